From an optimization exercise on the open Yosys and OpenROAD flow, aimed at small area, a short achievable clock period and few clock cycles per item; shortcuts taken in it are not production practice.
Where RTL was checked, it was by simulation tests only, not by an equivalence proof against the original.
Order is by start time. A run may have started before the one above it ended, and the first run may already hold edits.
Some runs may be left out. An edit can pass the tests and still lose a function that they never use.
Only the layout flow was run in runs 2 and 3; the RTL was not checked for function there.
Power and IR drop assume default switching activity.

### flow/config.mk
export PLATFORM = sky130hd
export DESIGN_NAME = ccu
export DESIGN_NICKNAME = ccu
export VERILOG_FILES = /design/flow/design.v
export SDC_FILE = /design/flow/constraint.sdc
export NUM_CORES = 4
export LEC_CHECK = 0
export CAP_MARGIN = 20
export CORE_MARGIN = 2
export CORE_UTILIZATION = 40
export PLACE_DENSITY = 0.6
export SLEW_MARGIN = 20
### flow/constraint.sdc
create_clock -name core_clock -period 12.0 [get_ports {clk}]
set_input_delay 2.4000 -clock core_clock [delete_from_list [all_inputs] [get_ports {clk}]]
set_output_delay 2.4000 -clock core_clock [all_outputs]
set_load 0.01 [all_outputs]
### flow/design.v
module ccu_ch (
    input  wire [31:0] m,
    input  wire [7:0]  d,
    input  wire [31:0] src,      
    input  wire [7:0]  c,        
    input  wire        unp,      
    output wire        ok,       
    output wire [7:0]  q,        
    output wire [31:0] pk        
);
    integer i;
    reg [4:0] top, tz;
    always @(*) begin
        top = 5'd0;
        for (i = 0; i < 32; i = i + 1)
            if (m[i]) top = i[4:0];
        tz = 5'd0;
        for (i = 31; i >= 0; i = i - 1)
            if (m[i]) tz = i[4:0];
    end
    reg [31:0] lo_or, hi_or;
    always @(*) begin
        lo_or[0] = m[0];
        for (i = 1; i < 32; i = i + 1)
            lo_or[i] = lo_or[i-1] | m[i];
        hi_or[31] = m[31];
        for (i = 30; i >= 0; i = i - 1)
            hi_or[i] = hi_or[i+1] | m[i];
    end
    wire contig = ((lo_or & hi_or) == m);
    wire mz     = (m == 32'd0);
    wire len_ok = ({2'b0, tz} + {1'b0, d[5:0]}) == ({2'b0, top} + 7'd1);
    assign ok = mz ? (d == 8'd0) : (contig && d[7:6] == 2'b00 && len_ok);
    wire [4:0] lzc = ~top;
    reg  [31:0] x;
    always @(*) begin
        if (unp)
            x = src & m;
        else
            for (i = 0; i < 32; i = i + 1)
                x[i] = (i < 8) ? c[7-i] : 1'b0;
    end
    wire [31:0] z = x << lzc;
    reg [31:0] zr;
    always @(*)
        for (i = 0; i < 32; i = i + 1)
            zr[i] = z[31-i];
    assign pk = zr & m;
    wire [7:0]  a_big = z[31:24];
    wire [4:0]  k     = d[4:0] - 5'd8;
    wire [31:0] y     = {z[23:0], 8'd0} | ({a_big, 24'd0} >> k);
    wire        b_big = (y < z);
    reg [7:0] a_sm;
    reg [6:0] xs, ys;
    integer dd, j;
    always @(*) begin
        a_sm = 8'd0;
        xs   = 7'd0;
        ys   = 7'd0;
        for (dd = 1; dd < 8; dd = dd + 1)
            if (d[2:0] == dd) begin
                for (j = 0; j < 8; j = j + 1)
                    a_sm[7-j] = z[31 - (j % dd)];
                for (j = 0; j < dd; j = j + 1) begin
                    xs[6-j] = z[31 - j];
                    ys[6-j] = z[31 - ((8 + j) % dd)];
                end
            end
    end
    wire b_sm = (ys < xs);
    wire big = (d[5:3] != 3'd0);
    assign q = big ? (a_big - {7'd0, b_big}) : (a_sm - {7'd0, b_sm});
endmodule
module ccu (
    input  wire        clk,
    input  wire        rst,
    input  wire        in_valid,
    output wire        in_ready,
    input  wire [7:0]  in_op,
    input  wire [31:0] in_cmask_r,
    input  wire [31:0] in_cmask_g,
    input  wire [31:0] in_cmask_b,
    input  wire [31:0] in_cmask_a,
    input  wire [31:0] in_cdepth,
    input  wire [7:0]  in_ctotal,
    input  wire [31:0] in_raw,
    input  wire [31:0] in_comp_r,
    input  wire [31:0] in_comp_g,
    input  wire [31:0] in_comp_b,
    input  wire [31:0] in_comp_a,
    input  wire [63:0] in_bytes,
    output wire        out_valid,
    input  wire        out_ready,
    output wire [3:0]  out_err,
    output wire [2:0]  out_errinfo,
    output wire [31:0] out_raw,
    output wire [31:0] out_rgba,
    output wire [63:0] out_bytes
);
    localparam [7:0] OP_VALIDATE = 8'h10;
    localparam [7:0] OP_UNPACK   = 8'h11;
    localparam [7:0] OP_PACK     = 8'h12;
    localparam [7:0] OP_DECODE   = 8'h13;
    localparam [7:0] OP_ENCODE   = 8'h14;
    localparam [3:0] E_NONE     = 4'd0;
    localparam [3:0] E_SPEC     = 4'd4;
    localparam [3:0] E_COMP     = 4'd5;
    localparam [3:0] E_ILLEGAL  = 4'd9;
    wire [7:0] T   = in_ctotal;
    wire [3:0] bpp = T[6:3];
    wire is_legal  = (in_op >= OP_VALIDATE) && (in_op <= OP_ENCODE);
    wire is_unpack = (in_op == OP_UNPACK) || (in_op == OP_DECODE);
    wire is_pack   = (in_op == OP_PACK);
    wire is_encode = (in_op == OP_ENCODE);
    reg [31:0] src;
    always @(*) begin
        if (in_op == OP_DECODE) begin
            case (bpp)
                4'd1:    src = {24'd0, in_bytes[7:0]};
                4'd2:    src = {16'd0, in_bytes[15:0]};
                4'd3:    src = {8'd0, in_bytes[23:0]};
                default: src = in_bytes[31:0];
            endcase
        end else begin
            src = in_raw;
        end
    end
    wire [31:0] comp0 = in_comp_r, comp1 = in_comp_g, comp2 = in_comp_b, comp3 = in_comp_a;
    wire [7:0]  c0 = is_encode ? in_bytes[7:0]   : comp0[7:0];
    wire [7:0]  c1 = is_encode ? in_bytes[15:8]  : comp1[7:0];
    wire [7:0]  c2 = is_encode ? in_bytes[23:16] : comp2[7:0];
    wire [7:0]  c3 = is_encode ? in_bytes[31:24] : comp3[7:0];
    wire        ok0, ok1, ok2, ok3;
    wire [7:0]  q0, q1, q2, q3;
    wire [31:0] pk0, pk1, pk2, pk3;
    ccu_ch ch0 (.m(in_cmask_r), .d(in_cdepth[7:0]),   .src(src), .c(c0), .unp(is_unpack), .ok(ok0), .q(q0), .pk(pk0));
    ccu_ch ch1 (.m(in_cmask_g), .d(in_cdepth[15:8]),  .src(src), .c(c1), .unp(is_unpack), .ok(ok1), .q(q1), .pk(pk1));
    ccu_ch ch2 (.m(in_cmask_b), .d(in_cdepth[23:16]), .src(src), .c(c2), .unp(is_unpack), .ok(ok2), .q(q2), .pk(pk2));
    ccu_ch ch3 (.m(in_cmask_a), .d(in_cdepth[31:24]), .src(src), .c(c3), .unp(is_unpack), .ok(ok3), .q(q3), .pk(pk3));
    wire [7:0] dsum = {2'b0, in_cdepth[5:0]}   + {2'b0, in_cdepth[13:8]} +
                      {2'b0, in_cdepth[21:16]} + {2'b0, in_cdepth[29:24]};
    wire t_bad = (T == 8'd0) || (T[2:0] != 3'd0) || (T > 8'd64);
    wire s_bad = (dsum > T);
    wire cb0 = |comp0[31:8], cb1 = |comp1[31:8], cb2 = |comp2[31:8], cb3 = |comp3[31:8];
    reg [3:0] err;
    reg [2:0] info;
    always @(*) begin
        err  = E_NONE;
        info = 3'd0;
        if (!is_legal)                 err = E_ILLEGAL;
        else if (!ok0)               begin err = E_SPEC; info = 3'd0; end
        else if (!ok1)               begin err = E_SPEC; info = 3'd1; end
        else if (!ok2)               begin err = E_SPEC; info = 3'd2; end
        else if (!ok3)               begin err = E_SPEC; info = 3'd3; end
        else if (t_bad)              begin err = E_SPEC; info = 3'd4; end
        else if (s_bad)              begin err = E_SPEC; info = 3'd5; end
        else if (is_pack && cb0)     begin err = E_COMP; info = 3'd0; end
        else if (is_pack && cb1)     begin err = E_COMP; info = 3'd1; end
        else if (is_pack && cb2)     begin err = E_COMP; info = 3'd2; end
        else if (is_pack && cb3)     begin err = E_COMP; info = 3'd3; end
    end
    wire [31:0] pack_raw = pk0 | pk1 | pk2 | pk3;
    reg  [31:0] data;
    always @(*) begin
        if (is_unpack)
            data = {q3, q2, q1, q0};
        else if (is_encode)
            case (bpp)
                4'd1:    data = {24'd0, pack_raw[7:0]};
                4'd2:    data = {16'd0, pack_raw[15:0]};
                4'd3:    data = {8'd0, pack_raw[23:0]};
                default: data = pack_raw;
            endcase
        else
            data = pack_raw;
    end
    reg        res_valid;
    reg [3:0]  res_err;
    reg [2:0]  res_info;
    reg [31:0] res_data;
    assign in_ready = !res_valid || out_ready;
    always @(posedge clk) begin
        if (rst)
            res_valid <= 1'b0;
        else if (in_ready)
            res_valid <= in_valid;
    end
    always @(posedge clk) begin
        if (in_ready) begin
            res_err  <= err;
            res_info <= info;
            res_data <= data;
        end
    end
    assign out_valid   = res_valid;
    assign out_err     = res_err;
    assign out_errinfo = res_info;
    assign out_raw     = res_data;
    assign out_rgba    = res_data;
    assign out_bytes   = {32'd0, res_data};
endmodule
### flow/run.sh
#!/bin/bash
# synth_recipe.tcl (not shown) runs the flow's synth.tcl, then flattens the netlist and writes it again
# the make line also repeats each setting of config.mk as NAME=value (left out here)
make -C /OpenROAD-flow-scripts/flow DESIGN_CONFIG=/design/flow/config.mk WORK_HOME=/design/flow/orfs CLKGATE_MAP_FILE= SYNTH_SCRIPT=/design/flow/synth_recipe.tcl finish
==> results of run 1 <==
## layer usage
metal	wire length (µm)	vias up	global-route usage [%]
met3	26400	686	16.9
met2	72300	3137	65.7
met5	66	-	0
met4	14600	10	31.3
met1	69600	18500	59.5
li1	-	17200	-
## state kept, by name, indices dropped and copies added, names as in the netlist
name       count
res_data      32
res_err        3
res_info       3
res_valid      1
## metrics by stage
| step | cells | utilization, % |
|---|---|---|
| 5_1_grt | 5684 | 48.9 |
| 6_report | 5699 | 48.9 |
| 3_3_place_gp | 5673 | 48.6 |
| 2_1_floorplan | 4436 | - |
| 4_1_cts | 5684 | 48.9 |
| 3_5_place_dp | 5676 | 48.7 |
## worst max-delay path by stage
stage / cells past startpoint / endpoint / from
after floorplan: 35 / res_data[6] / in_op[5]
after global placement: 35 / res_data[23] / in_cmask_b[5]
after detailed placement: 40 / res_data[7] / in_op[5]
after CTS: 40 / res_data[7] / in_op[5]
after global routing: 37 / res_data[7] / in_cmask_r[9]
final: 37 / res_data[7] / in_cmask_r[9]
## worst max-delay path: cells and delay by family
kind	cells	cell delay, ns
adder cells (fa/ha/maj)	2	0.51
AND/OR/NAND/NOR	10	2.05
AO/OA/AOI/OAI	16	4.06
buffers and inverters	5	1.63
multiplexers	3	0.76
XOR/XNOR	1	0.11
## where the power goes
part	internal [µW]	total [µW]	switching, µW
clock	78.2	181	102
sequential	169	181	12.5
combinational	628	1610	986
## layout by cell type, fill, tap and decap left out, drive strengths merged, types with 20 or more instances in the layout
| master | n |
|---|---|
| and3 | 37 |
| o211ai | 66 |
| a211oi | 66 |
| o221ai | 39 |
| edfxtp | 38 |
| a211o | 20 |
| xor2 | 25 |
| a222oi | 33 |
| xnor2 | 75 |
| nand2b | 64 |
| o21ai | 308 |
| o21bai | 25 |
| nand2 | 429 |
| buf | 253 |
| or4 | 31 |
| a21o | 67 |
| and2 | 47 |
| inv | 186 |
| a221oi | 38 |
| a2111oi | 21 |
| a31oi | 40 |
| or2 | 41 |
| nor2 | 442 |
| nor2b | 46 |
| o31ai | 33 |
| o21a | 29 |
| conb | 33 |
| clkdlybuf4s50 | 474 |
| a22oi | 32 |
| mux2i | 188 |
| mux2 | 67 |
| or3 | 31 |
| o22ai | 52 |
| nand3 | 167 |
| nor4 | 107 |
| nand4 | 75 |
| a21oi | 350 |
| ha | 207 |
| nor3 | 152 |
## layout make-up
class,count,area [µm²]
timing repair buffer,727,6660
clock inverter,3,20.0
antenna,15,37.5
clock buffer,5,125
tap,950,1190
inverter,197,752
fill,7598,36600
multi-input combinational,3763,25100
sequential,39,1160
## logic make-up (layout without fill, tap and decap cells)
| logic type | Yosys count | in the layout |
|---|---|---|
| XOR/XNOR | 100 | 100 |
| adder cells (fa/ha/maj) | 223 | 223 |
| AND/OR/NAND/NOR | 1701 | 1701 |
| flip-flops | 39 | 39 |
| other | 1 | 48 |
| buffers and inverters | 634 | 932 |
| AO/OA/AOI/OAI | 1433 | 1433 |
| multiplexers | 273 | 273 |
==> results.json, run 1 <==
{
  "routed_via_density": 6.94,
  "setup_tns_ns": 0,
  "finalCritPeriodShare_pct": 95.1,
  "vias": 39500,
  "synthAdderAreaFrac_pct": 10.0,
  "synth.area.top_cells": "ha_1 (8.9%), mux2i_1 (6.3%), a21oi_1 (5.9%)",
  "critPathMaxFanout": 24,
  "regToRegEndpoint": "res_data[8]",
  "whs_ns": 1.18,
  "area_growth_pct": 20.5,
  "cp.arrival_ns": 11.53,
  "rsz0062_at_grt": "no",
  "critPathKind": "primary input to register",
  "whs_path_depth": 2,
  "clk_pin_slew_worst_paths_ns": 0.09,
  "tightestPinTransition_ns": 1.19,
  "grt_pass1_wl_mm": 258,
  "antenna_found_initial": 16,
  "synth_comb_area_leader": "compound AO/OA/AOI/OAI gates",
  "ys.flop_type": "edfxtp_1",
  "status": "complete, no violations",
  "dp_hpwl_mm": 149,
  "final_layout_size_suffix_gt1_share_pct": 10.2,
  "synthTopCellsByCount": "nor2_1 (438), nand2_1 (428), a21oi_1 (346)",
  "cts-root-buf": "clkbuf_16",
  "synth_cells": 4404,
  "hold_class": "register to register",
  "fmax_mhz": 87.6,
  "final_cell_area_um2": 35100,
  "fin_ws_ns": 0.590,
  "hold_end": "res_data[25]",
  "slowest_delay_ns": 0.69,
  "dieArea_um2": 75000,
  "drt_first_pass_iters": 13,
  "fin_nets": 5360,
  "min-delay-start": "res_valid",
  "finalSetupViolations": 0,
  "ant_nets": 0,
  "clock-sinks": 39,
  "ff2ff_path_depth": 2,
  "first_iter_violations": 6520,
  "portBuffers": 475,
  "skew_ns": 0.0260,
  "synth-compound-area-share_pct": 33.6,
  "r2r_start": "res_valid",
  "synth.area.mux_share_pct": 10.5,
  "yosysMostFrequentCell": "nor2_1",
  "grt_max_degree": 44,
  "final.min_clock_period_ns": 11.41,
  "hold_buffers": 0,
  "max_cap_viol_count": 0,
  "synth_edf_count": 38,
  "start_kind": "primary input",
  "synthXorXnorAreaFrac_pct": 3.01,
  "relSlewSlack_pct": 20.0,
  "clk_latency_ns": 0.37,
  "die_h_um": 274,
  "p_per_area_nw_per_um2": 56.3,
  "yosysTopAreaCell": "ha_1",
  "cp_slowest_cell": "clkdlybuf4s50_1",
  "synthArstFlopShare_pct": 0,
  "synth_cell_types": 124,
  "slew_viol_final": 0,
  "cp.required_ns": 12.12,
  "place.gp.congestion": 1.09,
  "htreeDepth": 2,
  "place_area_um2": 34900,
  "fin_total_pwr_uw": 1980,
  "critPathCaptureType": "register",
  "start_util_pct": 40.6,
  "yosys.area_share.simple_pct": 28.5,
  "first_global_vias": 36500,
  "p_leak_uw": 0.0138,
  "gr-usage-all-layers_pct": 46.8,
  "fp.coreArea_um2": 71700,
  "yosysTopAreaCellShare_pct": 8.90,
  "cts_resized": 0,
  "cts_buffer_depth": 2,
  "pre_cts_ws_ns": 0.803,
  "cts_inserted_buffers": 5,
  "grt_overflow": 0,
  "drt_wl_total_mm": 183,
  "vdd_ir_drop_max_v": 0.0000547,
  "io_pins": 541,
  "drc_errors": 0,
  "synth_area_per_cell_um2": 6.61,
  "ys_seq_area_share_pct": 3.99,
  "fp-row-count": 98,
  "syn_area_um2": 29100,
  "dieWidth_um": 274,
  "ys_ff_latch": 39,
  "synth_warnings": 2,
  "hold_viol": 0,
  "ff2ff_setup_slack_ns": 10.46,
  "post-cts-setup-buffers": 0,
  "routedWlPerCell_um": 32.1,
  "cts_tree": "done"
}
Testbench counts, summed over its fixed seeds: cycles 12,008, items 12,000.
==> inputs of run 2 (changes only) <==
--- a/flow/design.v
+++ b/flow/design.v
@@ -5,3 +5,2 @@
     input  wire [7:0]  c,        
-    input  wire        unp,      
     output wire        ok,       
@@ -13,5 +12,12 @@
     always @(*) begin
-        top = 5'd0;
-        for (i = 0; i < 32; i = i + 1)
-            if (m[i]) top = i[4:0];
+        top[4] = |m[31:16];
+        top[3] = top[4] ? |m[31:24] : |m[15:8];
+        case (top[4:3])
+            2'd3: top[2] = |m[31:28];
+            2'd2: top[2] = |m[23:20];
+            2'd1: top[2] = |m[15:12];
+            default: top[2] = |m[7:4];
+        endcase
+        top[1] = |m[{top[4:2], 2'b10} +: 2];
+        top[0] = m[{top[4:1], 1'b1}];
         tz = 5'd0;
@@ -33,12 +39,11 @@
     assign ok = mz ? (d == 8'd0) : (contig && d[7:6] == 2'b00 && len_ok);
-    wire [4:0] lzc = ~top;
-    reg  [31:0] x;
-    always @(*) begin
-        if (unp)
-            x = src & m;
-        else
-            for (i = 0; i < 32; i = i + 1)
-                x[i] = (i < 8) ? c[7-i] : 1'b0;
-    end
-    wire [31:0] z = x << lzc;
+    reg [31:0] x;
+    always @(*)
+        for (i = 0; i < 32; i = i + 1)
+            x[i] = (src[i] & m[i]) | ((i < 8) ? c[7-i] : 1'b0);
+    wire [31:0] z16 = top[4] ? x   : {x[15:0], 16'd0};
+    wire [31:0] z8  = top[3] ? z16 : {z16[23:0], 8'd0};
+    wire [31:0] z4  = top[2] ? z8  : {z8[27:0], 4'd0};
+    wire [31:0] z2  = top[1] ? z4  : {z4[29:0], 2'd0};
+    wire [31:0] z   = top[0] ? z2  : {z2[30:0], 1'd0};
     reg [31:0] zr;
@@ -49,5 +54,13 @@
     wire [7:0]  a_big = z[31:24];
-    wire [4:0]  k     = d[4:0] - 5'd8;
-    wire [31:0] y     = {z[23:0], 8'd0} | ({a_big, 24'd0} >> k);
-    wire        b_big = (y < z);
+    reg  [23:0] th;
+    always @(*)
+        for (i = 8; i < 32; i = i + 1)
+            th[i-8] = ({2'b0, d[5:0]} >= 8'd40 - i);
+    wire [23:0] zl   = z[23:0];
+    wire [23:0] zh   = z[31:8] & th;
+    wire        lt_t = zl < zh;
+    wire        eq_t = zl == zh;
+    wire [15:0] a2   = {a_big, a_big} << d[2:0];
+    wire [7:0]  arot = a2[15:8];
+    wire        b_big = lt_t | (eq_t & (a_big < arot));
     reg [7:0] a_sm;
@@ -70,4 +83,7 @@
     wire b_sm = (ys < xs);
-    wire big = (d[5:3] != 3'd0);
-    assign q = big ? (a_big - {7'd0, b_big}) : (a_sm - {7'd0, b_sm});
+    wire       big = (d[5:3] != 3'd0);
+    wire [7:0] a   = big ? a_big : a_sm;
+    wire [7:0] am1 = a - 8'd1;
+    wire       b   = big ? b_big : b_sm;
+    assign q = b ? am1 : a;
 endmodule
@@ -123,4 +139,6 @@
             endcase
+        end else if (in_op == OP_UNPACK) begin
+            src = in_raw;
         end else begin
-            src = in_raw;
+            src = 32'd0;
         end
@@ -128,6 +146,6 @@
     wire [31:0] comp0 = in_comp_r, comp1 = in_comp_g, comp2 = in_comp_b, comp3 = in_comp_a;
-    wire [7:0]  c0 = is_encode ? in_bytes[7:0]   : comp0[7:0];
-    wire [7:0]  c1 = is_encode ? in_bytes[15:8]  : comp1[7:0];
-    wire [7:0]  c2 = is_encode ? in_bytes[23:16] : comp2[7:0];
-    wire [7:0]  c3 = is_encode ? in_bytes[31:24] : comp3[7:0];
+    wire [7:0]  c0 = is_encode ? in_bytes[7:0] : is_pack ? comp0[7:0] : 8'd0;
+    wire [7:0]  c1 = is_encode ? in_bytes[15:8] : is_pack ? comp1[7:0] : 8'd0;
+    wire [7:0]  c2 = is_encode ? in_bytes[23:16] : is_pack ? comp2[7:0] : 8'd0;
+    wire [7:0]  c3 = is_encode ? in_bytes[31:24] : is_pack ? comp3[7:0] : 8'd0;
     wire        ok0, ok1, ok2, ok3;
@@ -135,6 +153,6 @@
     wire [31:0] pk0, pk1, pk2, pk3;
-    ccu_ch ch0 (.m(in_cmask_r), .d(in_cdepth[7:0]),   .src(src), .c(c0), .unp(is_unpack), .ok(ok0), .q(q0), .pk(pk0));
-    ccu_ch ch1 (.m(in_cmask_g), .d(in_cdepth[15:8]),  .src(src), .c(c1), .unp(is_unpack), .ok(ok1), .q(q1), .pk(pk1));
-    ccu_ch ch2 (.m(in_cmask_b), .d(in_cdepth[23:16]), .src(src), .c(c2), .unp(is_unpack), .ok(ok2), .q(q2), .pk(pk2));
-    ccu_ch ch3 (.m(in_cmask_a), .d(in_cdepth[31:24]), .src(src), .c(c3), .unp(is_unpack), .ok(ok3), .q(q3), .pk(pk3));
+    ccu_ch ch0 (.m(in_cmask_r), .d(in_cdepth[7:0]),   .src(src), .c(c0), .ok(ok0), .q(q0), .pk(pk0));
+    ccu_ch ch1 (.m(in_cmask_g), .d(in_cdepth[15:8]),  .src(src), .c(c1), .ok(ok1), .q(q1), .pk(pk1));
+    ccu_ch ch2 (.m(in_cmask_b), .d(in_cdepth[23:16]), .src(src), .c(c2), .ok(ok2), .q(q2), .pk(pk2));
+    ccu_ch ch3 (.m(in_cmask_a), .d(in_cdepth[31:24]), .src(src), .c(c3), .ok(ok3), .q(q3), .pk(pk3));
     wire [7:0] dsum = {2'b0, in_cdepth[5:0]}   + {2'b0, in_cdepth[13:8]} +
==> results.json, run 2 <==
{
  "synthArstFlopShare_pct": 0,
  "htreeDepth": 2,
  "drc_errors": 0,
  "die_h_um": 259,
  "hold_end": "res_valid",
  "yosysTopAreaCellShare_pct": 9.19,
  "slew_viol_final": 0,
  "wl_met1_mm": 62.0,
  "start_kind": "primary input",
  "rsz0062_at_grt": "no",
  "fin_nets": 4929,
  "p_per_area_nw_per_um2": 52.0,
  "antenna_found_initial": 20,
  "slowest_delay_ns": 0.81,
  "grt_max_degree": 55,
  "ys_ff_latch": 39,
  "final_common_cell": "clkdlybuf4s50_1",
  "critPathCaptureType": "register",
  "status": "complete, no violations",
  "regToRegEndpoint": "res_data[2]",
  "cts_resized": 0,
  "final.min_clock_period_ns": 10.95,
  "syn_area_um2": 26000,
  "cts-root-buf": "clkbuf_16",
  "yosysTopAreaCell": "ha_1",
  "min-delay-start": "res_valid",
  "ff2ff_setup_slack_ns": 10.69,
  "routedWlPerCell_um": 31.0,
  "largest_register_ffs": 32,
  "synth_edf_count": 38,
  "vdd_ir_drop_max_v": 0.0000517,
  "post-cts-setup-buffers": 0,
  "ff2ff_path_depth": 2,
  "critPathMaxFanout": 37,
  "routed_via_density": 6.87,
  "gr-usage-all-layers_pct": 45.8,
  "cts_inserted_buffers": 5,
  "synth_area_per_cell_um2": 6.52,
  "grt_overflow": 0,
  "ys_seq_area_share_pct": 4.46,
  "top_regs": "res_data: 32 flops, res_err: 3 flops, res_info: 3 flops",
  "hold_buffers": 0,
  "io_pins": 541,
  "wl_met3_mm": 21.5,
  "yosysMostFrequentCell": "nor2_1",
  "synth.area.top_cells": "ha_1 (9.2%), mux2i_1 (7.7%), a21oi_1 (7.5%)",
  "drt_first_pass_iters": 10,
  "dp_hpwl_mm": 127,
  "synth_cells": 3986,
  "fp.coreArea_um2": 64300,
  "drt_wl_total_mm": 161,
  "final_layout_size_suffix_gt1_share_pct": 8.84,
  "clk_latency_ns": 0.34,
  "portBuffers": 475,
  "whs_ns": 0.969,
  "setup_tns_ns": 0,
  "ys.flop_type": "edfxtp_1",
  "hold_viol": 0,
  "skew_ns": 0.00957,
  "relSlewSlack_pct": 18.9,
  "first_global_vias": 32400,
  "hold_class": "register to register",
  "fmax_mhz": 91.3,
  "layout_common_cells": "clkdlybuf4s50_1 (472), nor2_1 (408), nand2_1 (398)",
  "clk_pin_slew_worst_paths_ns": 0.07,
  "cts_tree": "done",
  "largest_register": "res_data",
  "grt_pass1_wl_mm": 227,
  "synthTopCellsByCount": "nor2_1 (411), nand2_1 (398), a21oi_1 (388)",
  "dieArea_um2": 67100,
  "synth_warnings": 2,
  "start_util_pct": 40.4,
  "synth_cell_types": 113,
  "area_growth_pct": 23.1,
  "place.gp.congestion": 1.06,
  "clock-sinks": 39,
  "first_iter_violations": 5387,
  "max_cap_viol_count": 0,
  "critPathKind": "primary input to register",
  "vias": 35700,
  "finalSetupViolations": 0,
  "ant_nets": 0,
  "routed.top_layer": "met5",
  "whs_path_depth": 3,
  "fp-row-count": 93,
  "r2r_start": "res_valid",
  "dieWidth_um": 259,
  "cp.arrival_ns": 10.98,
  "cp_slowest_cell": "nor4_1",
  "tightestPinTransition_ns": 1.22,
  "cp.required_ns": 12.03,
  "cts_buffer_depth": 2,
  "p_leak_uw": 0.0124,
  "wl_met2_mm": 65.5,
  "finalCritPeriodShare_pct": 91.2
}
==> run 2: how the worst max path moves through the flow <==
stage	cells past startpoint	slack, ns	startpoint	endpoint
after floorplan	33	2.77	in_cmask_g[29]	res_data[14]
after global placement	30	1.05	in_cmask_g[15]	res_data[14]
after detailed placement	30	1.08	in_cmask_g[15]	res_data[14]
after CTS	30	1.40	in_cmask_g[15]	res_data[14]
after global routing	30	0.47	in_cmask_g[15]	res_data[15]
final	30	1.05	in_cmask_g[15]	res_data[15]
==> run 2: critical path, delay by kind of cell <==
kind            cells  cell delay (ns)
compound gates     10             2.85
simple gates        9             2.43
buf+inv             6             1.90
mux                 4             1.05
fa+ha+maj           1             0.34
==> run 2: cell type report <==
| cell class | instances | area (µm²) |
|---|---|---|
| fill | 6738 | 32300 |
| multi-input combinational | 3449 | 22700 |
| timing repair buffer | 700 | 6440 |
| sequential | 39 | 1160 |
| tap | 855 | 1070 |
| inverter | 123 | 462 |
| clock buffer | 5 | 125 |
| antenna | 20 | 50.0 |
| clock inverter | 3 | 38.8 |
==> run 2: kinds of logic after synthesis <==
| kind of cell | synth area share (%) |
|---|---|
| simple gates | 27.9 |
| compound gates | 34.8 |
| buf+inv | 9.24 |
| mux | 10.6 |
| fa+ha+maj | 10.5 |
| xor+xnor | 2.42 |
| flops | 4.46 |
| other cells | 0.0144 |
==> run 2: power by group <==
| part | switching (µW) | total, µW | internal [µW] | leakage [µW] |
|---|---|---|---|---|
| sequential | 13.9 | 181 | 167 | 0.000432 |
| clock | 78.6 | 176 | 97.7 | 0.0000813 |
| combinational | 783 | 1310 | 525 | 0.0119 |
| total | 876 | 1670 | 790 | 0.0124 |
==> run 2: through the flow <==
step	utilization [%]	cell area (µm²)	cells	setup WS, ns	power (µW)
3_5_place_dp	49.4	31800	5165	1.08	1440
4_1_cts	49.6	31900	5173	1.40	1620
6_report	49.7	32000	5194	1.05	1670
5_1_grt	49.7	32000	5177	0.467	1730
2_1_floorplan	-	26100	4018	2.77	907
3_3_place_gp	49.4	31800	5165	1.05	1440
==> run 2: metal layers <==
layer  track usage (%)  vias up
li1                  -    15700
met1              58.5    16600
met2              66.8     2801
met3              14.1      618
met4              28.9       14
met5                 0        -
==> inputs of run 3 (changes only) <==
--- a/flow/design.v
+++ b/flow/design.v
@@ -10,2 +10,17 @@
     integer i;
+    function [1:0] cmp32;
+        input [31:0] a, b;
+        reg   [31:0] lt, eq;
+        integer l, n;
+        begin
+            lt = b;
+            eq = ~(a ^ b);
+            for (l = 0; l < 5; l = l + 1)
+                for (n = 0; n < (16 >> l); n = n + 1) begin
+                    lt[n] = eq[2*n+1] ? lt[2*n] : lt[2*n+1];
+                    eq[n] = eq[2*n+1] & eq[2*n];
+                end
+            cmp32 = {lt[0] & ~eq[0], eq[0]};
+        end
+    endfunction
     reg [4:0] top, tz;
@@ -55,12 +70,16 @@
     reg  [23:0] th;
-    always @(*)
-        for (i = 8; i < 32; i = i + 1)
-            th[i-8] = ({2'b0, d[5:0]} >= 8'd40 - i);
+    always @(*) begin
+        th = 24'd0;
+        for (i = 9; i <= 32; i = i + 1)
+            if (d[5:0] == i) th = ~(24'hffffff >> (i - 8));
+    end
     wire [23:0] zl   = z[23:0];
     wire [23:0] zh   = z[31:8] & th;
-    wire        lt_t = zl < zh;
-    wire        eq_t = zl == zh;
+    wire [1:0]  ct   = cmp32({8'd0, zl}, {8'd0, zh});
+    wire        lt_t = ct[1];
+    wire        eq_t = ct[0];
     wire [15:0] a2   = {a_big, a_big} << d[2:0];
     wire [7:0]  arot = a2[15:8];
-    wire        b_big = lt_t | (eq_t & (a_big < arot));
+    wire [1:0]  cb   = cmp32({24'd0, a_big}, {24'd0, arot});
+    wire        b_big = lt_t | (eq_t & cb[1]);
     reg [7:0] a_sm;
@@ -82,6 +101,10 @@
     end
-    wire b_sm = (ys < xs);
+    wire [1:0] cs = cmp32({25'd0, ys}, {25'd0, xs});
+    wire b_sm = cs[1];
     wire       big = (d[5:3] != 3'd0);
     wire [7:0] a   = big ? a_big : a_sm;
-    wire [7:0] am1 = a - 8'd1;
+    reg  [7:0] am1;
+    always @(*)
+        for (i = 0; i < 8; i = i + 1)
+            am1[i] = a[i] ^ ~|(a & ~(8'hff << i));
     wire       b   = big ? b_big : b_sm;
--- a/flow/config.mk
+++ b/flow/config.mk
@@ -9,4 +9,5 @@
 export CORE_MARGIN = 2
-export CORE_UTILIZATION = 40
-export PLACE_DENSITY = 0.6
+export CORE_UTILIZATION = 55
+export PLACE_DENSITY = 0.7
+export SETUP_SLACK_MARGIN = 4
 export SLEW_MARGIN = 20
==> results.json, run 3 <==
{
  "portBuffers": 475,
  "hold_buffers": 0,
  "synth_area_per_cell_um2": 6.48,
  "ys_seq_area_share_pct": 3.92,
  "ys_ff_latch": 39,
  "cts-root-buf": "clkbuf_16",
  "ys.flop_type": "edfxtp_1",
  "gr-usage-all-layers_pct": 82.0,
  "grt_overflow": 34,
  "grt_max_degree": 55,
  "cts_buffer_depth": 2,
  "yosysMostFrequentCell": "nor2_1",
  "endpoint_type": "sequential cell input",
  "synth_cells": 4579,
  "start_util_pct": 55.3,
  "clock-sinks": 39,
  "syn_area_um2": 29700,
  "synth.area.top_cells": "mux2i_1 (7.0%), a21oi_1 (6.8%), o21ai_0 (6.1%)",
  "lastStage": "global routing",
  "die_h_um": 236,
  "htreeDepth": 2,
  "io_pins": 541,
  "synthTopCellsByCount": "nor2_1 (471), nand2_1 (450), a21oi_1 (402)",
  "synth_edf_count": 38,
  "worst_endpoint": "res_data[29]$_DFFE_PP_/D",
  "place.gp.congestion": 1.17,
  "yosysTopAreaCellShare_pct": 7.02,
  "status": "stopped before the end",
  "synth_warnings": 2,
  "synth_cell_types": 114,
  "dieWidth_um": 236,
  "fp-row-count": 85,
  "place_area_um2": 34900,
  "synthArstFlopShare_pct": 0,
  "cts_inserted_buffers": 5,
  "dp_hpwl_mm": 136,
  "error": "[ERROR GRT-0232] Routing congestion too high. Check the congestion heatmap in the GUI.",
  "yosysTopAreaCell": "mux2i_1"
}
[run 3: cell types whose count changed after synthesis, sizes merged, moves of 20 or more]
cell    previous run  this run
xnor2             56       146
maj3               3        51
xor2              16        51
mux2              45        82
nand2            399       451
o21ai            334       380
nor2             414       476
o211ai            37        64
a211oi            44        90
buf              144       182
a221oi            19        39
nor3             101       140
ha               191        51
[run 3: cells by family after synthesis]
logic type	share of synthesized area (%)
compound gates	35.5
xor+xnor	5.82
fa+ha+maj	4.98
buf+inv	9.11
flops	3.92
mux	12.3
other cells	0.0126
simple gates	28.3
[run 3: metal layers]
metal / global-route usage [%] / overflow
met1: 82.2 / 0
met2: 94.6 / 12
met3: 72.2 / 1
met4: 79.0 / 21
met5: 44.5 / 0
[run 3: power groups by stage]
| stage | clock network (µW) | logic, µW | registers, µW |
|---|---|---|---|
| CTS | 168 | 1410 | 180 |
| floorplan | 0 | 739 | 183 |
| detailed placement | 0 | 1230 | 183 |
| global placement | 0 | 1200 | 182 |
[run 3: per-stage QoR]
step                utilization, %  cells  total power, µW  hold WS, ns  setup WS [ns]
CTS                           73.6   5784             1760         1.08           3.78
detailed placement            65.1   5514             1410         1.06           1.28
floorplan                        -   4611              922         1.48           3.76
global placement              65.1   5513             1390         1.05           1.44
[run 3: worst max path at each step]
stage,cells after the start,endpoint,startpoint
after global placement,25,res_data[7],in_cmask_r[24]
after detailed placement,25,res_data[7],in_cmask_r[24]
after floorplan,23,res_data[30],in_cmask_a[25]
after CTS,26,res_data[28],in_cmask_a[24]
[run 3: what timing repair did]
item                       CTS
setup buffers              246
setup endpoints to repair   37
cloned                      16
resized for setup          846
pin swaps                  144
==> inputs of run 4 (changes only) <==
--- a/flow/design.v
+++ b/flow/design.v
@@ -25,14 +25,4 @@
     endfunction
-    reg [4:0] top, tz;
-    always @(*) begin
-        top[4] = |m[31:16];
-        top[3] = top[4] ? |m[31:24] : |m[15:8];
-        case (top[4:3])
-            2'd3: top[2] = |m[31:28];
-            2'd2: top[2] = |m[23:20];
-            2'd1: top[2] = |m[15:12];
-            default: top[2] = |m[7:4];
-        endcase
-        top[1] = |m[{top[4:2], 2'b10} +: 2];
-        top[0] = m[{top[4:1], 1'b1}];
+    reg [4:0] tz;
+    always @(*) begin
         tz = 5'd0;
@@ -42,11 +32,19 @@
     reg [31:0] lo_or, hi_or;
-    always @(*) begin
-        lo_or[0] = m[0];
-        for (i = 1; i < 32; i = i + 1)
-            lo_or[i] = lo_or[i-1] | m[i];
-        hi_or[31] = m[31];
-        for (i = 30; i >= 0; i = i - 1)
-            hi_or[i] = hi_or[i+1] | m[i];
+    integer s;
+    always @(*) begin
+        lo_or = m;
+        hi_or = m;
+        for (s = 1; s < 32; s = s * 2) begin
+            lo_or = lo_or | (lo_or << s);
+            hi_or = hi_or | (hi_or >> s);
+        end
     end
     wire contig = ((lo_or & hi_or) == m);
+    wire [31:0] edge_hi = hi_or & ~{1'b0, hi_or[31:1]};
+    reg  [4:0]  top;
+    always @(*) begin
+        top = 5'd0;
+        for (i = 0; i < 32; i = i + 1)
+            top = top | (edge_hi[i] ? i[4:0] : 5'd0);
+    end
     wire mz     = (m == 32'd0);
@@ -68,17 +66,11 @@
     assign pk = zr & m;
+    wire [31:0] w     = src & m;
+    wire [31:0] both  = m & {m[23:0], 8'd0};
+    wire [1:0]  ct    = cmp32({w[23:0], 8'd0} & both, w & both);
+    wire        lt_t  = ct[1];
+    wire        eq_t  = ct[0];
     wire [7:0]  a_big = z[31:24];
-    reg  [23:0] th;
-    always @(*) begin
-        th = 24'd0;
-        for (i = 9; i <= 32; i = i + 1)
-            if (d[5:0] == i) th = ~(24'hffffff >> (i - 8));
-    end
-    wire [23:0] zl   = z[23:0];
-    wire [23:0] zh   = z[31:8] & th;
-    wire [1:0]  ct   = cmp32({8'd0, zl}, {8'd0, zh});
-    wire        lt_t = ct[1];
-    wire        eq_t = ct[0];
-    wire [15:0] a2   = {a_big, a_big} << d[2:0];
-    wire [7:0]  arot = a2[15:8];
-    wire [1:0]  cb   = cmp32({24'd0, a_big}, {24'd0, arot});
+    wire [15:0] a2    = {a_big, a_big} << d[2:0];
+    wire [7:0]  arot  = a2[15:8];
+    wire [1:0]  cb    = cmp32({24'd0, a_big}, {24'd0, arot});
     wire        b_big = lt_t | (eq_t & cb[1]);
==> flow/flow/run.sh (new file) <==
#!/bin/bash
# Layout flow: the standard flow (standard.sh) with two changes:
#  - synthesis maps the logic with flow/abc.script (an area-recovering ABC
#    script) instead of ORFS's buffering speed script; everything else in the
#    synthesis, registers and their names included, is unchanged;
#  - the port buffers that ORFS inserts on every input and output are
#    sky130_fd_sc_hd__buf_2 rather than the default delay buffer.
# Each tool's log is kept in orfs/logs/; this script's own output in flow_run.log.
set -euo pipefail
W=$PWD
exec > >(tee -a "$W/flow_run.log") 2>&1

sed 's|^  log_cmd abc {\*}\$abc_args$|  log_cmd abc {*}[lreplace $abc_args 1 1 '"$W"'/flow/abc.script]|' \
    "$FLOW_HOME/scripts/synth.tcl" > "$W/synth_abc.tcl"
grep -q "flow/abc.script" "$W/synth_abc.tcl" || { echo "abc line not found in synth.tcl"; exit 1; }
sed 's|source \$::env(SCRIPTS_DIR)/synth.tcl|source '"$W"'/synth_abc.tcl|' \
    "$W/synth_recipe.tcl" > "$W/synth_recipe_abc.tcl"
grep -q "synth_abc.tcl" "$W/synth_recipe_abc.tcl" || { echo "source line not found in synth_recipe.tcl"; exit 1; }

bash "$W/standard.sh" \
    "SYNTH_SCRIPT=$W/synth_recipe_abc.tcl" \
    "BUFFER_PORTS_ARGS=-buffer_cell sky130_fd_sc_hd__buf_2" \
    finish
test -s "$W/out/final.def"
==> flow/flow/abc.script (new file) <==
strash
&get -n
&fraig -x
&put
scorr
dc2
strash
&get -n
&dch -f
&nf -R 1000
&put
==> flow/standard.sh (new file) <==
#!/bin/bash
# synth_recipe.tcl (not shown) runs the flow's synth.tcl, then flattens the netlist and writes it again
# the make line also repeats each setting of config.mk as NAME=value (left out here)
make -C /OpenROAD-flow-scripts/flow DESIGN_CONFIG=/design/flow/config.mk WORK_HOME=/design/flow/orfs CLKGATE_MAP_FILE= SYNTH_SCRIPT=/design/flow/synth_recipe.tcl "${@:-finish}"
--- a/flow/config.mk
+++ b/flow/config.mk
@@ -9,5 +9,5 @@
 export CORE_MARGIN = 2
-export CORE_UTILIZATION = 55
-export PLACE_DENSITY = 0.7
-export SETUP_SLACK_MARGIN = 4
+export CORE_UTILIZATION = 40
+export PLACE_DENSITY = 0.6
+export SETUP_SLACK_MARGIN = 3
 export SLEW_MARGIN = 20
removed: flow/run.sh
==> results.json, run 4 <==
{
  "htreeDepth": 2,
  "pwr-share-seq_pct": 13.4,
  "whs_path_depth": 2,
  "synth_cells": 3694,
  "final_layout_size_suffix_gt1_share_pct": 21.2,
  "drt_first_pass_iters": 11,
  "fin_nets": 4813,
  "clk_latency_ns": 0.31,
  "vias": 35100,
  "critPathKind": "primary input to register",
  "fp-row-count": 85,
  "portBuffers": 475,
  "die_h_um": 238,
  "drt_wl_total_mm": 150,
  "fin_ws_ns": 3.18,
  "yosysTopAreaCell": "nor2_1",
  "place.gp.congestion": 1.11,
  "largest_register_ffs": 32,
  "syn_area_um2": 22000,
  "synthArstFlopShare_pct": 0,
  "critPathCaptureType": "register",
  "cts_tree": "done",
  "antenna_found_initial": 20,
  "cts_buffer_depth": 2,
  "p_sw_uw": 775,
  "cp_top_family": "simple AND/OR/NAND/NOR gates",
  "ys_seq_area_share_pct": 5.29,
  "grt_overflow": 0,
  "pre_cts_ws_ns": 1.69,
  "final.min_clock_period_ns": 8.82,
  "utilization_pct": 52.1,
  "first_iter_violations": 5726,
  "final.fill_count": 5776,
  "synth_area_per_cell_um2": 5.95,
  "layout_common_cells": "nor2_1 (552), nand2_1 (552), buf_2 (464)",
  "slew_viol_final": 0,
  "p_int_uw": 628,
  "start_util_pct": 40.7,
  "ff2ff_path_depth": 2,
  "synth_edf_count": 38,
  "r2r_start": "res_valid",
  "path_buf_inv": 6,
  "drc_errors": 0,
  "setup_tns_ns": 0,
  "slowest_delay_ns": 0.42,
  "cp_slowest_cell": "or3_4",
  "p_sw_share_pct": 55.3,
  "min-delay-start": "res_valid",
  "synth.area.top_cells": "nor2_1 (10%), nand2_1 (9.7%), a21oi_1 (9.6%)",
  "multi_input_area_um2": 21200,
  "ff2ff_setup_slack_ns": 10.72,
  "tightestPinTransition_ns": 1.27,
  "dieArea_um2": 56800,
  "ys.flop_type": "edfxtp_1",
  "clock-sinks": 39,
  "cp.required_ns": 12.02,
  "hold_class": "register to register",
  "ant_nets": 0,
  "clk_pin_slew_worst_paths_ns": 0.07,
  "vdd_ir_drop_max_v": 0.0000594,
  "area_growth_pct": 28.1,
  "yosysTopAreaCellShare_pct": 9.98,
  "finalSetupViolations": 0,
  "grt_pass1_wl_mm": 207,
  "relSlewSlack_pct": 15.1,
  "dieWidth_um": 238,
  "largest_register": "res_data",
  "seq_area_um2": 1160,
  "hold_viol": 0,
  "cts_inserted_buffers": 5,
  "routedWlPerCell_um": 29.8,
  "first_global_vias": 30200,
  "grt_max_degree": 54,
  "pwr-share-comb_pct": 76.2,
  "synth_cell_types": 73,
  "p_per_area_nw_per_um2": 49.8,
  "critPathMostFrequentCell": "o21ai_1",
  "hold_end": "res_data[4]",
  "io_pins": 541,
  "max_cap_viol_count": 0,
  "fp.coreArea_um2": 54000,
  "skew_ns": 0.00787,
  "cts-root-buf": "clkbuf_16",
  "top_regs": "res_data: 32 flops, res_err: 3 flops, res_info: 3 flops",
  "start_kind": "primary input",
  "fin_total_pwr_uw": 1400,
  "finalCritPeriodShare_pct": 73.5,
  "fmax_mhz": 113,
  "routed_via_density": 6.95,
  "rsz0062_at_grt": "no",
  "pwr-share-clk_pct": 10.3,
  "critPathMaxFanout": 9,
  "status": "complete, no violations",
  "regToRegEndpoint": "res_data[24]",
  "cp.arrival_ns": 8.84,
  "gr-usage-all-layers_pct": 49.2,
  "synthTopCellsByCount": "nor2_1 (584), nand2_1 (568), a21oi_1 (423)",
  "ys_ff_latch": 39,
  "yosysMostFrequentCell": "nor2_1",
  "synth_warnings": 2,
  "p_leak_uw": 0.0115,
  "dp_hpwl_mm": 111
}
==> run 4: cells by family after synthesis <==
group                      share of synthesized area [%]
other                                             0.0171
buffers and inverters                               4.99
xor gates and xnor gates                            3.07
adders and majority gates                           4.54
muxes                                               7.58
and+or+nand+nor                                     38.9
AOI/OAI and AO/OA                                   35.7
DFF                                                 5.29
==> run 4: power by group through the flow <==
| stage | combinational (µW) | sequential [µW] | clock (µW) |
|---|---|---|---|
| after global placement | 937 | 190 | 0 |
| after detailed placement | 937 | 191 | 0 |
| final | 1070 | 188 | 145 |
| after global routing | 1120 | 190 | 149 |
| after CTS | 958 | 188 | 146 |
| after floorplan | 547 | 197 | 0 |
==> run 4: timing repair <==
item / 4_1_cts / 5_1_grt
gates resized for setup: 58 / 236
hold buffers: 0 / 0
endpoints found under the hold margin: 0 / 0
setup buffers: 28 / 93
endpoints found under the setup margin: 34 / 37
gates cloned: 5 / 10
pin swaps: 17 / 55
==> run 4: worst reg2reg max path: cells and delay by family (launching register included) <==
kind,cells,cell delay [ns]
flip-flops,1,0.33
buffers and inverters,1,0.49
AND/OR/NAND/NOR,1,0.07
==> run 4: metal layers <==
metal	up-vias	track usage (%)	routed length (µm)
met5	-	0	67
met4	10	33.2	12800
met3	744	17.1	24500
met2	3054	70.6	59600
met1	16000	61.6	53400
li1	15300	-	-
==> run 4: how the worst max path moves through the flow <==
stage,from,endpoint,slack [ns],cells past startpoint
2_1_floorplan,in_cmask_a[26],res_data[31],2.19,30
3_3_place_gp,in_cmask_b[29],res_data[23],1.71,38
3_5_place_dp,in_cmask_b[29],res_data[23],1.69,36
4_1_cts,in_cmask_b[24],res_data[23],2.94,34
5_1_grt,in_op[6],res_data[17],2.85,35
6_report,in_cmask_a[27],res_data[31],3.18,39
==> run 4: layout make-up <==
type                    count  share of cell area, %
clock buffers               5                  0.445
flip-flops and latches     39                   4.12
inverters                  98                   1.43
multi-input cells        3499                   75.2
repair buffers            698                   15.5
repair inverters            1                 0.0178
clock inverters             3                 0.0711
diodes                     14                  0.124
well taps                 696                   3.09
==> run 4: metrics by stage <==
step | cells | hold WS, ns | cell area [µm²]
floorplan | 3726 | 1.48 | 22500
global placement | 4894 | 0.967 | 25700
detailed placement | 4894 | 0.983 | 25700
CTS | 4935 | 0.995 | 26400
global route | 5047 | 1.01 | 28100
finish | 5053 | 0.978 | 28100
Testbench counts for the RTL of run 4, summed over its fixed seeds: cycles 12,008, items 12,000.
==> inputs of run 5 (changes only) <==
--- a/flow/design.v
+++ b/flow/design.v
@@ -6,3 +6,5 @@
     output wire        ok,       
-    output wire [7:0]  q,        
+    output wire [7:0]  a,        
+    output wire        lt_t,     
+    output wire        eq_t,     
     output wire [31:0] pk        
@@ -69,11 +71,36 @@
     wire [1:0]  ct    = cmp32({w[23:0], 8'd0} & both, w & both);
-    wire        lt_t  = ct[1];
-    wire        eq_t  = ct[0];
-    wire [7:0]  a_big = z[31:24];
-    wire [15:0] a2    = {a_big, a_big} << d[2:0];
+    assign lt_t = ct[1];
+    assign eq_t = ct[0];
+    assign a    = z[31:24];
+endmodule
+module ccu_fin (
+    input  wire [7:0] a_in,     
+    input  wire       lt_t,
+    input  wire       eq_t,
+    input  wire       big,      
+    input  wire [2:0] dl,       
+    output wire [7:0] q
+);
+    function [1:0] cmp8;
+        input [7:0] x, y;
+        reg   [7:0] lt, eq;
+        integer l, n;
+        begin
+            lt = y;
+            eq = ~(x ^ y);
+            for (l = 0; l < 3; l = l + 1)
+                for (n = 0; n < (4 >> l); n = n + 1) begin
+                    lt[n] = eq[2*n+1] ? lt[2*n] : lt[2*n+1];
+                    eq[n] = eq[2*n+1] & eq[2*n];
+                end
+            cmp8 = {lt[0] & ~eq[0], eq[0]};
+        end
+    endfunction
+    integer i;
+    wire [15:0] a2    = {a_in, a_in} << dl;
     wire [7:0]  arot  = a2[15:8];
-    wire [1:0]  cb    = cmp32({24'd0, a_big}, {24'd0, arot});
+    wire [1:0]  cb    = cmp8(a_in, arot);
     wire        b_big = lt_t | (eq_t & cb[1]);
     reg [7:0] a_sm;
-    reg [6:0] xs, ys;
+    reg [7:0] xs, ys;
     integer dd, j;
@@ -81,11 +108,11 @@
         a_sm = 8'd0;
-        xs   = 7'd0;
-        ys   = 7'd0;
+        xs   = 8'd0;
+        ys   = 8'd0;
         for (dd = 1; dd < 8; dd = dd + 1)
-            if (d[2:0] == dd) begin
+            if (dl == dd) begin
                 for (j = 0; j < 8; j = j + 1)
-                    a_sm[7-j] = z[31 - (j % dd)];
+                    a_sm[7-j] = a_in[7 - (j % dd)];
                 for (j = 0; j < dd; j = j + 1) begin
-                    xs[6-j] = z[31 - j];
-                    ys[6-j] = z[31 - ((8 + j) % dd)];
+                    xs[7-j] = a_in[7 - j];
+                    ys[7-j] = a_in[7 - ((8 + j) % dd)];
                 end
@@ -93,6 +120,6 @@
     end
-    wire [1:0] cs = cmp32({25'd0, ys}, {25'd0, xs});
-    wire b_sm = cs[1];
-    wire       big = (d[5:3] != 3'd0);
-    wire [7:0] a   = big ? a_big : a_sm;
+    wire [1:0] cs   = cmp8(ys, xs);
+    wire       b_sm = cs[1];
+    wire [7:0] a   = big ? a_in : a_sm;
+    wire       b   = big ? b_big : b_sm;
     reg  [7:0] am1;
@@ -101,3 +128,2 @@
             am1[i] = a[i] ^ ~|(a & ~(8'hff << i));
-    wire       b   = big ? b_big : b_sm;
     assign q = b ? am1 : a;
@@ -166,8 +192,9 @@
     wire        ok0, ok1, ok2, ok3;
-    wire [7:0]  q0, q1, q2, q3;
+    wire [7:0]  a0, a1, a2, a3;
+    wire [3:0]  lt, eq;
     wire [31:0] pk0, pk1, pk2, pk3;
-    ccu_ch ch0 (.m(in_cmask_r), .d(in_cdepth[7:0]),   .src(src), .c(c0), .ok(ok0), .q(q0), .pk(pk0));
-    ccu_ch ch1 (.m(in_cmask_g), .d(in_cdepth[15:8]),  .src(src), .c(c1), .ok(ok1), .q(q1), .pk(pk1));
-    ccu_ch ch2 (.m(in_cmask_b), .d(in_cdepth[23:16]), .src(src), .c(c2), .ok(ok2), .q(q2), .pk(pk2));
-    ccu_ch ch3 (.m(in_cmask_a), .d(in_cdepth[31:24]), .src(src), .c(c3), .ok(ok3), .q(q3), .pk(pk3));
+    ccu_ch ch0 (.m(in_cmask_r), .d(in_cdepth[7:0]),   .src(src), .c(c0), .ok(ok0), .a(a0), .lt_t(lt[0]), .eq_t(eq[0]), .pk(pk0));
+    ccu_ch ch1 (.m(in_cmask_g), .d(in_cdepth[15:8]),  .src(src), .c(c1), .ok(ok1), .a(a1), .lt_t(lt[1]), .eq_t(eq[1]), .pk(pk1));
+    ccu_ch ch2 (.m(in_cmask_b), .d(in_cdepth[23:16]), .src(src), .c(c2), .ok(ok2), .a(a2), .lt_t(lt[2]), .eq_t(eq[2]), .pk(pk2));
+    ccu_ch ch3 (.m(in_cmask_a), .d(in_cdepth[31:24]), .src(src), .c(c3), .ok(ok3), .a(a3), .lt_t(lt[3]), .eq_t(eq[3]), .pk(pk3));
     wire [7:0] dsum = {2'b0, in_cdepth[5:0]}   + {2'b0, in_cdepth[13:8]} +
@@ -198,3 +225,3 @@
         if (is_unpack)
-            data = {q3, q2, q1, q0};
+            data = {a3, a2, a1, a0};
         else if (is_encode)
@@ -209,2 +236,4 @@
     end
+    wire [3:0] big = {in_cdepth[29:27] != 3'd0, in_cdepth[21:19] != 3'd0,
+                      in_cdepth[13:11] != 3'd0, in_cdepth[5:3] != 3'd0};
     reg        res_valid;
@@ -213,2 +242,4 @@
     reg [31:0] res_data;
+    reg [3:0]  res_lt, res_eq, res_big;
+    reg [11:0] res_dl;
     assign in_ready = !res_valid || out_ready;
@@ -225,4 +256,13 @@
             res_data <= data;
-        end
-    end
+            res_lt   <= lt;
+            res_eq   <= eq;
+            res_big  <= big;
+            res_dl   <= {in_cdepth[26:24], in_cdepth[18:16], in_cdepth[10:8], in_cdepth[2:0]};
+        end
+    end
+    wire [7:0] q0, q1, q2, q3;
+    ccu_fin f0 (.a_in(res_data[7:0]),   .lt_t(res_lt[0]), .eq_t(res_eq[0]), .big(res_big[0]), .dl(res_dl[2:0]),  .q(q0));
+    ccu_fin f1 (.a_in(res_data[15:8]),  .lt_t(res_lt[1]), .eq_t(res_eq[1]), .big(res_big[1]), .dl(res_dl[5:3]),  .q(q1));
+    ccu_fin f2 (.a_in(res_data[23:16]), .lt_t(res_lt[2]), .eq_t(res_eq[2]), .big(res_big[2]), .dl(res_dl[8:6]),  .q(q2));
+    ccu_fin f3 (.a_in(res_data[31:24]), .lt_t(res_lt[3]), .eq_t(res_eq[3]), .big(res_big[3]), .dl(res_dl[11:9]), .q(q3));
     assign out_valid   = res_valid;
@@ -231,3 +271,3 @@
     assign out_raw     = res_data;
-    assign out_rgba    = res_data;
+    assign out_rgba    = {q3, q2, q1, q0};
     assign out_bytes   = {32'd0, res_data};
--- a/flow/config.mk
+++ b/flow/config.mk
@@ -11,3 +11,3 @@
 export PLACE_DENSITY = 0.6
-export SETUP_SLACK_MARGIN = 3
+export SETUP_SLACK_MARGIN = 4
 export SLEW_MARGIN = 20
==> results.json, run 5 <==
{
  "drt_wl_total_mm": 143,
  "clock-sinks": 63,
  "largest_register_ffs": 32,
  "critPathCaptureType": "register",
  "area_growth_pct": 20.4,
  "synth.area.top_cells": "nor2_1 (11%), nand2_1 (9.7%), a21oi_1 (9.3%)",
  "finalCritPeriodShare_pct": 67.9,
  "clk_latency_ns": 0.34,
  "cts_tree": "done",
  "htreeDepth": 3,
  "vias": 34600,
  "dieWidth_um": 242,
  "slew_viol_final": 0,
  "yosysTopAreaCellShare_pct": 11.2,
  "routed_via_density": 6.78,
  "final_common_cell": "nor2_1",
  "tightestPinTransition_ns": 1.33,
  "layout_common_cells": "nor2_1 (664), nand2_1 (580), buf_2 (470)",
  "grt_overflow": 0,
  "setup_tns_ns": 0,
  "start_kind": "primary input",
  "status": "complete, no violations",
  "cp.required_ns": 12.19,
  "critPathLaunch": "in_cmask_g[28]",
  "synthTopCellsByCount": "nor2_1 (678), nand2_1 (586), a21oi_1 (424)",
  "final.fill_count": 6235,
  "critPathMaxFanout": 15,
  "syn_area_um2": 22700,
  "finalSetupViolations": 0,
  "rsz0062_at_grt": "yes",
  "p_per_area_nw_per_um2": 59.4,
  "multi_input_area_um2": 20700,
  "fin_nets": 4804,
  "grt_pass1_wl_mm": 203,
  "dp_hpwl_mm": 109,
  "ys.flop_type": "edfxtp_1",
  "synth_warnings": 3,
  "routedWlPerCell_um": 28.1,
  "first_global_vias": 30400,
  "dpl.cell_count": 5051,
  "cp.arrival_ns": 8.34,
  "portBuffers": 475,
  "gr-usage-all-layers_pct": 45.8,
  "place.gp.congestion": 1.16,
  "fmax_mhz": 123,
  "synth_cell_types": 70,
  "r2r_start": "res_valid",
  "synth_area_per_cell_um2": 6.01,
  "first_iter_violations": 5242,
  "grt_max_degree": 65,
  "cts_inserted_buffers": 9,
  "io_pins": 541,
  "yosysTopAreaCell": "nor2_1",
  "synthArstFlopShare_pct": 0,
  "fp.coreArea_um2": 56300,
  "fp-row-count": 87,
  "seq_area_um2": 1880,
  "yosysMostFrequentCell": "nor2_1",
  "synth_cells": 3782,
  "clk_pin_slew_worst_paths_ns": 0.05,
  "dieArea_um2": 58700,
  "cts-root-buf": "clkbuf_16",
  "ys_ff_latch": 63,
  "synth_edf_count": 62,
  "cts_buffer_depth": 2,
  "vdd_ir_drop_max_v": 0.0000511,
  "hold_viol": 0,
  "ys_seq_area_share_pct": 8.28,
  "relSlewSlack_pct": 11.0,
  "largest_register": "res_data",
  "drc_errors": 0,
  "hold_class": "register to register",
  "critPathKind": "primary input to register",
  "drt_first_pass_iters": 10,
  "antenna_found_initial": 10,
  "p_leak_uw": 0.0111,
  "final_layout_size_suffix_gt1_share_pct": 15.6,
  "max_cap_viol_count": 0,
  "min-delay-start": "res_valid",
  "skew_ns": 0.00738,
  "start_util_pct": 40.4,
  "final.min_clock_period_ns": 8.15,
  "die_h_um": 242,
  "final_cells": 5096,
  "top_regs": "res_data: 32 flops, res_dl: 12 flops",
  "ant_nets": 0
}
-- run 5: cell types whose count changed after synthesis, moves of 16 or more --
| cell | change |
|---|---|
| o21ai_0 | +27 |
| nand2_1 | +18 |
| edfxtp_1 | +24 |
| nand3_1 | -22 |
| nor2_1 | +94 |
| buf_4 | -32 |
| o21bai_1 | -16 |
-- run 5: path summary, 6_finish.rpt --
| kind | endpoint | slack (ns) | depth (start not counted) |
|---|---|---|---|
| worst max-delay path | res_info[2] | 3.85 | 27 |
| worst min-delay path | res_valid | 1.13 | 2 |
| worst max register to register | res_big[2] | 10.60 | 1 |
| worst min register to register | res_valid | 1.13 | 2 |
-- run 5: critical path, stage by stage --
cell and delay [ns]:
buf_4 0.18, nor2_4 0.15, nand2_2 0.11, nor3_4 0.22, nand2_2 0.13, nor2_4 0.16, nand3_1 0.15, nor4_4 0.32
nand2_2 0.15, buf_4 0.17, a21oi_1 0.60, and4_4 0.49, clkinv_8 0.14, ha_4 0.26, xnor2_1 0.13, nor4_2 0.32
o31ai_1 0.14, nor4_1 0.19, o311ai_1 0.15, a2111oi_1 0.28, nand2_1 0.11, nor3_2 0.19, o211ai_1 0.17, a2111oi_4 0.30
a21oi_4 0.16, or3_4 0.39, nor3b_2 0.18
-- run 5: repair_timing --
action / CTS / global route
pin swaps: 23 / 21
hold buffers: 0 / 0
cloned: 3 / 0
setup buffers: 14 / 4
endpoints found under the setup margin: 10 / 19
hold endpoints to repair: 0 / 0
gates resized for setup: 66 / 53
-- run 5: cells by family (layout without fill, tap and decap cells) --
family / after synthesis / in the layout / share of synthesized area [%]
mux: 164 / 164 / 7.35
xor+xnor: 77 / 77 / 2.97
buf+inv: 159 / 677 / 3.70
fa+ha+maj: 90 / 90 / 5.28
other cells: 1 / 40 / 0.0165
compound gates: 1259 / 1259 / 33.2
flops: 63 / 63 / 8.28
simple gates: 1969 / 1970 / 39.2
-- run 5: metal layers --
layer  track usage, %  up-vias  part of all wire (%)
li1                 -    15300                     -
met1             57.6    15900                    37
met2             66.0     2733                    40
met3             16.2      599                    15
met4             29.1        4                   7.7
met5                0        -                 0.025
-- run 5: metrics by stage --
stage / cell area [µm²] / hold WS (ns) / util [%] / setup WS (ns) / power (µW)
CTS: 27100 / 1.16 / 48.1 / 3.75 / 1590
global route: 27300 / 1.23 / 48.6 / 3.63 / 1710
finish: 27400 / 1.13 / 48.6 / 3.85 / 1620
global placement: 26400 / 1.13 / 46.9 / 1.53 / 1320
floorplan: 22900 / 1.95 / - / 3.98 / 911
detailed placement: 26400 / 1.16 / 46.9 / 1.44 / 1320
-- run 5: where the power goes --
part / switching (µW) / internal, µW
clock: 89.5 / 159
combinational: 652 / 371
sequential: 81.5 / 272
-- run 5: final cells by class --
class | count | share of cell area (%)
inverters | 94 | 1.43
diodes | 7 | 0.0640
flip-flops and latches | 63 | 6.88
well taps | 756 | 3.46
clock buffers | 11 | 0.851
repair buffers | 566 | 11.4
repair inverters | 2 | 0.0503
multi-input cells | 3593 | 75.7
clock inverters | 4 | 0.174
Testbench counts for the RTL of run 5, summed over its fixed seeds: cycles 12,008, items 12,000.
==> inputs of run 6 (changes only) <==
--- a/flow/design.v
+++ b/flow/design.v
@@ -27,8 +27,2 @@
     endfunction
-    reg [4:0] tz;
-    always @(*) begin
-        tz = 5'd0;
-        for (i = 31; i >= 0; i = i - 1)
-            if (m[i]) tz = i[4:0];
-    end
     reg [31:0] lo_or, hi_or;
@@ -45,11 +39,28 @@
     wire [31:0] edge_hi = hi_or & ~{1'b0, hi_or[31:1]};
-    reg  [4:0]  top;
+    reg  [4:0]  top, tz;
     always @(*) begin
         top = 5'd0;
+        tz  = 5'd0;
         for (i = 0; i < 32; i = i + 1)
             top = top | (edge_hi[i] ? i[4:0] : 5'd0);
-    end
-    wire mz     = (m == 32'd0);
-    wire len_ok = ({2'b0, tz} + {1'b0, d[5:0]}) == ({2'b0, top} + 7'd1);
-    assign ok = mz ? (d == 8'd0) : (contig && d[7:6] == 2'b00 && len_ok);
+        tz[4] = ~|m[15:0];
+        tz[3] = ~|m[{tz[4], 4'b0000} +: 8];
+        tz[2] = ~|m[{tz[4:3], 3'b000} +: 4];
+        tz[1] = ~|m[{tz[4:2], 2'b00} +: 2];
+        tz[0] = ~m[{tz[4:1], 1'b0}];
+    end
+    wire [4:0] dm1  = d[4:0] - 5'd1;
+    wire       d_in = (d[7:6] == 2'b00) && (d[5] ? (d[4:0] == 5'd0) : (d[4:0] != 5'd0));
+    reg  [5:0] kin;
+    reg        len_ok;
+    always @(*) begin
+        for (i = 0; i < 5; i = i + 1)
+            kin[i] = tz[i] ^ dm1[i] ^ top[i];
+        kin[5] = 1'b0;
+        len_ok = (kin[0] == 1'b0);
+        for (i = 1; i < 6; i = i + 1)
+            len_ok = len_ok && (kin[i] == ((tz[i-1] & dm1[i-1]) | ((tz[i-1] | dm1[i-1]) & kin[i-1])));
+    end
+    wire mz = (m == 32'd0);
+    assign ok = mz ? (d == 8'd0) : (contig && d_in && len_ok);
     reg [31:0] x;
@@ -204,19 +215,16 @@
     wire cb0 = |comp0[31:8], cb1 = |comp1[31:8], cb2 = |comp2[31:8], cb3 = |comp3[31:8];
-    reg [3:0] err;
-    reg [2:0] info;
-    always @(*) begin
-        err  = E_NONE;
-        info = 3'd0;
-        if (!is_legal)                 err = E_ILLEGAL;
-        else if (!ok0)               begin err = E_SPEC; info = 3'd0; end
-        else if (!ok1)               begin err = E_SPEC; info = 3'd1; end
-        else if (!ok2)               begin err = E_SPEC; info = 3'd2; end
-        else if (!ok3)               begin err = E_SPEC; info = 3'd3; end
-        else if (t_bad)              begin err = E_SPEC; info = 3'd4; end
-        else if (s_bad)              begin err = E_SPEC; info = 3'd5; end
-        else if (is_pack && cb0)     begin err = E_COMP; info = 3'd0; end
-        else if (is_pack && cb1)     begin err = E_COMP; info = 3'd1; end
-        else if (is_pack && cb2)     begin err = E_COMP; info = 3'd2; end
-        else if (is_pack && cb3)     begin err = E_COMP; info = 3'd3; end
-    end
+    reg [3:0] pre_err;
+    reg [2:0] pre_info;
+    always @(*) begin
+        pre_err  = E_NONE;
+        pre_info = 3'd0;
+        if (!is_legal)                 pre_err = E_ILLEGAL;
+        else if (t_bad)              begin pre_err = E_SPEC; pre_info = 3'd4; end
+        else if (s_bad)              begin pre_err = E_SPEC; pre_info = 3'd5; end
+        else if (is_pack && cb0)     begin pre_err = E_COMP; pre_info = 3'd0; end
+        else if (is_pack && cb1)     begin pre_err = E_COMP; pre_info = 3'd1; end
+        else if (is_pack && cb2)     begin pre_err = E_COMP; pre_info = 3'd2; end
+        else if (is_pack && cb3)     begin pre_err = E_COMP; pre_info = 3'd3; end
+    end
+    wire [3:0] ok = {ok3, ok2, ok1, ok0};
     wire [31:0] pack_raw = pk0 | pk1 | pk2 | pk3;
@@ -241,2 +249,3 @@
     reg [2:0]  res_info;
+    reg [3:0]  res_ok;
     reg [31:0] res_data;
@@ -253,4 +262,5 @@
         if (in_ready) begin
-            res_err  <= err;
-            res_info <= info;
+            res_err  <= pre_err;
+            res_info <= pre_info;
+            res_ok   <= ok;
             res_data <= data;
@@ -268,4 +278,16 @@
     assign out_valid   = res_valid;
-    assign out_err     = res_err;
-    assign out_errinfo = res_info;
+    reg [3:0] err;
+    reg [2:0] info;
+    always @(*) begin
+        err  = res_err;
+        info = res_info;
+        if (res_err != E_ILLEGAL) begin
+            if      (!res_ok[0]) begin err = E_SPEC; info = 3'd0; end
+            else if (!res_ok[1]) begin err = E_SPEC; info = 3'd1; end
+            else if (!res_ok[2]) begin err = E_SPEC; info = 3'd2; end
+            else if (!res_ok[3]) begin err = E_SPEC; info = 3'd3; end
+        end
+    end
+    assign out_err     = err;
+    assign out_errinfo = info;
     assign out_raw     = res_data;
==> flow/flow/abc.script (replaced) <==
strash
&get -n
&fraig -x
&put
scorr
dc2
strash
dch
&get -n
&syn2
&dch -f
&nf -R 2000 -F 20 -A 20
&st
&syn2
&dch -f
&nf -R 2000 -F 20 -A 20
&st
&syn2
&dch -f
&nf -R 2000 -F 20 -A 20
&put
--- a/flow/config.mk
+++ b/flow/config.mk
@@ -9,4 +9,4 @@
 export CORE_MARGIN = 2
-export CORE_UTILIZATION = 40
-export PLACE_DENSITY = 0.6
+export CORE_UTILIZATION = 50
+export PLACE_DENSITY = 0.7
 export SETUP_SLACK_MARGIN = 4
==> results.json, run 6 <==
{
  "p_leak_uw": 0.00997,
  "final_common_cell": "nand2_1",
  "fin_total_pwr_uw": 1630,
  "relSlewSlack_pct": 10.9,
  "yosysMostFrequentCell": "nand2_1",
  "first_iter_violations": 8527,
  "first_global_vias": 29000,
  "max_cap_viol_count": 0,
  "antenna_found_initial": 16,
  "synth-compound-area-share_pct": 37.1,
  "ant_nets": 0,
  "synth_warnings": 3,
  "cts_tree": "done",
  "grt_overflow": 0,
  "setup_tns_ns": 0,
  "seq_area_um2": 2000,
  "routedWlPerCell_um": 30.4,
  "start_kind": "primary input",
  "synth.area.mux_share_pct": 9.33,
  "largest_register": "res_data",
  "vias": 33900,
  "yosysTopAreaCell": "nand2_1",
  "skew_ns": 0.0178,
  "routed_via_density": 7.57,
  "rsz0062_at_grt": "yes",
  "portBuffers": 475,
  "dieWidth_um": 211,
  "hold_viol": 0,
  "synthXorXnorAreaFrac_pct": 2.26,
  "final_layout_size_suffix_gt1_share_pct": 18.1,
  "hold_buffers": 0,
  "io_pins": 541,
  "multi_input_area_um2": 19300,
  "layout_common_cells": "nand2_1 (583), buf_2 (476), nor2_1 (380)",
  "clock-sinks": 67,
  "critPathCaptureType": "register",
  "clk_latency_ns": 0.40,
  "pre_cts_ws_ns": 2.23,
  "ys_seq_area_share_pct": 9.38,
  "final.fill_count": 3991,
  "fin_ws_ns": 4.05,
  "synthArstFlopShare_pct": 0,
  "utilization_pct": 61.7,
  "drt_first_pass_iters": 15,
  "cts_inserted_buffers": 9,
  "critPathMaxFanout": 40,
  "yosys.area_share.simple_pct": 31.8,
  "grt_pass1_wl_mm": 189,
  "path_buf_inv": 3,
  "slew_viol_final": 0,
  "critPathKind": "primary input to register",
  "grt_max_degree": 67,
  "fin_nets": 4393,
  "slowest_delay_ns": 0.88,
  "synth_cells": 3359,
  "synthTopCellsByCount": "nand2_1 (591), nor2_1 (395), o21ai_0 (377)",
  "syn_area_um2": 21400,
  "synth_area_per_cell_um2": 6.36,
  "top_regs": "res_data: 32 flops, res_dl: 12 flops",
  "die_h_um": 211,
  "largest_register_ffs": 32,
  "drt_wl_total_mm": 136,
  "gr-usage-all-layers_pct": 57.6,
  "critPathMostFrequentCell": "o21ai_0",
  "ys.flop_type": "edfxtp_1",
  "dieArea_um2": 44400,
  "fmax_mhz": 126,
  "fp.coreArea_um2": 42000,
  "cp_top_family": "compound AO/OA/AOI/OAI gates",
  "cts-root-buf": "clkbuf_16",
  "fp-row-count": 75,
  "htreeDepth": 3,
  "clk_pin_slew_worst_paths_ns": 0.08,
  "finalCritPeriodShare_pct": 66.2,
  "synth_cell_types": 73,
  "vdd_ir_drop_max_v": 0.0000794,
  "area_growth_pct": 21.5,
  "synth.area.top_cells": "nand2_1 (10%), edfxtp_1 (9.3%), o21ai_0 (8.8%)",
  "cp.arrival_ns": 8.06,
  "hold_class": "register to register",
  "tightestPinTransition_ns": 1.33,
  "dp_hpwl_mm": 99.9,
  "crit_path_cell_trace": "buf_2, buf_4, mux2_1, and3_1, a222oi_1, clkinv_1, a22oi_1, o221ai_1, o21ai_0, nor2_1, a21oi_1, o21ai_0, nand2_1, o21ai_0, a221oi_1, o21ai_0",
  "cp_slowest_cell": "a222oi_1",
  "synth_comb_area_leader": "compound AO/OA/AOI/OAI gates",
  "yosysTopAreaCellShare_pct": 10.4,
  "status": "complete, no violations",
  "synthAdderAreaFrac_pct": 5.98,
  "cts_buffer_depth": 2,
  "whs_ns": 0.520,
  "finalSetupViolations": 0,
  "final.min_clock_period_ns": 7.95,
  "synth_edf_count": 66,
  "cp.required_ns": 12.11,
  "start_util_pct": 50.8,
  "ys_ff_latch": 67,
  "drc_errors": 0,
  "p_per_area_nw_per_um2": 62.9,
  "place.gp.congestion": 1.24
}
## run 6: cell types whose count changed in the layout (fill, tap and decap cells not counted), sizes merged, moves of 23 or more
cell and change:
a22oi +23, or2 -27, and3 -24, nor2 -283
a21oi -68, nand4 -33, nor4 -29, o22ai +26
nor3 -43
## run 6: area by class of cell
type / count / share of cell area (%)
antenna: 9 / 0.0868
clock buffer: 10 / 0.882
clock inverter: 6 / 0.280
inverter: 108 / 1.70
multi-input combinational: 3154 / 74.3
sequential: 67 / 7.72
tap: 539 / 2.60
timing repair buffer: 582 / 12.4
## run 6: metrics by stage
step           instance area (µm²)  std cells
2_1_floorplan                21700       3391
3_3_place_gp                 24700       4396
3_5_place_dp                 24700       4396
4_1_cts                      25300       4426
5_1_grt                      25900       4470
6_report                     25900       4475
## run 6: kinds of logic (layout without fill, tap and decap cells)
family,Yosys count,count (layout)
other,1,42
AO/OA/AOI/OAI,1278,1278
buffers and inverters,173,706
adder cells (fa/ha/maj),89,89
AND/OR/NAND/NOR,1506,1509
multiplexers,190,190
XOR/XNOR,55,55
flip-flops,67,67
## run 6: tightest hold or removal path: stages (launching register included)
cell and delay, ns:
dfxtp_1 0.33, nand2b_4 0.09, a21oi_1 0.06
## run 6: where the power goes
group | switching (µW) | internal [µW]
combinational | 650 | 351
sequential | 53.8 | 282
clock | 133 | 163
total | 837 | 796
## run 6: what timing repair did
action	CTS	global route
pin swaps	8	10
setup endpoints to repair	42	36
setup buffers	12	36
gates resized for setup	43	65
gates cloned	2	1
endpoints found under the hold margin	0	0
## run 6: worst paths after layout
path                            slack [ns]  cells after the start  startpoint     endpoint
worst min-delay path                  0.52                      2   res_valid    res_valid
worst min register to register        0.52                      2   res_valid    res_valid
worst max register to register       10.37                      2   res_valid   res_err[0]
worst max-delay path                  4.05                     16    in_op[1]  res_data[0]
## run 6: routing by layer
| layer | up-vias | wire length [µm] | GRT usage, % | part of all wire (%) |
|---|---|---|---|---|
| met1 | 15100 | 44800 | 67.1 | 33 |
| met5 | - | 430 | 5.23 | 0.32 |
| met3 | 1142 | 25300 | 30.7 | 19 |
| met4 | 26 | 14400 | 41.3 | 11 |
| met2 | 3598 | 51200 | 79.6 | 38 |
| li1 | 14000 | - | - | - |
Testbench counts for the RTL of run 6, summed over its fixed seeds: cycles 12,008, items 12,000.
==> inputs of run 7 (changes only) <==
--- a/flow/flow/run.sh
+++ b/flow/flow/run.sh
@@ -6,3 +6,3 @@
 #  - the port buffers that ORFS inserts on every input and output are
-#    sky130_fd_sc_hd__buf_2 rather than the default delay buffer.
+#    sky130_fd_sc_hd__buf_1 rather than the default delay buffer.
 # Each tool's log is kept in orfs/logs/; this script's own output in flow_run.log.
@@ -21,3 +21,3 @@
     "SYNTH_SCRIPT=$W/synth_recipe_abc.tcl" \
-    "BUFFER_PORTS_ARGS=-buffer_cell sky130_fd_sc_hd__buf_2" \
+    "BUFFER_PORTS_ARGS=-buffer_cell sky130_fd_sc_hd__buf_1" \
     finish
==> results.json, run 7 <==
{
  "crit_path_cell_trace": "buf_1, nor4_4, and2_4, nand2_1, nor2_2, nand2_1, or3_4, mux2i_1, o311ai_0, nor4_1, nand3_2, clkbuf_8, clkinv_4, fa_1, xnor2_1, nor4_2, o21ai_1, a21oi_2, o21ai_0, nor3_1, nand4_1, nor4_2, nand4_1, o31ai_2",
  "clk_latency_ns": 0.40,
  "whs_ns": 0.702,
  "fin_ws_ns": 3.94,
  "cts_inserted_buffers": 9,
  "area_growth_pct": 20.4,
  "path_buf_inv": 3,
  "yosysTopAreaCellShare_pct": 10.4,
  "fmax_mhz": 124,
  "setup_tns_ns": 0,
  "synth_area_per_cell_um2": 6.36,
  "final_common_cell": "nand2_1",
  "cp_top_family": "simple AND/OR/NAND/NOR gates",
  "cts_buffer_depth": 2,
  "finalCritPeriodShare_pct": 67.1,
  "hold_viol": 0,
  "dp_hpwl_mm": 101,
  "hold_class": "register to register",
  "max_cap_viol_count": 1,
  "ant_nets": 0,
  "start_util_pct": 50.8,
  "ff2ff_path_depth": 2,
  "cts_tree": "done",
  "die_h_um": 211,
  "drt_wl_total_mm": 137,
  "rsz0062_at_grt": "yes",
  "fp.coreArea_um2": 42000,
  "pre_cts_ws_ns": 2.41,
  "p_per_area_nw_per_um2": 61.4,
  "final.min_clock_period_ns": 8.06,
  "critPathMaxFanout": 45,
  "first_global_vias": 29000,
  "htreeDepth": 3,
  "multi_input_area_um2": 19300,
  "gr-usage-all-layers_pct": 57.9,
  "final_cell_area_um2": 25700,
  "final_layout_size_suffix_gt1_share_pct": 7.80,
  "place.gp.congestion": 1.22,
  "p_leak_uw": 0.00891,
  "finalSetupViolations": 0,
  "grt_pass1_wl_mm": 190,
  "portBuffers": 475,
  "ys_ff_latch": 67,
  "fin_nets": 4430,
  "routed_via_density": 7.52,
  "synth.area.top_cells": "nand2_1 (10%), edfxtp_1 (9.3%), o21ai_0 (8.8%)",
  "dpl.cell_count": 4424,
  "skew_ns": 0.0236,
  "drc_errors": 0,
  "top_regs": "res_data: 32 flops, res_dl: 12 flops",
  "relSlewSlack_pct": -0.906,
  "io_pins": 541,
  "antenna_found_initial": 8,
  "tightestPinTransition_ns": 1.50,
  "worst-path-stages": 24,
  "start_kind": "primary input",
  "syn_area_um2": 21400,
  "violations": "capacitance limit, slew limit",
  "clock-sinks": 67,
  "clk_pin_slew_worst_paths_ns": 0.08,
  "synth_cell_types": 73,
  "place_area_um2": 24300,
  "critPathKind": "primary input to register",
  "cp.required_ns": 12.17,
  "largest_register_ffs": 32,
  "largest_register": "res_data",
  "yosysMostFrequentCell": "nand2_1",
  "vias": 33900,
  "seq_area_um2": 2000,
  "layout_common_cells": "nand2_1 (582), buf_1 (447), nor2_1 (374)",
  "ys.flop_type": "edfxtp_1",
  "first_iter_violations": 7804,
  "status": "failed layout checks",
  "cp.arrival_ns": 8.23,
  "critPathCaptureType": "register",
  "slew_viol_final": 1,
  "cp_slowest_cell": "or3_4",
  "grt_overflow": 0,
  "final.fill_count": 4013,
  "final_cells": 4508,
  "vdd_ir_drop_max_v": 0.0000595,
  "synth_edf_count": 66,
  "synthTopCellsByCount": "nand2_1 (591), nor2_1 (395), o21ai_0 (377)",
  "routedWlPerCell_um": 30.4,
  "drt_first_pass_iters": 12,
  "whs_path_depth": 2,
  "synth_cells": 3359,
  "synthArstFlopShare_pct": 0,
  "cts-root-buf": "clkbuf_16",
  "dieArea_um2": 44400,
  "synth_warnings": 3,
  "slowest_delay_ns": 0.46,
  "ys_seq_area_share_pct": 9.38,
  "yosysTopAreaCell": "nand2_1",
  "fp-row-count": 75,
  "dieWidth_um": 211,
  "grt_max_degree": 60
}
[run 7: cells by family after synthesis]
| logic type | count (synthesis) | share of synthesized area, % |
|---|---|---|
| and+or+nand+nor | 1506 | 31.8 |
| AOI/OAI and AO/OA | 1278 | 37.1 |
| muxes | 190 | 9.33 |
| buffers and inverters | 173 | 4.18 |
| adders and majority gates | 89 | 5.98 |
| DFF | 67 | 9.38 |
| xor gates and xnor gates | 55 | 2.26 |
| other | 1 | 0.0176 |
[run 7: final timing paths]
| path | endpoint | slack (ns) | start |
|---|---|---|---|
| max | res_ok[0] | 3.94 | in_cmask_r[29] |
| min | res_valid | 0.70 | res_valid |
| max reg2reg | res_err[0] | 10.31 | res_valid |
| min reg2reg | res_valid | 0.70 | res_valid |
[run 7: final cells by class]
type	count	area share (%)
clock buffer	9	0.876
sequential	67	7.79
clock inverter	4	0.0827
inverter	108	1.71
tap	539	2.62
timing repair buffer	621	11.6
antenna	8	0.0779
multi-input combinational	3152	75.2
[run 7: per-stage QoR]
| step | total power, µW | utilization [%] |
|---|---|---|
| global placement | 1190 | 57.8 |
| global route | 1630 | 61.1 |
| detailed placement | 1220 | 57.8 |
| CTS | 1480 | 59.2 |
| finish | 1580 | 61.1 |
| floorplan | 852 | - |
[run 7: power by group]
group | leakage, µW | internal (µW) | switching (µW) | total [µW]
clock network | 0.000120 | 135 | 125 | 260
logic | 0.00808 | 328 | 653 | 981
registers | 0.000708 | 282 | 55.9 | 338
[run 7: worst reg2reg max path, stage by stage, from the launching register on]
cell and delay [ns]:
dfxtp_1 0.33, nand2b_4 0.22, buf_4 0.68
[run 7: routing by layer]
layer	global-route usage, %	share of wire, %	vias to the layer above
met5	9.34	0.43	-
met4	41.9	9.9	18
met3	26.6	18	1058
met2	80.4	38	3658
met1	69.1	33	15100
li1	-	-	14100
[run 7: repair_timing]
item / 4_1_cts / 5_1_grt
gates resized for setup: 56 / 109
gates cloned: 1 / 1
setup endpoints to repair: 38 / 40
hold buffers: 0 / 0
setup buffers: 10 / 49
pin swaps: 10 / 20
==> inputs of run 8 (changes only) <==
--- a/flow/flow/run.sh
+++ b/flow/flow/run.sh
@@ -6,3 +6,3 @@
 #  - the port buffers that ORFS inserts on every input and output are
-#    sky130_fd_sc_hd__buf_1 rather than the default delay buffer.
+#    sky130_fd_sc_hd__buf_2 rather than the default delay buffer.
 # Each tool's log is kept in orfs/logs/; this script's own output in flow_run.log.
@@ -21,3 +21,3 @@
     "SYNTH_SCRIPT=$W/synth_recipe_abc.tcl" \
-    "BUFFER_PORTS_ARGS=-buffer_cell sky130_fd_sc_hd__buf_1" \
+    "BUFFER_PORTS_ARGS=-buffer_cell sky130_fd_sc_hd__buf_2" \
     finish
--- a/flow/config.mk
+++ b/flow/config.mk
@@ -9,4 +9,4 @@
 export CORE_MARGIN = 2
-export CORE_UTILIZATION = 50
-export PLACE_DENSITY = 0.7
+export CORE_UTILIZATION = 45
+export PLACE_DENSITY = 0.65
 export SETUP_SLACK_MARGIN = 4
==> results.json, run 8 <==
{
  "htreeDepth": 3,
  "grt_overflow": 0,
  "vias": 33000,
  "yosysMostFrequentCell": "nand2_1",
  "multi_input_area_um2": 19300,
  "final.fill_count": 4682,
  "fmax_mhz": 125,
  "final.min_clock_period_ns": 7.99,
  "first_global_vias": 29000,
  "vdd_ir_drop_max_v": 0.0000571,
  "fp.coreArea_um2": 46700,
  "dp_hpwl_mm": 106,
  "p_per_area_nw_per_um2": 60.2,
  "start_kind": "primary input",
  "first_iter_violations": 6481,
  "skew_ns": 0.00674,
  "ys_seq_area_share_pct": 9.38,
  "final_cells": 4544,
  "synth.area.top_cells": "nand2_1 (10%), edfxtp_1 (9.3%), o21ai_0 (8.8%)",
  "hold_viol": 0,
  "ys_ff_latch": 67,
  "cts-root-buf": "clkbuf_16",
  "finalCritPeriodShare_pct": 66.6,
  "portBuffers": 475,
  "drt_wl_total_mm": 139,
  "die_h_um": 222,
  "critPathCaptureType": "register",
  "cts_inserted_buffers": 9,
  "grt_pass1_wl_mm": 195,
  "ant_nets": 0,
  "antenna_found_initial": 13,
  "finalSetupViolations": 0,
  "max_cap_viol_count": 0,
  "place.gp.congestion": 1.19,
  "synth_cells": 3359,
  "synth_cell_types": 73,
  "cts_buffer_depth": 2,
  "dpl.cell_count": 4472,
  "area_growth_pct": 22.0,
  "synth_edf_count": 66,
  "layout_common_cells": "nand2_1 (583), buf_2 (473), nor2_1 (375)",
  "yosysTopAreaCell": "nand2_1",
  "fp-row-count": 79,
  "utilization_pct": 55.9,
  "relSlewSlack_pct": 8.48,
  "io_pins": 541,
  "p_leak_uw": 0.0100,
  "final_layout_size_suffix_gt1_share_pct": 18.3,
  "fin_nets": 4394,
  "routedWlPerCell_um": 30.5,
  "cp.arrival_ns": 8.13,
  "yosysTopAreaCellShare_pct": 10.4,
  "synthArstFlopShare_pct": 0,
  "critPathKind": "primary input to register",
  "hold_buffers": 0,
  "slew_viol_final": 0,
  "dieArea_um2": 49200,
  "hold_class": "register to register",
  "final_common_cell": "nand2_1",
  "gr-usage-all-layers_pct": 53.1,
  "ys.flop_type": "edfxtp_1",
  "drc_errors": 0,
  "synth_area_per_cell_um2": 6.36,
  "clk_pin_slew_worst_paths_ns": 0.06,
  "dieWidth_um": 222,
  "cp.required_ns": 12.14,
  "largest_register_ffs": 32,
  "start_util_pct": 45.8,
  "synthTopCellsByCount": "nand2_1 (591), nor2_1 (395), o21ai_0 (377)",
  "routed_via_density": 7.27,
  "top_regs": "res_data: 32 flops, res_dl: 12 flops",
  "seq_area_um2": 2000,
  "synth_warnings": 3,
  "clock-sinks": 67,
  "syn_area_um2": 21400,
  "grt_max_degree": 69,
  "rsz0062_at_grt": "yes",
  "whs_ns": 1.25,
  "cts_tree": "done",
  "clk_latency_ns": 0.36,
  "critPathMaxFanout": 8,
  "largest_register": "res_data",
  "drt_first_pass_iters": 30,
  "setup_tns_ns": 0,
  "tightestPinTransition_ns": 1.37,
  "status": "complete, no violations"
}
## run 8: cells by family (layout without fill, tap and decap cells)
logic type | after synthesis | after routing | synth area share, %
buffers and inverters | 173 | 709 | 4.18
XOR/XNOR | 55 | 55 | 2.26
adder cells (fa/ha/maj) | 89 | 89 | 5.98
AND/OR/NAND/NOR | 1506 | 1507 | 31.8
flip-flops | 67 | 67 | 9.38
AO/OA/AOI/OAI | 1278 | 1278 | 37.1
other | 1 | 42 | 0.0176
multiplexers | 190 | 190 | 9.33
## run 8: routing by layer
layer  share of wire [%]  up-vias  track usage, %
met1                  34    14800            64.2
met5               0.094        -           0.782
met3                  18      948            24.6
met2                  38     3201            72.8
met4                  10       14            39.5
li1                    -    14000               -
## run 8: where the power goes
group          switching (µW)  internal [µW]
Combinational             639            346
Clock                     109            140
Sequential               53.3            282
Total                     801            769
## run 8: final cells by class
type                       count  share of cell area, %
sequential                    67                   7.68
clock inverter                 7                  0.202
antenna                        9                 0.0864
timing repair buffer         585                   12.5
inverter                     108                   1.67
tap                          607                   2.91
clock buffer                   9                  0.864
multi-input combinational   3152                   74.1
## run 8: what timing repair did
item / 4_1_cts / 5_1_grt
gates cloned: 1 / 0
setup buffers: 9 / 37
gates resized for setup: 50 / 68
endpoints found under the setup margin: 36 / 36
pin swaps: 7 / 29
## run 8: worst max-delay path, stage by stage
cell and delay [ns]:
buf_2 0.19, or3_4 0.44, nor2_4 0.11, nand2_2 0.10
nor3_2 0.17, nand2_1 0.11, nor2_2 0.19, nand2_1 0.13
o21ai_1 0.13, nand2b_1 0.12, a21o_4 0.24, o221ai_1 0.18
o211ai_1 0.17, nor3_4 0.33, mux4_2 0.28, mux2i_1 0.07
a21o_1 0.19, fa_1 0.50, or4b_1 0.43, nor4_1 0.27
o21ai_0 0.11, a21oi_1 0.25, o21ai_0 0.14, nor3_1 0.22
nand4_1 0.14, nor4_2 0.15, nand4_1 0.21, o31ai_4 0.16
## run 8: final timing paths
path               endpoint  slack (ns)     startpoint  cells after the start
setup / recovery  res_ok[0]        4.01  in_cmask_r[3]                     28
setup reg to reg  res_dl[1]       10.51      res_valid                      1
hold reg to reg   res_valid        1.25      res_valid                      2
hold / removal    res_valid        1.25      res_valid                      2
## run 8: per-stage QoR
step	area [µm²]	power (µW)	setup slack, ns
after global routing	26000	1640	3.80
after CTS	25400	1510	3.90
after global placement	24800	1230	2.50
after floorplan	21700	852	3.64
after detailed placement	24800	1250	2.43
final	26100	1570	4.01

-- what the ideal ports hide --
The flow's constraints put no driver on any port. The routed layouts listed below were extracted and timed again, unchanged, in two steps. Step 1 sets driving cells, clkbuf_16 on the clock port and buf_2 on the other inputs (assumed; they add their load-dependent delay and slew). Step 2 adds t to the input delays and takes it off the output delays; t is the mean of the earliest and latest rising clock arrival at the registers after step 1. Input paths then give back, and output paths get back, about the clock's delay inside the block. Three values: ideal ports, drivers, drivers and shift; two values: the first two.
| run | shift t [ns] | setup slack, ns | worst slew at a driven data input, ns |
|---|---|---|---|
| run 1 | 0.426 | 0.590 / 0.624 / 0.198 | 0.18 |
| run 2 | 0.393 | 1.052 / 1.081 / 0.689 | 0.08 |
| run 4 | 0.349 | 3.180 / 3.198 / 2.849 | 0.13 |
| run 5 | 0.379 | 3.853 / 3.878 / 3.499 | 0.08 |
| run 6 | 0.448 | 4.055 / 4.079 / 3.639 | 0.07 |
| run 7 | 0.451 | 3.944 / 3.988 / 3.537 | 0.08 |
| run 8 | 0.402 | 4.007 / 4.034 / 3.632 | 0.10 |
For run 6, which loses most, drivers alone change the setup slack by +0.024 ns; drivers and shift together by -0.416 ns.
